This is an optimization exercise on Yosys and OpenROAD, whose aim is small area, a short achievable clock period and few clock cycles, not a production implementation. Function was checked by simulation only, so behaviour that the tests miss may differ from the original. The runs stand in the order in which they began. Some may have run side by side, so a run need not build on the results above it, and the first need not be the original design. Not every run is shown, and edits may drop behaviour that the tests do not exercise. Power figures rest on the tool's default switching activity, not on a simulated workload.

===== design/flow/design.v =====
module m402_decoder (
    input  wire        clk,
    input  wire        rst,
    input  wire        in_valid,
    output wire        in_ready,
    input  wire        in_pvalid,
    input  wire [6:0]  in_plen,
    input  wire [87:0] in_payload,
    input  wire [15:0] in_addr,
    output reg         out_valid,
    output reg  [3:0]  out_result,
    output reg         out_vld,
    output reg  [31:0] out_value
);
    localparam [3:0] RES_OK        = 4'd0;
    localparam [3:0] RES_MALFORMED = 4'd2;
    localparam [3:0] RES_HEADER    = 4'd4;
    localparam TW = 180;    
    localparam NW = 182;    
    localparam RW = 181;    
    localparam [2:0] S_IDLE  = 3'd0;
    localparam [2:0] S_SCALE = 3'd1;
    localparam [2:0] S_DIV   = 3'd2;
    localparam [2:0] S_NORM  = 3'd3;
    localparam [2:0] S_ROUND = 3'd4;
    reg  [2:0]      state;
    reg  [TW-1:0]   t_reg;
    reg  [NW-1:0]   n_reg;
    reg  [TW-1:0]   r_reg;
    reg             neg_exp;
    reg             sign;
    reg  [5:0]      cnt;
    reg  [7:0]      div_cnt;
    reg  signed [9:0] exp_reg;
    assign in_ready = (state == S_IDLE);
    wire [7:0] p0   = in_payload[7:0];
    wire [7:0] p1   = in_payload[15:8];
    wire [7:0] p2   = in_payload[23:16];
    wire [7:0] p3   = in_payload[31:24];
    wire [7:0] pn   = in_payload[47:40];
    wire [7:0] siex = in_payload[55:48];
    wire [7:0] m0   = in_payload[63:56];
    wire [7:0] m1   = in_payload[71:64];
    wire [7:0] m2   = in_payload[79:72];
    wire [7:0] m3   = in_payload[87:80];
    reg [31:0] x_in;
    always @(*) begin
        case (pn[2:0])
            3'd1:    x_in = {24'd0, m0};
            3'd2:    x_in = {16'd0, m0, m1};
            3'd3:    x_in = {8'd0, m0, m1, m2};
            3'd4:    x_in = {m0, m1, m2, m3};
            default: x_in = 32'd0;
        endcase
    end
    wire [7:0] need_len = 8'd7 + pn;
    reg [3:0] chk_result;
    always @(*) begin
        if (!in_pvalid || in_plen < 7'd7)
            chk_result = RES_MALFORMED;
        else if (p0 != 8'h3f || p1 != 8'h10 || p2 != in_addr[15:8] || p3 != in_addr[7:0])
            chk_result = RES_HEADER;
        else if (pn > 8'd4)
            chk_result = RES_MALFORMED;
        else if ({1'b0, in_plen} < need_len)
            chk_result = RES_MALFORMED;
        else
            chk_result = RES_OK;
    end
    wire       in_s  = siex[7];
    wire       in_es = siex[6];
    wire [5:0] in_e  = siex[5:0];
    wire [TW-1:0] t_times10 = (t_reg << 3) + (t_reg << 1);
    wire [RW-1:0] r_shift   = {r_reg, n_reg[NW-1]};
    wire [RW:0]   r_diff    = {1'b0, r_shift} - {2'b00, t_reg};
    wire          q_bit     = ~r_diff[RW];
    wire [23:0] mant     = n_reg[NW-1:NW-24];
    wire        rnd_bit  = n_reg[NW-25];
    wire        sticky   = (|n_reg[NW-26:0]) | (|r_reg);
    wire        round_up = rnd_bit & (sticky | mant[0]);
    wire [24:0] mant_r   = {1'b0, mant} + {24'd0, round_up};
    reg  [23:0]        mant_f;
    reg  signed [9:0]  exp_f;
    reg  [31:0]        mag;
    always @(*) begin
        if (mant_r[24]) begin
            mant_f = 24'h800000;
            exp_f  = exp_reg + 10'sd1;
        end else begin
            mant_f = mant_r[23:0];
            exp_f  = exp_reg;
        end
        if (n_reg == {NW{1'b0}})
            mag = 32'h00000000;
        else if (exp_f > 10'sd127)
            mag = 32'h7f800000;
        else if (!mant_f[23])
            mag = {9'd0, mant_f[22:0]};
        else
            mag = {1'b0, exp_f[7:0] + 8'd127, mant_f[22:0]};
    end
    always @(posedge clk) begin
        if (rst) begin
            state      <= S_IDLE;
            out_valid  <= 1'b0;
            out_result <= 4'd0;
            out_vld    <= 1'b0;
            out_value  <= 32'd0;
        end else begin
            out_valid <= 1'b0;
            case (state)
                S_IDLE: begin
                    if (in_valid) begin
                        sign    <= in_s;
                        neg_exp <= in_es;
                        cnt     <= in_e;
                        r_reg   <= {TW{1'b0}};
                        n_reg   <= {NW{1'b0}};
                        if (chk_result != RES_OK) begin
                            out_valid  <= 1'b1;
                            out_result <= chk_result;
                            out_vld    <= 1'b0;
                            out_value  <= 32'd0;
                        end else if (x_in == 32'd0 || (in_es && in_e >= 6'd55)) begin
                            out_valid  <= 1'b1;
                            out_result <= RES_OK;
                            out_vld    <= 1'b1;
                            out_value  <= {in_s, 31'd0};
                        end else if (!in_es && in_e >= 6'd39) begin
                            out_valid  <= 1'b1;
                            out_result <= RES_OK;
                            out_vld    <= 1'b1;
                            out_value  <= {in_s, 31'h7f800000};
                        end else begin
                            t_reg <= in_es ? {{(TW-1){1'b0}}, 1'b1} : {{(TW-32){1'b0}}, x_in};
                            if (in_es)
                                n_reg <= {x_in, 150'd0};
                            state <= S_SCALE;
                        end
                    end
                end
                S_SCALE: begin
                    if (cnt != 6'd0) begin
                        t_reg <= t_times10;
                        cnt   <= cnt - 6'd1;
                    end else if (neg_exp) begin
                        div_cnt <= 8'd0;
                        state   <= S_DIV;
                    end else begin
                        n_reg   <= {{(NW-TW){1'b0}}, t_reg};
                        exp_reg <= 10'sd181;
                        state   <= S_NORM;
                    end
                end
                S_DIV: begin
                    if (q_bit)
                        r_reg <= r_diff[TW-1:0];
                    else
                        r_reg <= r_shift[TW-1:0];
                    n_reg   <= {n_reg[NW-2:0], q_bit};
                    div_cnt <= div_cnt + 8'd1;
                    if (div_cnt == NW - 1) begin
                        exp_reg <= 10'sd31;
                        state   <= S_NORM;
                    end
                end
                S_NORM: begin
                    if (n_reg[NW-1] || exp_reg == -10'sd126 || n_reg == {NW{1'b0}}) begin
                        state <= S_ROUND;
                    end else begin
                        n_reg   <= {n_reg[NW-2:0], 1'b0};
                        exp_reg <= exp_reg - 10'sd1;
                    end
                end
                S_ROUND: begin
                    out_valid  <= 1'b1;
                    out_result <= RES_OK;
                    out_vld    <= 1'b1;
                    out_value  <= {sign, 31'd0} ^ mag;
                    state      <= S_IDLE;
                end
                default: state <= S_IDLE;
            endcase
        end
    end
endmodule

===== design/flow/run.sh =====
#!/bin/bash
# synth_recipe.tcl (not shown) runs the flow's synth.tcl, then flattens the netlist and writes it again
# the make line also repeats each setting of config.mk as NAME=value (left out here)
make -C /OpenROAD-flow-scripts/flow DESIGN_CONFIG=/design/flow/config.mk WORK_HOME=/design/flow/orfs CLKGATE_MAP_FILE= SYNTH_SCRIPT=/design/flow/synth_recipe.tcl finish

===== design/flow/config.mk =====
export PLATFORM = sky130hd
export DESIGN_NAME = m402_decoder
export DESIGN_NICKNAME = m402_decoder
export VERILOG_FILES = /design/flow/design.v
export SDC_FILE = /design/flow/constraint.sdc
export NUM_CORES = 4
export LEC_CHECK = 0
export CAP_MARGIN = 20
export CORE_MARGIN = 2
export CORE_UTILIZATION = 40
export PLACE_DENSITY = 0.6
export SLEW_MARGIN = 20

===== design/flow/constraint.sdc =====
create_clock -name core_clock -period 10.0 [get_ports {clk}]
set_input_delay 2.0000 -clock core_clock [delete_from_list [all_inputs] [get_ports {clk}]]
set_output_delay 2.0000 -clock core_clock [all_outputs]
set_load 0.01 [all_outputs]

==> results of run 1 <==
cells in the final DEF (no fill, tap or decap), types with 133 or more instances in the layout:
| cell | Yosys | routed |
|---|---|---|
| sky130_fd_sc_hd__ha_1 | 377 | 377 |
| sky130_fd_sc_hd__xor2_1 | 133 | 133 |
| sky130_fd_sc_hd__inv_1 | 376 | 376 |
| sky130_fd_sc_hd__nand4_1 | 218 | 218 |
| sky130_fd_sc_hd__nand2_1 | 914 | 913 |
| sky130_fd_sc_hd__clkdlybuf4s50_1 | 0 | 143 |
| sky130_fd_sc_hd__o21ai_0 | 551 | 550 |
| sky130_fd_sc_hd__nor2_1 | 569 | 568 |
| sky130_fd_sc_hd__a21oi_1 | 758 | 757 |
| sky130_fd_sc_hd__nor4_1 | 144 | 141 |
| sky130_fd_sc_hd__edfxtp_1 | 568 | 568 |
| sky130_fd_sc_hd__o21bai_1 | 133 | 133 |
| sky130_fd_sc_hd__xnor2_1 | 264 | 264 |
power breakdown:
| group | internal [mW] | switching, mW |
|---|---|---|
| Sequential | 3.85 | 0.680 |
| Combinational | 2.69 | 5.48 |
| Clock | 1.64 | 1.18 |
layout make-up:
cell class                      count  area [um^2]  area share
Multi-Input combinational cell   5144        31500       0.551
Clock buffer                      106         2170      0.0379
Inverter                          376         1410      0.0247
Timing Repair Buffer              181         1820      0.0318
Antenna cell                        1         2.50   0.0000437
Sequential cell                   607        17800       0.312
Tap cell                         1742         2180      0.0381
Clock inverter                     28          282     0.00492
cell families (layout without fill, tap and decap cells):
logic type | Yosys count | after routing | synth area share
AO/OA/AOI/OAI | 2034 | 2034 | 0.237
XOR/XNOR | 397 | 397 | 0.0668
adder cells (fa/ha/maj) | 379 | 379 | 0.0913
buffers and inverters | 714 | 691 | 0.0543
flip-flops | 607 | 607 | 0.342
multiplexers | 18 | 18 | 0.00351
other | 1 | 3 | 0.0000720
AND/OR/NAND/NOR | 2314 | 2314 | 0.205
through the flow:
stage,power (mW),worst slack [ns],util,hold WS [ns]
finish,15.5,3.67,0.443,0.466
CTS,15.4,3.84,0.442,0.467
floorplan,10.2,1.32,-,0.476
detailed placement,12.5,3.18,0.423,0.460
global placement,12.5,3.20,0.423,0.452
global route,16.5,3.49,0.443,0.492
tightest hold or removal path, stage by stage, from the launching register on:
cell,delay [ns]
sky130_fd_sc_hd__dfxtp_1,0.32
sky130_fd_sc_hd__nand2_1,0.05
sky130_fd_sc_hd__a21oi_1,0.05
per-layer routing:
metal / wire length (um) / part of all wire
met1: 84500 / 0.44
met2: 85600 / 0.45
met3: 14800 / 0.077
met4: 7390 / 0.038
met5: 27 / 0.00014
final timing paths:
check	to	slack, ns	depth (start not counted)
min reg2reg	out_result[1]$_SDFFE_PP0P_	0.47	2
max reg2reg	r_reg[125]$_SDFFCE_PN0P_	3.83	17
max	n_reg[179]$_DFFE_PP_	3.67	13
min	out_result[1]$_SDFFE_PP0P_	0.47	2
==> reports/summary.txt, run 1 <==
OUTCOME
----------------------------------------------------------------------------------------
Outcome ................................................................... finished clean

WORST SETUP PATH
----------------------------------------------------------------------------------------
Critical Path End Type ....................................................         flop
Critical path, cell by cell ............................................... clkdlybuf4s50_1, inv_1, ha_1, and2_1, a22o_1, a221o_1, or4_1, nor4_1, a311oi_1, and4_1, and2_1, a222oi_1, inv_1
Start point of the critical path .......................................... in_payload[40]
Worst Path Buf+Inv ........................................................            3
Worst path slowest cell ................................................... sky130_fd_sc_hd__clkdlybuf4s50_1
Delay-heaviest family, CP ................................................. simple AND/OR/NAND/NOR gates
Required time worst endpoint ..............................................     10.40 ns
Max incr delay on CP ......................................................      0.61 ns
Crit Path Max Fanout ......................................................           29
Worst r2r src ............................................................. n_reg[181]$_DFFE_PP_
Kind of critical path ..................................................... primary input to flop
Critical Path Source Type ................................................. primary input
Crit path DAT .............................................................      6.73 ns

SYNTHESIS
----------------------------------------------------------------------------------------
Flop and latch count out of synthesis .....................................          607
Flip-flop cell with the highest count after synthesis ..................... sky130_fd_sc_hd__edfxtp_1
Top cell type's share of synthesized area .................................        0.327
Post-synthesis area per instance ..........................................    8.06 um^2
Top post-synthesis cells by count ......................................... sky130_fd_sc_hd__nand2_1 (914), sky130_fd_sc_hd__a21oi_1 (758), sky130_fd_sc_hd__nor2_1 (569)
Post-synth top area cell .................................................. sky130_fd_sc_hd__edfxtp_1
Fraction of registers with async set/reset ................................            0
Area contributors post-synth .............................................. sky130_fd_sc_hd__edfxtp_1 (33%), sky130_fd_sc_hd__ha_1 (9.1%), sky130_fd_sc_hd__a21oi_1 (7.3%), sky130_fd_sc_hd__nand2_1 (6.6%), sky130_fd_sc_hd__o21ai_0 (5.3%)
Synth Instances ...........................................................         6464
Cell Area, Synth ..........................................................   52100 um^2
Sequential element share of the synthesized area ..........................        0.342
Ys Warns ..................................................................            1
Most common cell in the synthesized netlist ............................... sky130_fd_sc_hd__nand2_1
Post-synth EDFFs ..........................................................          568
Count of different cell masters after synthesis ...........................          104

TIMING
----------------------------------------------------------------------------------------
Setup repair after global routing missed its margin .......................        false
Setup skew after layout ...................................................    0.0223 ns
Measured slew at the worst slew-check pin .................................      1.24 ns
Portion of the clock cycle consumed by the worst path in the final layout .        0.633
Endpoints failing setup ...................................................            0
Maximum achievable frequency ..............................................    0.158 GHz
Final sum of negative setup slack .........................................         0 ns
Tmin final ................................................................      6.33 ns
Max-slew violations .......................................................            0
Relative slew slack .......................................................        0.173
Hold Violations, Final ....................................................            0

CLOCK TREE
----------------------------------------------------------------------------------------
Worst-skew pair later-pin latency .........................................      0.67 ns
Num CTS Buffers ...........................................................           77
Number of cells upsized or downsized after cts ............................            0
Worst-path clk slew .......................................................      0.06 ns
Post CTS Setup Buffer Count ...............................................            0
Maximum clock path buffer count ...........................................            3
TritonCTS clock tree ......................................................        built
Number of sinks on the clock net ..........................................          607
H-tree level count ........................................................            3
CTS Root Cell ............................................................. sky130_fd_sc_hd__clkbuf_16
Hold buffers post-CTS .....................................................            0

PWR
----------------------------------------------------------------------------------------
Static leakage ............................................................      21.1 nW
Maximum vdd drop ..........................................................       209 uV
Power per cell area .......................................................  271 nW/um^2

ROUTE
----------------------------------------------------------------------------------------
Pre-Repair DR Iteration Count .............................................           14
Iteration-0 DRC Markers ...................................................         5408
Total length of routed wires ..............................................    192000 um
DRC violation count after routing .........................................            0
Average wire per standard cell ............................................      23.5 um
Number of vias in the routed layout .......................................        49757
Number of vias per cell ...................................................         6.08
Post-route antenna net violation count ....................................            0

MIN PATH
----------------------------------------------------------------------------------------
Hold Startpoint ........................................................... out_result[1]$_SDFFE_PP0P_
Path type of the worst min-delay path ..................................... flop to flop

GLOBAL ROUTE
----------------------------------------------------------------------------------------
Residual overflow from global routing .....................................            0
Met2 capacity usage during global routing .................................        0.446
Busiest layer in global routing ...........................................         met2
Largest net degree at the start of global routing .........................          191
Number of global-route vias before repair .................................        46985
Wire length of the first global-routing pass ..............................    288000 um
Total global-route track usage ............................................        0.280
Initial antenna violation count ...........................................            3
GRT met1 Usage ............................................................        0.380
Met3 demand-to-capacity share in global routing ...........................       0.0468

FINISH
----------------------------------------------------------------------------------------
Layout-stage area growth over the synthesis result ........................        9.88%
Largest register FFs ......................................................          182
Final std cells w/o fill ..................................................         8185
Fill cells ................................................................        12977
Post-layout net count .....................................................         6881
Fraction of layout cells with a size suffix above 1 .......................       0.0368
Post-route standard cell area excluding fillers ...........................   57200 um^2

PLACE
----------------------------------------------------------------------------------------
Area after DPL ............................................................   54700 um^2
Final weighted congestion in routability-driven placement .................         1.02
# placed instances ........................................................         8049
DPL Wire Length ...........................................................    149000 um
# port buffers ............................................................          143

FLOORPLANNING
----------------------------------------------------------------------------------------
Total Die Area ............................................................  133000 um^2
Initial core utilization ..................................................        0.403
# IOs .....................................................................          154
Core ar. ..................................................................  129000 um^2
Die width .................................................................       365 um
Placement Rows ............................................................          132
Die outline height ........................................................       365 um

JOB
----------------------------------------------------------------------------------------
Maxcap violations .........................................................            0

Testbench counts, summed over its fixed seeds: cycles 399,849.
--- run 2: outline of the changes from run 1 ---
design/flow/design.v: 186 -> 1083 lines; modules unchanged: 0
  m402_decoder: edited, 186 -> 1083 lines, shown in part
==> module m402_decoder as of run 2, first 14 of 1083 lines <==
module m402_decoder (
    input  wire        clk,
    input  wire        rst,
    input  wire        in_valid,
    output wire        in_ready,
    input  wire        in_pvalid,
    input  wire [6:0]  in_plen,
    input  wire [87:0] in_payload,
    input  wire [15:0] in_addr,
    output reg         out_valid,
    output reg  [3:0]  out_result,
    output reg         out_vld,
    output reg  [31:0] out_value
);
--- a/design/flow/config.mk
+++ b/design/flow/config.mk
@@ -9,4 +9,5 @@
 export CORE_MARGIN = 2
 export CORE_UTILIZATION = 40
 export PLACE_DENSITY = 0.6
+export SETUP_SLACK_MARGIN = 5
 export SLEW_MARGIN = 20
==> reports/summary.txt, run 2 <==
CLOCK TREE
----------------------------------------------------------------------------------------
Number of sinks on the clock net ..........................................          716   was 607
TritonCTS clock tree ......................................................        built   unchanged
Worst-skew pair later-pin latency .........................................      0.73 ns   was 0.67 ns
Num CTS Buffers ...........................................................           84   was 77
Worst-path clk slew .......................................................      0.06 ns   about the same
Maximum clock path buffer count ...........................................            3   unchanged
CTS Root Cell ............................................................. sky130_fd_sc_hd__clkbuf_16   unchanged
H-tree level count ........................................................            3   unchanged

GLOBAL ROUTE
----------------------------------------------------------------------------------------
Initial antenna violation count ...........................................           22   was 3
Wire length of the first global-routing pass ..............................    411000 um   was 288000 um
Residual overflow from global routing .....................................            0   unchanged
Number of global-route vias before repair .................................        56196   was 46985
Largest net degree at the start of global routing .........................          156   was 191
Total global-route track usage ............................................        0.354   was 0.280

FLOORPLANNING
----------------------------------------------------------------------------------------
Initial core utilization ..................................................        0.403   about the same
Core ar. ..................................................................  154000 um^2   was 129000 um^2
Die outline height ........................................................       398 um   was 365 um
Placement Rows ............................................................          144   was 132
# IOs .....................................................................          154   unchanged
Total Die Area ............................................................  158000 um^2   was 133000 um^2
Die width .................................................................       398 um   was 365 um

WORST SETUP PATH
----------------------------------------------------------------------------------------
Critical Path Source Type .................................................         flop   was primary input
Max incr delay on CP ......................................................      0.94 ns   was 0.61 ns
Required time worst endpoint ..............................................     10.36 ns   was 10.40 ns
Worst Path Buf+Inv ........................................................            4   was 3
Reg-to-reg setup timing slack .............................................      5.00 ns   was 3.83 ns
Crit path DAT .............................................................      5.36 ns   was 6.73 ns
Crit Path Max Fanout ......................................................           15   was 29
Critical path, cell by cell ............................................... buf_4, inv_1, buf_4, ha_1, and2_1, buf_4, nor2_1, nand2_1, a32oi_1, nor2_1, o311ai_0, o21ai_0   was clkdlybuf4s50_1, inv_1, ha_1, and2_1, a22o_1, a221o_1, or4_1, nor4_1, a311oi_1, and4_1, and2_1, a222oi_1, inv_1
Delay-heaviest family, CP ................................................. compound AO/OA/AOI/OAI gates   was simple AND/OR/NAND/NOR gates
Critical Path End Type ....................................................         flop   unchanged
Most frequent cell on the critical path ................................... sky130_fd_sc_hd__buf_4
Worst path slowest cell ................................................... sky130_fd_sc_hd__o311ai_0   was sky130_fd_sc_hd__clkdlybuf4s50_1
Kind of critical path ..................................................... flop to flop   was primary input to flop

ROUTE
----------------------------------------------------------------------------------------
Total length of routed wires ..............................................    290000 um   was 192000 um
Number of vias in the routed layout .......................................        59433   was 49757
Pre-Repair DR Iteration Count .............................................           11   was 14
Iteration-0 DRC Markers ...................................................         8061   was 5408
Number of vias per cell ...................................................         6.58   was 6.08
DRC violation count after routing .........................................            0   unchanged
Post-route antenna net violation count ....................................            0   unchanged
Average wire per standard cell ............................................      32.0 um   was 23.5 um

SYNTHESIS
----------------------------------------------------------------------------------------
Flop and latch count out of synthesis .....................................          716   was 607
Most common cell in the synthesized netlist ............................... sky130_fd_sc_hd__nand2_1   unchanged
Post-synth top area cell .................................................. sky130_fd_sc_hd__edfxtp_1   unchanged
Cell Area, Synth ..........................................................   62100 um^2   was 52100 um^2
Count of different cell masters after synthesis ...........................          101   was 104
Post-synthesis area per instance ..........................................    8.81 um^2   was 8.06 um^2
Flip-flop cell with the highest count after synthesis ..................... sky130_fd_sc_hd__edfxtp_1   unchanged
Synth Instances ...........................................................         7049   was 6464
Area contributors post-synth .............................................. sky130_fd_sc_hd__edfxtp_1 (19%), sky130_fd_sc_hd__dfxtp_1 (11%), sky130_fd_sc_hd__fa_1 (8.8%), sky130_fd_sc_hd__ha_1 (5.7%), sky130_fd_sc_hd__a221oi_1 (5.2%)   was sky130_fd_sc_hd__edfxtp_1 (33%), sky130_fd_sc_hd__ha_1 (9.1%), sky130_fd_sc_hd__a21oi_1 (7.3%), sky130_fd_sc_hd__nand2_1 (6.6%), sky130_fd_sc_hd__o21ai_0 (5.3%)
Fraction of registers with async set/reset ................................            0   unchanged
Ys Warns ..................................................................            1   unchanged
Sequential element share of the synthesized area ..........................        0.293   was 0.342
Top post-synthesis cells by count ......................................... sky130_fd_sc_hd__nand2_1 (602), sky130_fd_sc_hd__clkbuf_1 (563), sky130_fd_sc_hd__nor2_1 (517)   was sky130_fd_sc_hd__nand2_1 (914), sky130_fd_sc_hd__a21oi_1 (758), sky130_fd_sc_hd__nor2_1 (569)
Top cell type's share of synthesized area .................................        0.187   was 0.327
Post-synth EDFFs ..........................................................          387   was 568

FINISH
----------------------------------------------------------------------------------------
Area occupied by registers ................................................   18200 um^2   was 17800 um^2
Post-layout util ..........................................................        0.450   was 0.443
Post-layout net count .....................................................         7586   was 6881
Layout-stage area growth over the synthesis result ........................        11.7%   was 9.88%
Fill cells ................................................................        15066   was 12977
Post-route standard cell area excluding fillers ...........................   69400 um^2   was 57200 um^2
Final std cells w/o fill ..................................................         9039   was 8185
Fraction of layout cells with a size suffix above 1 .......................       0.0888   was 0.0368
Leading cell type in the layout, fill and taps excluded ................... sky130_fd_sc_hd__nand2_1   unchanged
Most frequent cells in the layout ......................................... sky130_fd_sc_hd__nand2_1 (599), sky130_fd_sc_hd__nor2_1 (508), sky130_fd_sc_hd__o21ai_0 (446)   was sky130_fd_sc_hd__nand2_1 (913), sky130_fd_sc_hd__a21oi_1 (757), sky130_fd_sc_hd__nor2_1 (568), sky130_fd_sc_hd__edfxtp_1 (568), sky130_fd_sc_hd__o21ai_0 (550)
Multi-input combinational cell area .......................................   40200 um^2   was 31500 um^2

TIMING
----------------------------------------------------------------------------------------
Endpoints failing setup ...................................................            0   unchanged
Portion of the clock cycle consumed by the worst path in the final layout .        0.500   was 0.633
Slack of the critical path ................................................      5.00 ns   was 3.67 ns
Final sum of negative setup slack .........................................         0 ns   unchanged
Relative slew slack .......................................................        0.127   was 0.173
Tmin final ................................................................      5.00 ns   was 6.33 ns
Min Hold Slack ............................................................     0.340 ns   was 0.466 ns
Hold Violations, Final ....................................................            0   unchanged
Setup skew after layout ...................................................    0.0528 ns   was 0.0223 ns
Setup repair after global routing missed its margin .......................         true   was false
Maximum achievable frequency ..............................................    0.200 GHz   was 0.158 GHz
Measured slew at the worst slew-check pin .................................      1.30 ns   was 1.24 ns
Max-slew violations .......................................................            0   unchanged

PWR
----------------------------------------------------------------------------------------
Power after layout ........................................................      30.5 mW   was 15.5 mW
Maximum vdd drop ..........................................................       857 uV   was 209 uV
Static leakage ............................................................      27.0 nW   was 21.1 nW
Power per cell area .......................................................  440 nW/um^2   was 271 nW/um^2

OUTCOME
----------------------------------------------------------------------------------------
Outcome ................................................................... finished clean   unchanged

PLACE
----------------------------------------------------------------------------------------
# port buffers ............................................................          143   unchanged
# placed instances ........................................................         8779   was 8049
Area after DPL ............................................................   65200 um^2   was 54700 um^2
DPL Wire Length ...........................................................    201000 um   was 149000 um
Final weighted congestion in routability-driven placement .................         1.02   about the same
DP Worst Slack ............................................................      4.25 ns   was 3.18 ns

JOB
----------------------------------------------------------------------------------------
Maxcap violations .........................................................            0   unchanged

MIN PATH
----------------------------------------------------------------------------------------
Path type of the worst min-delay path ..................................... flop to flop   unchanged

## run 2: cell types whose count changed after synthesis, sizes merged, moves of 181 or more
cell    before  now
fa           2  273
clkbuf     260  563
a221oi      13  369
a22o        15  346
dfxtp       39  329
nand2      914  604
edfxtp     568  387
a21oi      758  422
## run 2: path summary, 6_finish.rpt
check                                      start                end  depth (start not counted)
worst max-delay path            a_k[0]$_DFFE_PP_  b_c3[2]$_DFFE_PP_                         12
worst min-delay path             c_inf$_DFFE_PP_      d_inf$_DFF_P_                          0
worst max register to register  a_k[0]$_DFFE_PP_  b_c3[2]$_DFFE_PP_                         12
worst min register to register   c_inf$_DFFE_PP_      d_inf$_DFF_P_                          0
## run 2: what timing repair did
item                                    in CTS  in global routing
cloned                                       1                  3
endpoints found under the setup margin      48                 31
pin swaps                                    0                 14
hold buffers                                 0                  0
setup buffers                               46                 41
gates resized for setup                     28                 72
## run 2: where the power goes
| part | switching [mW] | internal (mW) | total [mW] |
|---|---|---|---|
| registers | 0.581 | 4.79 | 5.37 |
| logic | 13.0 | 8.93 | 21.9 |
| clock network | 1.36 | 1.82 | 3.18 |
## run 2: metal layers
metal,wire length (um),global-route usage,up-vias
met3,30700,0.0927,1012
met5,153,0.00272,-
met1,113000,0.453,28883
li1,-,-,25684
met2,123000,0.529,3838
met4,22800,0.221,16
## run 2: final cells by class
class	instances	area share
multi-input cells	5281	0.579
flip-flops and latches	716	0.262
repair buffers	452	0.0586
well taps	2044	0.0369
clock buffers	114	0.0337
inverters	378	0.0207
clock inverters	44	0.00808
diodes	10	0.000361
## run 2: cells by family after synthesis
logic type               count (synthesis)  synth area share
multiplexers                           161            0.0311
flip-flops                             716             0.293
XOR/XNOR                               571            0.0806
other                                    1         0.0000604
adder cells (fa/ha/maj)                558             0.145
buffers and inverters                 1053            0.0646
AND/OR/NAND/NOR                       1671             0.122
AO/OA/AOI/OAI                         2318             0.263
Testbench counts for the RTL of run 2, summed over its fixed seeds: cycles 2,534.
==> run 3, diff against run 2 <==
--- a/design/flow/design.v
+++ b/design/flow/design.v
@@ -182,13 +182,22 @@
         end
     end
     reg         m_valid, m_chk, m_rp;
-    reg  [5:0]  m_wterm;
     reg         m_spec, m_hdr, m_mal, m_inf, m_sign, m_cexact;
     reg  [31:0] m_c;
     reg  [10:0] m_s1, m_s2, m_s3, m_s4, m_neg;
     reg  [63:0] m_r0, m_r1;
     reg  [9:0]  m_ebase;
-    wire   m_amb = m_chk && (&m_wterm);
+    wire [5:0]  wa   = m_r0[37:32];
+    wire [5:0]  wb   = m_r1[37:32];
+    wire [5:0]  wx   = wa ^ wb;
+    wire [4:0]  wcnd = wx[5:1] ^ (wa[4:0] & wb[4:0]);
+    wire        g31  = m_r0[31] & m_r1[31];
+    wire        p31  = m_r0[31] ^ m_r1[31];
+    wire        g30  = m_r0[30] & m_r1[30];
+    wire        p30  = m_r0[30] ^ m_r1[30];
+    wire        cdef = g31 | (p31 & g30);
+    wire        cunk = p31 & p30;
+    wire        m_amb = m_chk && (&wcnd) && (cunk || (cdef ? !wx[0] : wx[0]));
     assign stall = m_amb;
     wire [31:0] ma   = b_c;
     wire [33:0] ma3  = b_c3;
@@ -892,17 +901,6 @@
     wire mt_c339 = mt_pp[10][33] & 1'b1;
     assign rows_r0 = {mt_s339, mt_s338, mt_s337, mt_s336, mt_s335, mt_s334, mt_s333, mt_s332, mt_s331, mt_s330, mt_s329, mt_s328, mt_s327, mt_s326, mt_s325, mt_s324, mt_s323, mt_s322, mt_s321, mt_s320, mt_s319, mt_s318, mt_s317, mt_s316, mt_s315, mt_s314, mt_s313, mt_s312, mt_s311, mt_s310, mt_s309, mt_s308, mt_s307, mt_s306, mt_s305, mt_s304, mt_s303, mt_s302, mt_s301, mt_s300, mt_s299, mt_s298, mt_s297, mt_s296, mt_s295, mt_s294, mt_s293, mt_s292, mt_s291, mt_s290, mt_s289, mt_s288, mt_s287, mt_s286, mt_s285, mt_s284, mt_s283, mt_s282, mt_s281, mt_s280, mneg[1], mt_pp[0][2], mt_pp[0][1], mt_pp[0][0]};
     assign rows_r1 = {mt_c338, mt_c337, mt_c336, mt_c335, mt_c334, mt_c333, mt_c332, mt_c331, mt_c330, mt_c329, mt_c328, mt_c327, mt_c326, mt_c325, mt_c324, mt_c323, mt_c322, mt_c321, mt_c320, mt_c319, mt_c318, mt_c317, mt_c316, mt_c315, mt_c314, mt_c313, mt_c312, mt_c311, mt_c310, mt_c309, mt_c308, mt_c307, mt_c306, mt_c305, mt_c304, mt_c303, mt_c302, mt_c301, mt_c300, mt_c299, mt_c298, mt_c297, mt_c296, mt_c295, mt_c294, mt_c293, mt_c292, mt_c291, mt_c290, mt_c289, mt_c288, mt_c287, mt_c286, mt_c285, mt_c284, mt_c283, mt_c282, mt_c281, mt_c280, mt_c279, mt_s279, 1'b0, 1'b0, mneg[0]};
-    wire [5:0]  wa   = rows_r0[37:32];
-    wire [5:0]  wb   = rows_r1[37:32];
-    wire [5:0]  wx   = wa ^ wb;
-    wire [4:0]  wcnd = wx[5:1] ^ (wa[4:0] & wb[4:0]);
-    wire        g31  = rows_r0[31] & rows_r1[31];
-    wire        p31  = rows_r0[31] ^ rows_r1[31];
-    wire        g30  = rows_r0[30] & rows_r1[30];
-    wire        p30  = rows_r0[30] ^ rows_r1[30];
-    wire        cdef = g31 | (p31 & g30);
-    wire        cunk = p31 & p30;
-    wire [5:0]  wterm = {wcnd, cunk || (cdef ? !wx[0] : wx[0])};
     wire [31:0] clo  = TAB_LO[{b_k, 5'd0} +: 32];
     wire       b_cexact = b_k[6] ? (b_k[5:0] == 6'd0) : (b_k[5:0] <= 6'd13);
     wire [9:0] b_ebase  = TAB_E[b_k * 10 +: 10] - {5'd0, b_lz};
@@ -916,7 +914,6 @@
             m_chk   <= b_valid && !b_spec && !b_cexact;
             m_rp    <= b_rp;
         end
-        m_wterm  <= wterm;
         m_r0     <= rows_r0;
         m_r1     <= rows_r1;
         m_spec   <= b_spec;
==> reports/summary.txt, run 3 <==
OUTCOME
----------------------------------------------------------------------------------------
Outcome ................................................................... finished clean   unchanged

SYNTHESIS
----------------------------------------------------------------------------------------
Cell Area, Synth ..........................................................   61700 um^2   was 62100 um^2
Ys Warns ..................................................................            1   unchanged
Sequential element share of the synthesized area ..........................        0.293   about the same
Top cell type's share of synthesized area .................................        0.188   was 0.187
Count of different cell masters after synthesis ...........................          102   was 101
Post-synth top area cell .................................................. sky130_fd_sc_hd__edfxtp_1   unchanged
Post-synthesis area per instance ..........................................    8.80 um^2   was 8.81 um^2
Flip-flop cell with the highest count after synthesis ..................... sky130_fd_sc_hd__edfxtp_1   unchanged
Synth Instances ...........................................................         7014   was 7049
Fraction of registers with async set/reset ................................            0   unchanged
Flop and latch count out of synthesis .....................................          710   was 716
Area contributors post-synth .............................................. sky130_fd_sc_hd__edfxtp_1 (19%), sky130_fd_sc_hd__dfxtp_1 (10%), sky130_fd_sc_hd__fa_1 (9.0%), sky130_fd_sc_hd__ha_1 (5.6%), sky130_fd_sc_hd__a221oi_1 (5.0%)   was sky130_fd_sc_hd__edfxtp_1 (19%), sky130_fd_sc_hd__dfxtp_1 (11%), sky130_fd_sc_hd__fa_1 (8.8%), sky130_fd_sc_hd__ha_1 (5.7%), sky130_fd_sc_hd__a221oi_1 (5.2%)
Top post-synthesis cells by count ......................................... sky130_fd_sc_hd__nand2_1 (681), sky130_fd_sc_hd__clkbuf_1 (580), sky130_fd_sc_hd__nor2_1 (440)   was sky130_fd_sc_hd__nand2_1 (602), sky130_fd_sc_hd__clkbuf_1 (563), sky130_fd_sc_hd__nor2_1 (517)
Post-synth EDFFs ..........................................................          387   unchanged
Most common cell in the synthesized netlist ............................... sky130_fd_sc_hd__nand2_1   unchanged

WORST SETUP PATH
----------------------------------------------------------------------------------------
Reg-to-reg setup timing slack .............................................      5.11 ns   was 5.00 ns
Max incr delay on CP ......................................................      0.65 ns   was 0.94 ns
Critical Path End Type ....................................................         flop   unchanged
Required time worst endpoint ..............................................     10.63 ns   was 10.36 ns
Depth of the worst register-to-register path ..............................           19   was 12
Delay-heaviest family, CP ................................................. simple AND/OR/NAND/NOR gates   was compound AO/OA/AOI/OAI gates
Worst Path Buf+Inv ........................................................            4   unchanged
Number of cells on the critical path ......................................           19   was 12
Kind of critical path ..................................................... flop to flop   unchanged
Critical Path Source Type .................................................         flop   unchanged
Worst path slowest cell ................................................... sky130_fd_sc_hd__nor3_1   was sky130_fd_sc_hd__o311ai_0
Critical path, cell by cell ............................................... buf_4, clkinvlp_4, ha_2, nor2b_1, buf_4, nor3_1, o32ai_1, nand2_1, nand4b_1, o21ai_1, ha_1, fa_1, inv_1, a21o_1, a21oi_1, nand2b_1, and3b_1, nand3_1, nand2_1   was buf_4, inv_1, buf_4, ha_1, and2_1, buf_4, nor2_1, nand2_1, a32oi_1, nor2_1, o311ai_0, o21ai_0
Crit Path Max Fanout ......................................................           17   was 15
Crit path DAT .............................................................      5.52 ns   was 5.36 ns

CLOCK TREE
----------------------------------------------------------------------------------------
Worst-path clk slew .......................................................      0.06 ns   about the same
Worst-skew pair later-pin latency .........................................      0.72 ns   was 0.73 ns
H-tree level count ........................................................            3   unchanged
TritonCTS clock tree ......................................................        built   unchanged
Maximum clock path buffer count ...........................................            3   unchanged
Hold buffers post-CTS .....................................................            0   unchanged
Num CTS Buffers ...........................................................           79   was 84
CTS Root Cell ............................................................. sky130_fd_sc_hd__clkbuf_16   unchanged
Number of sinks on the clock net ..........................................          710   was 716

FINISH
----------------------------------------------------------------------------------------
Fill cells ................................................................        15046   was 15066
Final std cells w/o fill ..................................................         8886   was 9039
Most frequent cells in the layout ......................................... sky130_fd_sc_hd__nand2_1 (678), sky130_fd_sc_hd__o21ai_0 (432), sky130_fd_sc_hd__nor2_1 (432)   was sky130_fd_sc_hd__nand2_1 (599), sky130_fd_sc_hd__nor2_1 (508), sky130_fd_sc_hd__o21ai_0 (446)
Layout-stage area growth over the synthesis result ........................        9.75%   was 11.7%
Area occupied by registers ................................................   18100 um^2   was 18200 um^2
Fraction of layout cells with a size suffix above 1 .......................       0.0695   was 0.0888
Multi-input combinational cell area .......................................   39900 um^2   was 40200 um^2
Post-layout net count .....................................................         7435   was 7586
Leading cell type in the layout, fill and taps excluded ................... sky130_fd_sc_hd__nand2_1   unchanged

MIN PATH
----------------------------------------------------------------------------------------
Path type of the worst min-delay path ..................................... flop to flop   unchanged
Hold Path Cell Cnt ........................................................            0   unchanged

PLACE
----------------------------------------------------------------------------------------
# port buffers ............................................................          143   unchanged
Final weighted congestion in routability-driven placement .................         1.04   was 1.02
DPL Wire Length ...........................................................    184000 um   was 201000 um
# placed instances ........................................................         8720   was 8779

FLOORPLANNING
----------------------------------------------------------------------------------------
Die outline height ........................................................       397 um   was 398 um
# IOs .....................................................................          154   unchanged
Die width .................................................................       397 um   was 398 um
Placement Rows ............................................................          144   unchanged
Total Die Area ............................................................  158000 um^2   about the same
Initial core utilization ..................................................        0.402   was 0.403
Core ar. ..................................................................  154000 um^2   about the same

GLOBAL ROUTE
----------------------------------------------------------------------------------------
Residual overflow from global routing .....................................            0   unchanged
Initial antenna violation count ...........................................           10   was 22
Number of global-route vias before repair .................................        55241   was 56196
Total global-route track usage ............................................        0.332   was 0.354
Largest net degree at the start of global routing .........................          164   was 156
Wire length of the first global-routing pass ..............................    391000 um   was 411000 um

TIMING
----------------------------------------------------------------------------------------
Portion of the clock cycle consumed by the worst path in the final layout .        0.489   was 0.500
Tmin final ................................................................      4.89 ns   was 5.00 ns
Final sum of negative setup slack .........................................         0 ns   unchanged
Endpoints failing setup ...................................................            0   unchanged
Setup repair after global routing missed its margin .......................        false   was true
Hold Violations, Final ....................................................            0   unchanged
Min Hold Slack ............................................................     0.339 ns   was 0.340 ns
Relative slew slack .......................................................        0.143   was 0.127
Measured slew at the worst slew-check pin .................................      1.27 ns   was 1.30 ns
Maximum achievable frequency ..............................................    0.205 GHz   was 0.200 GHz
Max-slew violations .......................................................            0   unchanged
Setup skew after layout ...................................................    0.0615 ns   was 0.0528 ns

ROUTE
----------------------------------------------------------------------------------------
Post-route antenna net violation count ....................................            0   unchanged
Number of vias in the routed layout .......................................        58917   was 59433
Number of vias per cell ...................................................         6.63   was 6.58
Average wire per standard cell ............................................      30.6 um   was 32.0 um
Total length of routed wires ..............................................    272000 um   was 290000 um
Pre-Repair DR Iteration Count .............................................            9   was 11
DRC violation count after routing .........................................            0   unchanged
Iteration-0 DRC Markers ...................................................         8240   was 8061

PWR
----------------------------------------------------------------------------------------
Static leakage ............................................................      26.3 nW   was 27.0 nW
Power per cell area .......................................................  397 nW/um^2   was 440 nW/um^2
Maximum vdd drop ..........................................................       402 uV   was 857 uV
Power after layout ........................................................      26.9 mW   was 30.5 mW

JOB
----------------------------------------------------------------------------------------
Maxcap violations .........................................................            0   unchanged

run 3: cell type report:
| type | instances | share of cell area |
|---|---|---|
| Sequential cell | 710 | 0.267 |
| Timing Repair Buffer | 353 | 0.0451 |
| Antenna cell | 12 | 0.000443 |
| Inverter | 335 | 0.0187 |
| Multi-Input combinational cell | 5285 | 0.589 |
| Clock inverter | 33 | 0.00689 |
| Clock buffer | 114 | 0.0348 |
| Tap cell | 2044 | 0.0377 |
run 3: worst paths after layout:
check | startpoint | endpoint
max | b_k[0]$_DFFE_PP_ | m_ebase[8]$_DFF_P_
min | b_sign$_DFFE_PP_ | m_sign$_DFF_P_
max reg2reg | b_k[0]$_DFFE_PP_ | m_ebase[8]$_DFF_P_
min reg2reg | b_sign$_DFFE_PP_ | m_sign$_DFF_P_
run 3: report_power, final:
group / switching [mW] / internal (mW) / total [mW]
combinational: 11.4 / 7.19 / 18.6
sequential: 0.604 / 4.63 / 5.24
clock: 1.29 / 1.80 / 3.09
total: 13.3 / 13.6 / 26.9
run 3: cells by family (layout without fill, tap and decap cells):
| kind of cell | after synthesis | in the layout | share of synthesized area |
|---|---|---|---|
| other cells | 1 | 14 | 0.0000607 |
| mux | 143 | 143 | 0.0267 |
| fa+ha+maj | 556 | 556 | 0.146 |
| xor+xnor | 557 | 557 | 0.0790 |
| buf+inv | 1022 | 835 | 0.0631 |
| simple gates | 1694 | 1694 | 0.125 |
| flops | 710 | 710 | 0.293 |
| compound gates | 2331 | 2333 | 0.267 |
run 3: layer usage:
layer,share of wire,wire [um],GRT usage,vias to the layer above
li1,-,-,-,25289
met1,0.40,109000,0.440,28566
met2,0.42,114000,0.490,4057
met3,0.12,31700,0.0961,995
met4,0.063,17200,0.169,10
met5,0.00046,126,0.00277,-
run 3: timing repair:
action,in CTS,in global routing
cloned,1,1
endpoints found under the setup margin,53,44
gates resized for setup,8,9
pin swaps,3,2
setup buffers,1,4
run 3: per-stage QoR:
step | utilization | setup WS, ns | area, um^2
finish | 0.441 | 5.11 | 67800
global route | 0.441 | 4.99 | 67700
CTS | 0.440 | 4.98 | 67600
detailed placement | 0.421 | 4.42 | 64800
global placement | 0.421 | 4.43 | 64800
floorplan | - | 5.17 | 61800
Testbench counts for the RTL of run 3, summed over its fixed seeds: cycles 2,534.
==> run 4, diff against run 3 <==
--- a/design/flow/design.v
+++ b/design/flow/design.v
@@ -36,10 +36,16 @@
     wire [2:0]  n  = pn[2:0];
     wire [31:0] xl = {(n >= 3'd1) ? m0 : 8'd0, (n >= 3'd2) ? m1 : 8'd0,
                       (n >= 3'd3) ? m2 : 8'd0, (n >= 3'd4) ? m3 : 8'd0};
+    wire        y3 = (xl[31:24] == 8'd0);
+    wire        y2 = (xl[23:16] == 8'd0);
+    wire        y1 = (xl[15:8] == 8'd0);
+    wire [1:0]  lzy = !y3 ? 2'd0 : !y2 ? 2'd1 : !y1 ? 2'd2 : 2'd3;
+    wire [31:0] xb = (lzy == 2'd0) ? xl : (lzy == 2'd1) ? {xl[23:0], 8'd0} :
+                     (lzy == 2'd2) ? {xl[15:0], 16'd0} : {xl[7:0], 24'd0};
     reg         a_valid, a_hdr, a_mal, a_sign, a_kinf, a_kzero;
-    reg  [31:0] a_xl;
+    reg  [31:0] a_xb;
     reg  [6:0]  a_k;
-    reg  [1:0]  a_nsh;
+    reg  [1:0]  a_lzy;
     assign in_ready = !(stall || b_rp);
     always @(posedge clk) begin
         if (rst) begin
@@ -51,15 +57,12 @@
             a_sign  <= siex[7];
             a_kinf  <= !siex[6] && (siex[5:0] >= 6'd39);    
             a_kzero <=  siex[6] && (siex[5:0] >= 6'd55);    
-            a_xl    <= xl;
+            a_xb    <= xb;
             a_k     <= siex[6:0];
-            a_nsh   <= 2'd0 - n[1:0];                       
+            a_lzy   <= lzy - n[1:0];                        
         end
     end
-    wire        z4 = (a_xl[31:16] == 16'd0);
-    wire [31:0] s1 = z4 ? {a_xl[15:0], 16'd0} : a_xl;
-    wire        z3 = (s1[31:24] == 8'd0);
-    wire [31:0] s2 = z3 ? {s1[23:0], 8'd0} : s1;
+    wire [31:0] s2 = a_xb;
     wire        z2 = (s2[31:28] == 4'd0);
     wire [31:0] s3 = z2 ? {s2[27:0], 4'd0} : s2;
     wire        z1 = (s3[31:30] == 2'd0);
@@ -142,6 +145,7 @@
     reg  [10:0] b_s1, b_s2, b_s3, b_s4, b_neg;
     reg  [6:0]  b_k;
     reg  [4:0]  b_lz;
+    reg  [9:0]  b_ek;
     always @(posedge clk) begin
         if (rst) begin
             b_valid <= 1'b0;
@@ -164,12 +168,7 @@
             b_s3    <= m_s3;
             b_s4    <= m_s4;
             b_neg   <= m_neg;
-        end else if (!b_rp) begin
-            b_spec  <= a_hdr || a_mal || xz || a_kinf || a_kzero;
-            b_hdr   <= a_hdr;
-            b_mal   <= a_mal;
-            b_inf   <= a_kinf && !xz;
-            b_sign  <= a_sign;
+        end else begin
             b_c     <= chi;
             b_c3    <= chi3;
             b_s1    <= bh_s1;
@@ -177,9 +176,15 @@
             b_s3    <= bh_s3;
             b_s4    <= bh_s4;
             b_neg   <= bh_neg;
-            b_k     <= a_k;
-            b_lz    <= {z4, z3, z2, z1, z0} + {a_nsh, 3'd0};    
         end
+        b_spec  <= a_hdr || a_mal || xz || a_kinf || a_kzero;
+        b_hdr   <= a_hdr;
+        b_mal   <= a_mal;
+        b_inf   <= a_kinf && !xz;
+        b_sign  <= a_sign;
+        b_k     <= a_k;
+        b_lz    <= {a_lzy, z2, z1, z0};    
+        b_ek    <= TAB_E[a_k * 10 +: 10];
     end
     reg         m_valid, m_chk, m_rp;
     reg         m_spec, m_hdr, m_mal, m_inf, m_sign, m_cexact;
@@ -903,7 +908,7 @@
     assign rows_r1 = {mt_c338, mt_c337, mt_c336, mt_c335, mt_c334, mt_c333, mt_c332, mt_c331, mt_c330, mt_c329, mt_c328, mt_c327, mt_c326, mt_c325, mt_c324, mt_c323, mt_c322, mt_c321, mt_c320, mt_c319, mt_c318, mt_c317, mt_c316, mt_c315, mt_c314, mt_c313, mt_c312, mt_c311, mt_c310, mt_c309, mt_c308, mt_c307, mt_c306, mt_c305, mt_c304, mt_c303, mt_c302, mt_c301, mt_c300, mt_c299, mt_c298, mt_c297, mt_c296, mt_c295, mt_c294, mt_c293, mt_c292, mt_c291, mt_c290, mt_c289, mt_c288, mt_c287, mt_c286, mt_c285, mt_c284, mt_c283, mt_c282, mt_c281, mt_c280, mt_c279, mt_s279, 1'b0, 1'b0, mneg[0]};
     wire [31:0] clo  = TAB_LO[{b_k, 5'd0} +: 32];
     wire       b_cexact = b_k[6] ? (b_k[5:0] == 6'd0) : (b_k[5:0] <= 6'd13);
-    wire [9:0] b_ebase  = TAB_E[b_k * 10 +: 10] - {5'd0, b_lz};
+    wire [9:0] b_ebase  = b_ek - {5'd0, b_lz};
     always @(posedge clk) begin
         if (rst) begin
             m_valid <= 1'b0;
@@ -997,9 +1002,9 @@
             c_subx   <= n_subx;
             c_osub   <= n_osub;
         end
+        c_s2 <= prod[63:32];
         if (m_rp) begin
             c_p2     <= 1'b1;
-            c_s2     <= prod[63:32];
         end else if (c_frm_e || c_frm_n) begin
             c_p2     <= 1'b0;
         end
==> reports/summary.txt, run 4 <==
CLOCK TREE
----------------------------------------------------------------------------------------
Worst-path clk slew .......................................................      0.06 ns   about the same
Number of sinks on the clock net ..........................................          719   was 710
CTS Root Cell ............................................................. sky130_fd_sc_hd__clkbuf_16   unchanged
H-tree level count ........................................................            3   unchanged
Maximum clock path buffer count ...........................................            3   unchanged
Worst-skew pair later-pin latency .........................................      0.70 ns   was 0.72 ns
TritonCTS clock tree ......................................................        built   unchanged
Hold buffers post-CTS .....................................................            0   unchanged
Num CTS Buffers ...........................................................           81   was 79

SYNTHESIS
----------------------------------------------------------------------------------------
Post-synth EDFFs ..........................................................          218   was 387
Top post-synthesis cells by count ......................................... sky130_fd_sc_hd__nand2_1 (625), sky130_fd_sc_hd__clkbuf_1 (550), sky130_fd_sc_hd__dfxtp_1 (501)   was sky130_fd_sc_hd__nand2_1 (681), sky130_fd_sc_hd__clkbuf_1 (580), sky130_fd_sc_hd__nor2_1 (440)
Ys Warns ..................................................................            1   unchanged
Post-synthesis area per instance ..........................................    8.65 um^2   was 8.80 um^2
Flop and latch count out of synthesis .....................................          719   was 710
Fraction of registers with async set/reset ................................            0   unchanged
Count of different cell masters after synthesis ...........................          105   was 102
Sequential element share of the synthesized area ..........................        0.277   was 0.293
Cell Area, Synth ..........................................................   59700 um^2   was 61700 um^2
Flip-flop cell with the highest count after synthesis ..................... sky130_fd_sc_hd__dfxtp_1   was sky130_fd_sc_hd__edfxtp_1
Top cell type's share of synthesized area .................................        0.168   was 0.188
Post-synth top area cell .................................................. sky130_fd_sc_hd__dfxtp_1   was sky130_fd_sc_hd__edfxtp_1
Most common cell in the synthesized netlist ............................... sky130_fd_sc_hd__nand2_1   unchanged
Area contributors post-synth .............................................. sky130_fd_sc_hd__dfxtp_1 (17%), sky130_fd_sc_hd__edfxtp_1 (11%), sky130_fd_sc_hd__fa_1 (9.3%), sky130_fd_sc_hd__ha_1 (5.9%), sky130_fd_sc_hd__a221oi_1 (5.4%)   was sky130_fd_sc_hd__edfxtp_1 (19%), sky130_fd_sc_hd__dfxtp_1 (10%), sky130_fd_sc_hd__fa_1 (9.0%), sky130_fd_sc_hd__ha_1 (5.6%), sky130_fd_sc_hd__a221oi_1 (5.0%)
Synth Instances ...........................................................         6905   was 7014

TIMING
----------------------------------------------------------------------------------------
Portion of the clock cycle consumed by the worst path in the final layout .        0.516   was 0.489
Hold Violations, Final ....................................................            0   unchanged
Tmin final ................................................................      5.16 ns   was 4.89 ns
Setup skew after layout ...................................................    0.0383 ns   was 0.0615 ns
Maximum achievable frequency ..............................................    0.194 GHz   was 0.205 GHz
Max-slew violations .......................................................            0   unchanged
Setup repair after global routing missed its margin .......................        false   unchanged
Final sum of negative setup slack .........................................         0 ns   unchanged
Measured slew at the worst slew-check pin .................................      1.25 ns   was 1.27 ns
Relative slew slack .......................................................        0.164   was 0.143
Endpoints failing setup ...................................................            0   unchanged

WORST SETUP PATH
----------------------------------------------------------------------------------------
Critical path, cell by cell ............................................... buf_4, inv_1, ha_1, buf_4, inv_1, ha_1, or2_2, a32oi_1, o21ai_0, a222oi_1, o21ai_0   was buf_4, clkinvlp_4, ha_2, nor2b_1, buf_4, nor3_1, o32ai_1, nand2_1, nand4b_1, o21ai_1, ha_1, fa_1, inv_1, a21o_1, a21oi_1, nand2b_1, and3b_1, nand3_1, nand2_1
Critical Path Source Type .................................................         flop   unchanged
Worst r2r src ............................................................. a_k[1]$_DFFE_PP_   was b_k[0]$_DFFE_PP_
Depth of the worst register-to-register path ..............................           11   was 19
Reg-to-reg setup timing slack .............................................      4.84 ns   was 5.11 ns
Max incr delay on CP ......................................................      0.68 ns   was 0.65 ns
Required time worst endpoint ..............................................     10.45 ns   was 10.63 ns
Number of cells on the critical path ......................................           11   was 19
Kind of critical path ..................................................... flop to flop   unchanged
Crit Path Max Fanout ......................................................           19   was 17
Worst Path Buf+Inv ........................................................            4   unchanged
Worst path slowest cell ................................................... sky130_fd_sc_hd__ha_1   was sky130_fd_sc_hd__nor3_1
Capture instance of the worst register-to-register path ................... b_c[17]$_DFF_P_   was m_ebase[8]$_DFF_P_
Delay-heaviest family, CP ................................................. compound AO/OA/AOI/OAI gates   was simple AND/OR/NAND/NOR gates
Crit path DAT .............................................................      5.61 ns   was 5.52 ns
Critical Path End Type ....................................................         flop   unchanged

PLACE
----------------------------------------------------------------------------------------
# placed instances ........................................................         8495   was 8720
Final weighted congestion in routability-driven placement .................         1.02   was 1.04
Area after DPL ............................................................   62600 um^2   was 64800 um^2
# port buffers ............................................................          143   unchanged
DPL Wire Length ...........................................................    181000 um   was 184000 um

MIN PATH
----------------------------------------------------------------------------------------
Hold Path Sink ............................................................ m_sign$_DFF_P_   unchanged
Path type of the worst min-delay path ..................................... flop to flop   unchanged
Hold Path Cell Cnt ........................................................            0   unchanged
Hold Startpoint ........................................................... b_sign$_DFF_P_   was b_sign$_DFFE_PP_

PWR
----------------------------------------------------------------------------------------
Static leakage ............................................................      25.7 nW   was 26.3 nW
Power after layout ........................................................      29.4 mW   was 26.9 mW
Power per cell area .......................................................  449 nW/um^2   was 397 nW/um^2
Maximum vdd drop ..........................................................      1000 uV   was 402 uV

ROUTE
----------------------------------------------------------------------------------------
Iteration-0 DRC Markers ...................................................         8272   was 8240
DRC violation count after routing .........................................            0   unchanged
Post-route antenna net violation count ....................................            0   unchanged
Number of vias per cell ...................................................         6.67   was 6.63
Number of vias in the routed layout .......................................        57748   was 58917
Average wire per standard cell ............................................      31.0 um   was 30.6 um
Pre-Repair DR Iteration Count .............................................           11   was 9
Total length of routed wires ..............................................    268000 um   was 272000 um

FINISH
----------------------------------------------------------------------------------------
Post-route standard cell area excluding fillers ...........................   65500 um^2   was 67800 um^2
Final std cells w/o fill ..................................................         8659   was 8886
Leading cell type in the layout, fill and taps excluded ................... sky130_fd_sc_hd__nand2_1   unchanged
Fraction of layout cells with a size suffix above 1 .......................       0.0710   was 0.0695
Most frequent cells in the layout ......................................... sky130_fd_sc_hd__nand2_1 (624), sky130_fd_sc_hd__dfxtp_1 (469), sky130_fd_sc_hd__nor2_1 (467)   was sky130_fd_sc_hd__nand2_1 (678), sky130_fd_sc_hd__o21ai_0 (432), sky130_fd_sc_hd__nor2_1 (432)
Post-layout net count .....................................................         7326   was 7435
Layout-stage area growth over the synthesis result ........................        9.62%   was 9.75%
Fill cells ................................................................        14504   was 15046

FLOORPLANNING
----------------------------------------------------------------------------------------
Die outline height ........................................................       390 um   was 397 um
Die width .................................................................       390 um   was 397 um
Placement Rows ............................................................          141   was 144
Initial core utilization ..................................................        0.404   was 0.402
Core ar. ..................................................................  148000 um^2   was 154000 um^2
# IOs .....................................................................          154   unchanged
Total Die Area ............................................................  152000 um^2   was 158000 um^2

GLOBAL ROUTE
----------------------------------------------------------------------------------------
Initial antenna violation count ...........................................           19   was 10
Total global-route track usage ............................................        0.340   was 0.332
Largest net degree at the start of global routing .........................          164   unchanged
Number of global-route vias before repair .................................        54856   was 55241
Wire length of the first global-routing pass ..............................    386000 um   was 391000 um
Residual overflow from global routing .....................................            0   unchanged

JOB
----------------------------------------------------------------------------------------
Maxcap violations .........................................................            0   unchanged

OUTCOME
----------------------------------------------------------------------------------------
Outcome ................................................................... finished clean   unchanged

## run 4: cell count changes in the layout (fill, tap and decap cells not counted), moves of 27 or more
cell | before | now
sky130_fd_sc_hd__dfxtp_1 | 323 | 469
sky130_fd_sc_hd__nand2_1 | 678 | 624
sky130_fd_sc_hd__a31oi_1 | 73 | 106
sky130_fd_sc_hd__o21ai_0 | 432 | 373
sky130_fd_sc_hd__nor2_1 | 432 | 467
sky130_fd_sc_hd__edfxtp_1 | 387 | 218
sky130_fd_sc_hd__dfxtp_2 | 0 | 32
sky130_fd_sc_hd__mux2i_1 | 90 | 121
sky130_fd_sc_hd__a21o_1 | 93 | 66
## run 4: metrics by stage
| step | utilization | hold slack (ns) | setup slack [ns] |
|---|---|---|---|
| detailed placement | 0.423 | 0.312 | 4.94 |
| global placement | 0.423 | 0.314 | 4.92 |
| floorplan | - | 0.310 | 5.17 |
| CTS | 0.442 | 0.327 | 5.06 |
| global route | 0.442 | 0.331 | 5.00 |
| finish | 0.442 | 0.327 | 4.84 |
## run 4: where the power goes
part	switching (mW)	total [mW]	internal [mW]
Sequential	0.860	5.39	4.53
Clock	1.31	3.07	1.76
Combinational	13.1	20.9	7.80
Total	15.3	29.4	14.1
## run 4: worst max path at each step
| stage | start | to | slack (ns) |
|---|---|---|---|
| final | a_k[1]$_DFFE_PP_ | b_c[17]$_DFF_P_ | 4.84 |
| after global routing | a_k[1]$_DFFE_PP_ | b_c[17]$_DFF_P_ | 5.00 |
| after CTS | m_r0[31]$_DFF_P_ | in_ready | 5.06 |
| after detailed placement | in_payload[42] | a_lzy[1]$_DFFE_PP_ | 4.94 |
| after global placement | in_payload[42] | a_lzy[1]$_DFFE_PP_ | 4.92 |
| after floorplan | c_amb$_SDFFE_PP0P_ | e_amb$_SDFFE_PP0P_ | 5.17 |
## run 4: cells by family (layout without fill, tap and decap cells)
kind of cell               Yosys count  count (layout)  share of synthesized area
AOI/OAI and AO/OA                 2248            2250                      0.267
and+or+nand+nor                   1627            1627                      0.123
buffers and inverters             1012             822                     0.0642
DFF                                719             719                      0.277
xor gates and xnor gates           564             564                     0.0827
adders and majority gates          558             558                      0.152
muxes                              176             176                     0.0336
other                                1              13                  0.0000628
## run 4: repair_timing
action	4_1_cts	5_1_grt
pin swaps	1	0
gates cloned	2	0
resized for setup	8	1
setup buffers	2	0
setup endpoints to repair	1	1
## run 4: final cells by class
class                           instances  area, um^2  area share
Multi-Input combinational cell       5177       39500       0.603
Sequential cell                       719       16600       0.254
Timing Repair Buffer                  330        2900      0.0442
Clock buffer                          118        2420      0.0370
Tap cell                             1930        2410      0.0369
Inverter                              344        1290      0.0197
Clock inverter                         30         343     0.00523
Antenna cell                           11        27.5    0.000420
## run 4: worst reg2reg max path: stages, from the launching register on
cell                       delay, ns
sky130_fd_sc_hd__edfxtp_1       0.35
sky130_fd_sc_hd__buf_4          0.26
sky130_fd_sc_hd__inv_1          0.55
sky130_fd_sc_hd__ha_1           0.68
sky130_fd_sc_hd__buf_4          0.29
sky130_fd_sc_hd__inv_1          0.15
sky130_fd_sc_hd__ha_1           0.52
sky130_fd_sc_hd__or2_2          0.48
sky130_fd_sc_hd__a32oi_1        0.45
sky130_fd_sc_hd__o21ai_0        0.17
sky130_fd_sc_hd__a222oi_1       0.63
sky130_fd_sc_hd__o21ai_0        0.39
## run 4: layer usage
layer / part of all wire / vias up / global-route usage
met3: 0.13 / 975 / 0.121
li1: - / 24792 / -
met2: 0.42 / 4117 / 0.499
met1: 0.39 / 27844 / 0.438
met4: 0.060 / 20 / 0.172
met5: 0.00061 / - / 0.000638
Testbench counts for the RTL of run 4, summed over its fixed seeds: cycles 2,534.
==> run 5, diff against run 4 <==
--- a/design/flow/design.v
+++ b/design/flow/design.v
@@ -12,10 +12,10 @@
     output reg         out_vld,
     output reg  [31:0] out_value
 );
-    localparam [128*32-1:0] TAB_HI = {32'h80000000, 32'h80000000, 32'h80000000, 32'h80000000, 32'h80000000, 32'h80000000, 32'h80000000, 32'h80000000, 32'h80000000, 32'hc428d05a, 32'hf5330471, 32'h993fe2c6, 32'hbf8fdb78, 32'hef73d256, 32'h95a86376, 32'hbb127c53, 32'he9d71b68, 32'h92267121, 32'hb6b00d69, 32'he45c10c4, 32'h8eb98a7a, 32'hb267ed19, 32'hdf01e85f, 32'h8b61313b, 32'hae397d8a, 32'hd9c7dced, 32'h881cea14, 32'haa242499, 32'hd4ad2dbf, 32'h84ec3c97, 32'ha6274bbd, 32'hcfb11ead, 32'h81ceb32c, 32'ha2425ff7, 32'hcad2f7f5, 32'hfd87b5f2, 32'h9e74d1b7, 32'hc6120625, 32'hf79687ae, 32'h9abe14cd, 32'hc16d9a00, 32'hf1c90080, 32'h971da050, 32'hbce50864, 32'hec1e4a7d, 32'h9392ee8e, 32'hb877aa32, 32'he69594be, 32'h901d7cf7, 32'hb424dc35, 32'he12e1342, 32'h8cbccc09, 32'hafebff0b, 32'hdbe6fece, 32'h89705f41, 32'habcc7711, 32'hd6bf94d5, 32'h8637bd05, 32'ha7c5ac47, 32'hd1b71758, 32'h83126e97, 32'ha3d70a3d, 32'hcccccccc, 32'h80000000, 32'h80000000, 32'h80000000, 32'h80000000, 32'h80000000, 32'h80000000, 32'h80000000, 32'h80000000, 32'h80000000, 32'h80000000, 32'h80000000, 32'h80000000, 32'h80000000, 32'h80000000, 32'h80000000, 32'h80000000, 32'h80000000, 32'h80000000, 32'h80000000, 32'h80000000, 32'h80000000, 32'h80000000, 32'h80000000, 32'h80000000, 32'h80000000, 32'h80000000, 32'h96769950, 32'hf0bdc21a, 32'hc097ce7b, 32'h9a130b96, 32'hf684df56, 32'hc5371912, 32'h9dc5ada8, 32'hfc6f7c40, 32'hc9f2c9cd, 32'ha18f07d7, 32'h813f3978, 32'hcecb8f27, 32'ha56fa5b9, 32'h84595161, 32'hd3c21bce, 32'ha968163f, 32'h87867832, 32'hd8d726b7, 32'had78ebc5, 32'h8ac72304, 32'hde0b6b3a, 32'hb1a2bc2e, 32'h8e1bc9bf, 32'he35fa931, 32'hb5e620f4, 32'h9184e72a, 32'he8d4a510, 32'hba43b740, 32'h9502f900, 32'hee6b2800, 32'hbebc2000, 32'h98968000, 32'hf4240000, 32'hc3500000, 32'h9c400000, 32'hfa000000, 32'hc8000000, 32'ha0000000, 32'h80000000};
-    localparam [128*32-1:0] TAB_LO = {32'h0, 32'h0, 32'h0, 32'h0, 32'h0, 32'h0, 32'h0, 32'h0, 32'h0, 32'ha4751e4c, 32'h4d9265df, 32'hd07b7fab, 32'h849a5f96, 32'ha5c0f77c, 32'h27989aad, 32'hb17ec159, 32'h9dde71af, 32'h62ab070d, 32'hbb55c8d1, 32'h2a2b3b05, 32'h9a5b04e3, 32'h40f1c61c, 32'h912e37a3, 32'hbabce2c6, 32'ha96c1b77, 32'h53c72255, 32'h545c7575, 32'h697392d2, 32'hc3d07787, 32'hda624ab4, 32'hd0fadd61, 32'h453994ba, 32'h4b43fcf4, 32'h5e14fc31, 32'h359a3b3e, 32'h8300ca0d, 32'h91e07e48, 32'h76589dda, 32'hd3eec551, 32'h44753b52, 32'h95928a27, 32'hbaf72cb1, 32'h74da7bee, 32'h92111aea, 32'hb69561a5, 32'h921d5d07, 32'h36a4b449, 32'hc44de15b, 32'h3ab0acd9, 32'h95cd80f, 32'h4bb40e13, 32'h6f5088cb, 32'hcb24aafe, 32'hbdedd5be, 32'h36b4a597, 32'h8461cefc, 32'he57a42bc, 32'haf6c69b5, 32'h1b478423, 32'he219652b, 32'h8d4fdf3b, 32'h70a3d70a, 32'hcccccccc, 32'h0, 32'h0, 32'h0, 32'h0, 32'h0, 32'h0, 32'h0, 32'h0, 32'h0, 32'h0, 32'h0, 32'h0, 32'h0, 32'h0, 32'h0, 32'h0, 32'h0, 32'h0, 32'h0, 32'h0, 32'h0, 32'h0, 32'h0, 32'h0, 32'h0, 32'h0, 32'hb50d88f4, 32'hbb48db20, 32'hc90715b3, 32'h3a6c115c, 32'hc3e01bc6, 32'h364ce305, 32'h2b70b59d, 32'h45812296, 32'h4674ede, 32'h36b90be5, 32'hf8940984, 32'hf4200f3a, 32'h9019a5c8, 32'h401484a0, 32'hcceda100, 32'ha57b400, 32'h6eac9000, 32'h177a8000, 32'hac620000, 32'h89e80000, 32'h76400000, 32'hc5000000, 32'h4000000, 32'ha0000000, 32'h80000000, 32'h0, 32'h0, 32'h0, 32'h0, 32'h0, 32'h0, 32'h0, 32'h0, 32'h0, 32'h0, 32'h0, 32'h0, 32'h0, 32'h0};
-    localparam [128*10-1:0] TAB_E  = {10'h0, 10'h0, 10'h0, 10'h0, 10'h0, 10'h0, 10'h0, 10'h0, 10'h0, 10'h36b, 10'h36e, 10'h372, 10'h375, 10'h378, 10'h37c, 10'h37f, 10'h382, 10'h386, 10'h389, 10'h38c, 10'h390, 10'h393, 10'h396, 10'h39a, 10'h39d, 10'h3a0, 10'h3a4, 10'h3a7, 10'h3aa, 10'h3ae, 10'h3b1, 10'h3b4, 10'h3b8, 10'h3bb, 10'h3be, 10'h3c1, 10'h3c5, 10'h3c8, 10'h3cb, 10'h3cf, 10'h3d2, 10'h3d5, 10'h3d9, 10'h3dc, 10'h3df, 10'h3e3, 10'h3e6, 10'h3e9, 10'h3ed, 10'h3f0, 10'h3f3, 10'h3f7, 10'h3fa, 10'h3fd, 10'h1, 10'h4, 10'h7, 10'hb, 10'he, 10'h11, 10'h15, 10'h18, 10'h1b, 10'h1f, 10'h0, 10'h0, 10'h0, 10'h0, 10'h0, 10'h0, 10'h0, 10'h0, 10'h0, 10'h0, 10'h0, 10'h0, 10'h0, 10'h0, 10'h0, 10'h0, 10'h0, 10'h0, 10'h0, 10'h0, 10'h0, 10'h0, 10'h0, 10'h0, 10'h0, 10'h9d, 10'h99, 10'h96, 10'h93, 10'h8f, 10'h8c, 10'h89, 10'h85, 10'h82, 10'h7f, 10'h7c, 10'h78, 10'h75, 10'h72, 10'h6e, 10'h6b, 10'h68, 10'h64, 10'h61, 10'h5e, 10'h5a, 10'h57, 10'h54, 10'h50, 10'h4d, 10'h4a, 10'h46, 10'h43, 10'h40, 10'h3c, 10'h39, 10'h36, 10'h32, 10'h2f, 10'h2c, 10'h28, 10'h25, 10'h22, 10'h1f};
-    localparam [128*34-1:0] TAB_HI3 = {34'h180000000, 34'h180000000, 34'h180000000, 34'h180000000, 34'h180000000, 34'h180000000, 34'h180000000, 34'h180000000, 34'h180000000, 34'h24c7a710e, 34'h2df990d53, 34'h1cbbfa852, 34'h23eaf9268, 34'h2ce5b7702, 34'h1c0f92a62, 34'h2313774f9, 34'h2bd855238, 34'h1b6735363, 34'h22410283b, 34'h2ad14324c, 34'h1ac2c9f6e, 34'h21737c74b, 34'h29d05b91d, 34'h1a22393b1, 34'h20aac789e, 34'h28d5796c7, 34'h19856be3c, 34'h1fe6c6dcb, 34'h27e07893d, 34'h18ec4b5c5, 34'h1f275e337, 34'h26f135c07, 34'h1856c1984, 34'h1e6c71fe5, 34'h26078e7df, 34'h2f89721d6, 34'h1db5e7525, 34'h25236126f, 34'h2e6c3970a, 34'h1d03a3e67, 34'h24448ce00, 34'h2d55b0180, 34'h1c558e0f0, 34'h236af192c, 34'h2c45adf77, 34'h1bab8cbaa, 34'h22966fe96, 34'h2b3c0be3a, 34'h1b05876e5, 34'h21c6e949f, 34'h2a38a39c6, 34'h1a636641b, 34'h20fc3fd21, 34'h293b4fc6a, 34'h19c511dc3, 34'h203656533, 34'h2843ebe7f, 34'h192a7370f, 34'h1f75104d5, 34'h275254608, 34'h189374bc5, 34'h1eb851eb7, 34'h266666664, 34'h180000000, 34'h180000000, 34'h180000000, 34'h180000000, 34'h180000000, 34'h180000000, 34'h180000000, 34'h180000000, 34'h180000000, 34'h180000000, 34'h180000000, 34'h180000000, 34'h180000000, 34'h180000000, 34'h180000000, 34'h180000000, 34'h180000000, 34'h180000000, 34'h180000000, 34'h180000000, 34'h180000000, 34'h180000000, 34'h180000000, 34'h180000000, 34'h180000000, 34'h180000000, 34'h1c363cbf0, 34'h2d239464e, 34'h241c76b71, 34'h1ce3922c2, 34'h2e38e9e02, 34'h24fa54b36, 34'h1d95108f8, 34'h2f54e74c0, 34'h25dd85d67, 34'h1e4ad1785, 34'h183bdac68, 34'h26c62ad75, 34'h1f04ef12b, 34'h18d0bf423, 34'h27b46536a, 34'h1fc3842bd, 34'h196936896, 34'h28a857425, 34'h2086ac34f, 34'h1a055690c, 34'h29a2241ae, 34'h214e8348a, 34'h1aa535d3d, 34'h2aa1efb93, 34'h221b262dc, 34'h1b48eb57e, 34'h2ba7def30, 34'h22ecb25c0, 34'h1bf08eb00, 34'h2cb417800, 34'h23c346000, 34'h1c9c38000, 34'h2dc6c0000, 34'h249f00000, 34'h1d4c00000, 34'h2ee000000, 34'h258000000, 34'h1e0000000, 34'h180000000};
+    localparam [128*32-1:0] TAB_HI = {32'h81ceb32c, 32'ha2425ff7, 32'hcad2f7f5, 32'hfd87b5f2, 32'h9e74d1b7, 32'hc6120625, 32'hf79687ae, 32'h9abe14cd, 32'hc16d9a00, 32'hc428d05a, 32'hf5330471, 32'h993fe2c6, 32'hbf8fdb78, 32'hef73d256, 32'h95a86376, 32'hbb127c53, 32'he9d71b68, 32'h92267121, 32'hb6b00d69, 32'he45c10c4, 32'h8eb98a7a, 32'hb267ed19, 32'hdf01e85f, 32'h8b61313b, 32'hae397d8a, 32'hd9c7dced, 32'h881cea14, 32'haa242499, 32'hd4ad2dbf, 32'h84ec3c97, 32'ha6274bbd, 32'hcfb11ead, 32'h81ceb32c, 32'ha2425ff7, 32'hcad2f7f5, 32'hfd87b5f2, 32'h9e74d1b7, 32'hc6120625, 32'hf79687ae, 32'h9abe14cd, 32'hc16d9a00, 32'hf1c90080, 32'h971da050, 32'hbce50864, 32'hec1e4a7d, 32'h9392ee8e, 32'hb877aa32, 32'he69594be, 32'h901d7cf7, 32'hb424dc35, 32'he12e1342, 32'h8cbccc09, 32'hafebff0b, 32'hdbe6fece, 32'h89705f41, 32'habcc7711, 32'hd6bf94d5, 32'h8637bd05, 32'ha7c5ac47, 32'hd1b71758, 32'h83126e97, 32'ha3d70a3d, 32'hcccccccc, 32'h80000000, 32'hfc6f7c40, 32'hc9f2c9cd, 32'ha18f07d7, 32'h813f3978, 32'hcecb8f27, 32'ha56fa5b9, 32'h84595161, 32'hd3c21bce, 32'ha968163f, 32'h87867832, 32'hd8d726b7, 32'had78ebc5, 32'h8ac72304, 32'hde0b6b3a, 32'hb1a2bc2e, 32'h8e1bc9bf, 32'he35fa931, 32'hb5e620f4, 32'h9184e72a, 32'he8d4a510, 32'hba43b740, 32'h9502f900, 32'hee6b2800, 32'hbebc2000, 32'h98968000, 32'h96769950, 32'hf0bdc21a, 32'hc097ce7b, 32'h9a130b96, 32'hf684df56, 32'hc5371912, 32'h9dc5ada8, 32'hfc6f7c40, 32'hc9f2c9cd, 32'ha18f07d7, 32'h813f3978, 32'hcecb8f27, 32'ha56fa5b9, 32'h84595161, 32'hd3c21bce, 32'ha968163f, 32'h87867832, 32'hd8d726b7, 32'had78ebc5, 32'h8ac72304, 32'hde0b6b3a, 32'hb1a2bc2e, 32'h8e1bc9bf, 32'he35fa931, 32'hb5e620f4, 32'h9184e72a, 32'he8d4a510, 32'hba43b740, 32'h9502f900, 32'hee6b2800, 32'hbebc2000, 32'h98968000, 32'hf4240000, 32'hc3500000, 32'h9c400000, 32'hfa000000, 32'hc8000000, 32'ha0000000, 32'h80000000};
+    localparam [128*32-1:0] TAB_LO = {32'h4b43fcf4, 32'h5e14fc31, 32'h359a3b3e, 32'h8300ca0d, 32'h91e07e48, 32'h76589dda, 32'hd3eec551, 32'h44753b52, 32'h95928a27, 32'ha4751e4c, 32'h4d9265df, 32'hd07b7fab, 32'h849a5f96, 32'ha5c0f77c, 32'h27989aad, 32'hb17ec159, 32'h9dde71af, 32'h62ab070d, 32'hbb55c8d1, 32'h2a2b3b05, 32'h9a5b04e3, 32'h40f1c61c, 32'h912e37a3, 32'hbabce2c6, 32'ha96c1b77, 32'h53c72255, 32'h545c7575, 32'h697392d2, 32'hc3d07787, 32'hda624ab4, 32'hd0fadd61, 32'h453994ba, 32'h4b43fcf4, 32'h5e14fc31, 32'h359a3b3e, 32'h8300ca0d, 32'h91e07e48, 32'h76589dda, 32'hd3eec551, 32'h44753b52, 32'h95928a27, 32'hbaf72cb1, 32'h74da7bee, 32'h92111aea, 32'hb69561a5, 32'h921d5d07, 32'h36a4b449, 32'hc44de15b, 32'h3ab0acd9, 32'h95cd80f, 32'h4bb40e13, 32'h6f5088cb, 32'hcb24aafe, 32'hbdedd5be, 32'h36b4a597, 32'h8461cefc, 32'he57a42bc, 32'haf6c69b5, 32'h1b478423, 32'he219652b, 32'h8d4fdf3b, 32'h70a3d70a, 32'hcccccccc, 32'h0, 32'h45812296, 32'h4674ede, 32'h36b90be5, 32'hf8940984, 32'hf4200f3a, 32'h9019a5c8, 32'h401484a0, 32'hcceda100, 32'ha57b400, 32'h6eac9000, 32'h177a8000, 32'hac620000, 32'h89e80000, 32'h76400000, 32'hc5000000, 32'h4000000, 32'ha0000000, 32'h80000000, 32'h0, 32'h0, 32'h0, 32'h0, 32'h0, 32'h0, 32'h0, 32'hb50d88f4, 32'hbb48db20, 32'hc90715b3, 32'h3a6c115c, 32'hc3e01bc6, 32'h364ce305, 32'h2b70b59d, 32'h45812296, 32'h4674ede, 32'h36b90be5, 32'hf8940984, 32'hf4200f3a, 32'h9019a5c8, 32'h401484a0, 32'hcceda100, 32'ha57b400, 32'h6eac9000, 32'h177a8000, 32'hac620000, 32'h89e80000, 32'h76400000, 32'hc5000000, 32'h4000000, 32'ha0000000, 32'h80000000, 32'h0, 32'h0, 32'h0, 32'h0, 32'h0, 32'h0, 32'h0, 32'h0, 32'h0, 32'h0, 32'h0, 32'h0, 32'h0, 32'h0};
+    localparam [128*16-1:0] TAB_E  = {16'h3b8, 16'h3bb, 16'h3be, 16'h3c1, 16'h3c5, 16'h3c8, 16'h3cb, 16'h3cf, 16'h3d2, 16'h36b, 16'h36e, 16'h372, 16'h375, 16'h378, 16'h37c, 16'h37f, 16'h382, 16'h386, 16'h389, 16'h38c, 16'h390, 16'h393, 16'h396, 16'h39a, 16'h39d, 16'h3a0, 16'h3a4, 16'h3a7, 16'h3aa, 16'h3ae, 16'h3b1, 16'h3b4, 16'h3b8, 16'h3bb, 16'h3be, 16'h3c1, 16'h3c5, 16'h3c8, 16'h3cb, 16'h3cf, 16'h3d2, 16'h3d5, 16'h3d9, 16'h3dc, 16'h3df, 16'h3e3, 16'h3e6, 16'h3e9, 16'h3ed, 16'h3f0, 16'h3f3, 16'h3f7, 16'h3fa, 16'h3fd, 16'h1, 16'h4, 16'h7, 16'hb, 16'he, 16'h11, 16'h15, 16'h18, 16'h1b, 16'h1f, 16'h85, 16'h82, 16'h7f, 16'h7c, 16'h78, 16'h75, 16'h72, 16'h6e, 16'h6b, 16'h68, 16'h64, 16'h61, 16'h5e, 16'h5a, 16'h57, 16'h54, 16'h50, 16'h4d, 16'h4a, 16'h46, 16'h43, 16'h40, 16'h3c, 16'h39, 16'h36, 16'h9d, 16'h99, 16'h96, 16'h93, 16'h8f, 16'h8c, 16'h89, 16'h85, 16'h82, 16'h7f, 16'h7c, 16'h78, 16'h75, 16'h72, 16'h6e, 16'h6b, 16'h68, 16'h64, 16'h61, 16'h5e, 16'h5a, 16'h57, 16'h54, 16'h50, 16'h4d, 16'h4a, 16'h46, 16'h43, 16'h40, 16'h3c, 16'h39, 16'h36, 16'h32, 16'h2f, 16'h2c, 16'h28, 16'h25, 16'h22, 16'h1f};
+    localparam [128*64-1:0] TAB_HI3 = {64'h1856c1984, 64'h1e6c71fe5, 64'h26078e7df, 64'h2f89721d6, 64'h1db5e7525, 64'h25236126f, 64'h2e6c3970a, 64'h1d03a3e67, 64'h24448ce00, 64'h24c7a710e, 64'h2df990d53, 64'h1cbbfa852, 64'h23eaf9268, 64'h2ce5b7702, 64'h1c0f92a62, 64'h2313774f9, 64'h2bd855238, 64'h1b6735363, 64'h22410283b, 64'h2ad14324c, 64'h1ac2c9f6e, 64'h21737c74b, 64'h29d05b91d, 64'h1a22393b1, 64'h20aac789e, 64'h28d5796c7, 64'h19856be3c, 64'h1fe6c6dcb, 64'h27e07893d, 64'h18ec4b5c5, 64'h1f275e337, 64'h26f135c07, 64'h1856c1984, 64'h1e6c71fe5, 64'h26078e7df, 64'h2f89721d6, 64'h1db5e7525, 64'h25236126f, 64'h2e6c3970a, 64'h1d03a3e67, 64'h24448ce00, 64'h2d55b0180, 64'h1c558e0f0, 64'h236af192c, 64'h2c45adf77, 64'h1bab8cbaa, 64'h22966fe96, 64'h2b3c0be3a, 64'h1b05876e5, 64'h21c6e949f, 64'h2a38a39c6, 64'h1a636641b, 64'h20fc3fd21, 64'h293b4fc6a, 64'h19c511dc3, 64'h203656533, 64'h2843ebe7f, 64'h192a7370f, 64'h1f75104d5, 64'h275254608, 64'h189374bc5, 64'h1eb851eb7, 64'h266666664, 64'h180000000, 64'h2f54e74c0, 64'h25dd85d67, 64'h1e4ad1785, 64'h183bdac68, 64'h26c62ad75, 64'h1f04ef12b, 64'h18d0bf423, 64'h27b46536a, 64'h1fc3842bd, 64'h196936896, 64'h28a857425, 64'h2086ac34f, 64'h1a055690c, 64'h29a2241ae, 64'h214e8348a, 64'h1aa535d3d, 64'h2aa1efb93, 64'h221b262dc, 64'h1b48eb57e, 64'h2ba7def30, 64'h22ecb25c0, 64'h1bf08eb00, 64'h2cb417800, 64'h23c346000, 64'h1c9c38000, 64'h1c363cbf0, 64'h2d239464e, 64'h241c76b71, 64'h1ce3922c2, 64'h2e38e9e02, 64'h24fa54b36, 64'h1d95108f8, 64'h2f54e74c0, 64'h25dd85d67, 64'h1e4ad1785, 64'h183bdac68, 64'h26c62ad75, 64'h1f04ef12b, 64'h18d0bf423, 64'h27b46536a, 64'h1fc3842bd, 64'h196936896, 64'h28a857425, 64'h2086ac34f, 64'h1a055690c, 64'h29a2241ae, 64'h214e8348a, 64'h1aa535d3d, 64'h2aa1efb93, 64'h221b262dc, 64'h1b48eb57e, 64'h2ba7def30, 64'h22ecb25c0, 64'h1bf08eb00, 64'h2cb417800, 64'h23c346000, 64'h1c9c38000, 64'h2dc6c0000, 64'h249f00000, 64'h1d4c00000, 64'h2ee000000, 64'h258000000, 64'h1e0000000, 64'h180000000};
     wire stall;                
     reg  b_rp;                 
     wire [7:0] p0   = in_payload[7:0];
@@ -71,7 +71,7 @@
     wire [31:0] xn = z0 ? {s4[30:0], 1'b0} : s4;
     wire        xz = !xn[31];
     wire [31:0] chi  = TAB_HI[{a_k, 5'd0} +: 32];
-    wire [33:0] chi3 = TAB_HI3[a_k * 34 +: 34];
+    wire [33:0] chi3 = TAB_HI3[{a_k, 6'd0} +: 34];
     wire [10:0] bh_s1, bh_s2, bh_s3, bh_s4, bh_neg;
     wire [3:0] bh_t0 = {xn[2], xn[1], xn[0], 1'b0};
     assign bh_s1[0] = (bh_t0 == 4'b0001) | (bh_t0 == 4'b0010) | (bh_t0 == 4'b1101) | (bh_t0 == 4'b1110);
@@ -184,7 +184,7 @@
         b_sign  <= a_sign;
         b_k     <= a_k;
         b_lz    <= {a_lzy, z2, z1, z0};    
-        b_ek    <= TAB_E[a_k * 10 +: 10];
+        b_ek    <= TAB_E[{a_k, 4'd0} +: 10];
     end
     reg         m_valid, m_chk, m_rp;
     reg         m_spec, m_hdr, m_mal, m_inf, m_sign, m_cexact;
==> reports/summary.txt, run 5 <==
OUTCOME
----------------------------------------------------------------------------------------
Outcome ................................................................... finished clean   unchanged

SYNTHESIS
----------------------------------------------------------------------------------------
Cell Area, Synth ..........................................................   59900 um^2   was 59700 um^2
Post-synth top area cell .................................................. sky130_fd_sc_hd__dfxtp_1   unchanged
Top post-synthesis cells by count ......................................... sky130_fd_sc_hd__nand2_1 (642), sky130_fd_sc_hd__clkbuf_1 (552), sky130_fd_sc_hd__dfxtp_1 (501)   was sky130_fd_sc_hd__nand2_1 (625), sky130_fd_sc_hd__clkbuf_1 (550), sky130_fd_sc_hd__dfxtp_1 (501)
Post-synth EDFFs ..........................................................          218   unchanged
Count of different cell masters after synthesis ...........................           98   was 105
Most common cell in the synthesized netlist ............................... sky130_fd_sc_hd__nand2_1   unchanged
Synth Instances ...........................................................         6926   was 6905
Flop and latch count out of synthesis .....................................          719   unchanged
Ys Warns ..................................................................            1   unchanged
Sequential element share of the synthesized area ..........................        0.277   about the same
Top cell type's share of synthesized area .................................        0.168   about the same
Flip-flop cell with the highest count after synthesis ..................... sky130_fd_sc_hd__dfxtp_1   unchanged
Area contributors post-synth .............................................. sky130_fd_sc_hd__dfxtp_1 (17%), sky130_fd_sc_hd__edfxtp_1 (11%), sky130_fd_sc_hd__fa_1 (9.3%), sky130_fd_sc_hd__ha_1 (5.6%), sky130_fd_sc_hd__a221oi_1 (5.1%)   was sky130_fd_sc_hd__dfxtp_1 (17%), sky130_fd_sc_hd__edfxtp_1 (11%), sky130_fd_sc_hd__fa_1 (9.3%), sky130_fd_sc_hd__ha_1 (5.9%), sky130_fd_sc_hd__a221oi_1 (5.4%)
Post-synthesis area per instance ..........................................    8.64 um^2   was 8.65 um^2
Fraction of registers with async set/reset ................................            0   unchanged

ROUTE
----------------------------------------------------------------------------------------
Pre-Repair DR Iteration Count .............................................            8   was 11
Number of vias per cell ...................................................         6.56   was 6.67
Average wire per standard cell ............................................      30.5 um   was 31.0 um
DRC violation count after routing .........................................            0   unchanged
Post-route antenna net violation count ....................................            0   unchanged
Iteration-0 DRC Markers ...................................................         7949   was 8272
Total length of routed wires ..............................................    265000 um   was 268000 um
Number of vias in the routed layout .......................................        56872   was 57748

GLOBAL ROUTE
----------------------------------------------------------------------------------------
Residual overflow from global routing .....................................            0   unchanged
Largest net degree at the start of global routing .........................          175   was 164
Number of global-route vias before repair .................................        53945   was 54856
Wire length of the first global-routing pass ..............................    381000 um   was 386000 um
Total global-route track usage ............................................        0.335   was 0.340
Initial antenna violation count ...........................................            8   was 19

WORST SETUP PATH
----------------------------------------------------------------------------------------
Critical Path End Type ....................................................         flop   unchanged
Kind of critical path ..................................................... flop to flop   unchanged
Most frequent cell on the critical path ................................... sky130_fd_sc_hd__buf_4
Depth of the worst register-to-register path ..............................           11   unchanged
Max incr delay on CP ......................................................      1.03 ns   was 0.68 ns
Critical Path Source Type .................................................         flop   unchanged
Crit path DAT .............................................................      5.40 ns   was 5.61 ns
Critical path, cell by cell ............................................... buf_4, inv_1, ha_1, nor2b_2, buf_4, nor2_1, nand2_1, o211ai_1, o2111ai_1, a311oi_1, a21oi_1   was buf_4, inv_1, ha_1, buf_4, inv_1, ha_1, or2_2, a32oi_1, o21ai_0, a222oi_1, o21ai_0
Required time worst endpoint ..............................................     10.53 ns   was 10.45 ns
Crit Path Max Fanout ......................................................           21   was 19
Worst path slowest cell ................................................... sky130_fd_sc_hd__a311oi_1   was sky130_fd_sc_hd__ha_1

FINISH
----------------------------------------------------------------------------------------
Most frequent cells in the layout ......................................... sky130_fd_sc_hd__nand2_1 (640), sky130_fd_sc_hd__dfxtp_1 (476), sky130_fd_sc_hd__nor2_1 (426), sky130_fd_sc_hd__a21oi_1 (426), sky130_fd_sc_hd__o21ai_0 (406)   was sky130_fd_sc_hd__nand2_1 (624), sky130_fd_sc_hd__dfxtp_1 (469), sky130_fd_sc_hd__nor2_1 (467)
Leading cell type in the layout, fill and taps excluded ................... sky130_fd_sc_hd__nand2_1   unchanged
Fill cells ................................................................        14576   was 14504
Fraction of layout cells with a size suffix above 1 .......................       0.0722   was 0.0710
Layout-stage area growth over the synthesis result ........................        9.56%   was 9.62%
Post-layout net count .....................................................         7338   was 7326
Final std cells w/o fill ..................................................         8676   was 8659

FLOORPLANNING
----------------------------------------------------------------------------------------
Total Die Area ............................................................  153000 um^2   was 152000 um^2
Initial core utilization ..................................................        0.404   about the same
Die width .................................................................       391 um   was 390 um
Placement Rows ............................................................          141   unchanged
# IOs .....................................................................          154   unchanged
Core ar. ..................................................................  148000 um^2   about the same
Die outline height ........................................................       391 um   was 390 um

CLOCK TREE
----------------------------------------------------------------------------------------
Worst-path clk slew .......................................................      0.06 ns   about the same
CTS Root Cell ............................................................. sky130_fd_sc_hd__clkbuf_16   unchanged
Num CTS Buffers ...........................................................           81   unchanged
Maximum clock path buffer count ...........................................            3   unchanged
H-tree level count ........................................................            3   unchanged
TritonCTS clock tree ......................................................        built   unchanged
Number of sinks on the clock net ..........................................          719   unchanged
Worst-skew pair later-pin latency .........................................      0.70 ns   about the same

TIMING
----------------------------------------------------------------------------------------
Max-slew violations .......................................................            0   unchanged
Measured slew at the worst slew-check pin .................................      1.32 ns   was 1.25 ns
Portion of the clock cycle consumed by the worst path in the final layout .        0.487   was 0.516
Endpoints failing setup ...................................................            0   unchanged
Maximum achievable frequency ..............................................    0.205 GHz   was 0.194 GHz
Final sum of negative setup slack .........................................         0 ns   unchanged
Hold Violations, Final ....................................................            0   unchanged
Setup repair after global routing missed its margin .......................        false   unchanged
Relative slew slack .......................................................        0.113   was 0.164
Setup skew after layout ...................................................    0.0534 ns   was 0.0383 ns
Min Hold Slack ............................................................     0.324 ns   was 0.327 ns
Slack of the critical path ................................................      5.13 ns   was 4.84 ns
Tmin final ................................................................      4.87 ns   was 5.16 ns

MIN PATH
----------------------------------------------------------------------------------------
Path type of the worst min-delay path ..................................... flop to flop   unchanged
Hold Path Cell Cnt ........................................................            0   unchanged

PWR
----------------------------------------------------------------------------------------
Power after layout ........................................................      28.5 mW   was 29.4 mW
Maximum vdd drop ..........................................................       443 uV   was 1000 uV
Power per cell area .......................................................  435 nW/um^2   was 449 nW/um^2
Static leakage ............................................................      25.8 nW   was 25.7 nW

PLACE
----------------------------------------------------------------------------------------
DP Worst Slack ............................................................      4.33 ns   was 4.94 ns
# placed instances ........................................................         8519   was 8495
# port buffers ............................................................          143   unchanged
Final weighted congestion in routability-driven placement .................         1.04   was 1.02
DPL Wire Length ...........................................................    183000 um   was 181000 um

JOB
----------------------------------------------------------------------------------------
Maxcap violations .........................................................            0   unchanged

==> run 5: worst max-delay path, delay by kind of cell, from the launching register on <==
family          cells  cell delay, ns
fa+ha+maj           1            0.60
compound gates      4            1.55
simple gates        3            1.18
flops               1            0.31
buf+inv             3            1.08
==> run 5: cell type report <==
cell class	instances	area, um^2	area share
antenna	3	7.51	0.000114
clock buffer	122	2370	0.0361
clock inverter	29	380	0.00580
inverter	350	1320	0.0201
multi-input combinational	5182	39500	0.602
sequential	719	16600	0.253
tap	1930	2410	0.0368
timing repair buffer	341	3000	0.0458
==> run 5: report_power, final <==
part           leakage [nW]  switching [mW]  internal (mW)
Clock                  1.35            1.26           1.79
Sequential             6.34           0.789           4.57
Combinational          18.1            12.3           7.85
Total                  25.8            14.3           14.2
==> run 5: worst paths after layout <==
check                        start                to  slack [ns]
setup / recovery  a_k[1]$_DFFE_PP_  b_c3[24]$_DFF_P_        5.13
hold / removal      b_sign$_DFF_P_    m_sign$_DFF_P_        0.32
setup reg to reg  a_k[1]$_DFFE_PP_  b_c3[24]$_DFF_P_        5.13
hold reg to reg     b_sign$_DFF_P_    m_sign$_DFF_P_        0.32
==> run 5: cell families (layout without fill, tap and decap cells) <==
logic type | Yosys count | after routing | synth area share
flip-flops | 719 | 719 | 0.277
other | 1 | 5 | 0.0000626
buffers and inverters | 1026 | 842 | 0.0652
adder cells (fa/ha/maj) | 548 | 548 | 0.149
AO/OA/AOI/OAI | 2286 | 2286 | 0.269
XOR/XNOR | 561 | 561 | 0.0824
multiplexers | 182 | 182 | 0.0365
AND/OR/NAND/NOR | 1603 | 1603 | 0.121
==> run 5: per-stage QoR <==
step           utilization  instance area, um^2
2_1_floorplan            -                59900
5_1_grt              0.443                65600
3_5_place_dp         0.424                62800
6_report             0.443                65600
3_3_place_gp         0.423                62700
4_1_cts              0.443                65600
==> run 5: timing repair <==
action,in CTS,in global routing
setup endpoints to repair,1,0
gates resized for setup,10,0
hold buffers,0,0
setup buffers,2,0
==> run 5: per-layer routing <==
| layer | part of all wire | wire [um] | global-route usage |
|---|---|---|---|
| met1 | 0.40 | 107000 | 0.441 |
| met2 | 0.42 | 112000 | 0.497 |
| met3 | 0.12 | 30700 | 0.105 |
| met4 | 0.058 | 15300 | 0.164 |
| met5 | 0.00030 | 80 | 0 |
Testbench counts for the RTL of run 5, summed over its fixed seeds: cycles 2,534.
==> run 6, diff against run 5 <==
--- a/design/flow/config.mk
+++ b/design/flow/config.mk
@@ -5,9 +5,9 @@
 export SDC_FILE = /design/flow/constraint.sdc
 export NUM_CORES = 4
 export LEC_CHECK = 0
-export CAP_MARGIN = 20
+export CAP_MARGIN = 10
 export CORE_MARGIN = 2
 export CORE_UTILIZATION = 40
 export PLACE_DENSITY = 0.6
 export SETUP_SLACK_MARGIN = 5
-export SLEW_MARGIN = 20
+export SLEW_MARGIN = 10
==> reports/summary.txt, run 6 <==
FLOORPLANNING
----------------------------------------------------------------------------------------
Placement Rows ............................................................          141   unchanged
# IOs .....................................................................          154   unchanged
Core ar. ..................................................................  148000 um^2   unchanged
Total Die Area ............................................................  153000 um^2   unchanged
Die width .................................................................       391 um   unchanged
Initial core utilization ..................................................        0.404   unchanged
Die outline height ........................................................       391 um   unchanged

SYNTHESIS
----------------------------------------------------------------------------------------
Post-synth top area cell .................................................. sky130_fd_sc_hd__dfxtp_1   unchanged
Area contributors post-synth .............................................. sky130_fd_sc_hd__dfxtp_1 (17%), sky130_fd_sc_hd__edfxtp_1 (11%), sky130_fd_sc_hd__fa_1 (9.3%), sky130_fd_sc_hd__ha_1 (5.6%), sky130_fd_sc_hd__a221oi_1 (5.1%)   unchanged
Post-synth EDFFs ..........................................................          218   unchanged
Flip-flop cell with the highest count after synthesis ..................... sky130_fd_sc_hd__dfxtp_1   unchanged
Post-synthesis area per instance ..........................................    8.64 um^2   unchanged
Synth Instances ...........................................................         6926   unchanged
Cell Area, Synth ..........................................................   59900 um^2   unchanged
Fraction of registers with async set/reset ................................            0   unchanged
Top post-synthesis cells by count ......................................... sky130_fd_sc_hd__nand2_1 (642), sky130_fd_sc_hd__clkbuf_1 (552), sky130_fd_sc_hd__dfxtp_1 (501)   unchanged
Flop and latch count out of synthesis .....................................          719   unchanged
Top cell type's share of synthesized area .................................        0.168   unchanged
Most common cell in the synthesized netlist ............................... sky130_fd_sc_hd__nand2_1   unchanged
Count of different cell masters after synthesis ...........................           98   unchanged
Sequential element share of the synthesized area ..........................        0.277   unchanged
Ys Warns ..................................................................            1   unchanged

PWR
----------------------------------------------------------------------------------------
Net switching share of the total power ....................................        0.501   was 0.502
Sw Pwr ....................................................................      14.3 mW   about the same
Int Pwr ...................................................................      14.3 mW   was 14.2 mW
Proportion of power drawn by the clock network ............................        0.112   was 0.107
Power after layout ........................................................      28.6 mW   was 28.5 mW
Static leakage ............................................................      25.9 nW   was 25.8 nW
Sequential share of power .................................................        0.188   about the same
Power per cell area .......................................................  434 nW/um^2   was 435 nW/um^2
Maximum vdd drop ..........................................................       456 uV   was 443 uV
Gate power share ..........................................................        0.700   was 0.706

WORST SETUP PATH
----------------------------------------------------------------------------------------
Depth of the worst register-to-register path ..............................           11   unchanged
Worst path slowest cell ................................................... sky130_fd_sc_hd__a311oi_1   unchanged
Reg-to-reg setup timing slack .............................................      5.13 ns   about the same
Crit path DAT .............................................................      5.36 ns   was 5.40 ns
Critical Path Source Type .................................................         flop   unchanged
Max incr delay on CP ......................................................      0.96 ns   was 1.03 ns
Most frequent cell on the critical path ................................... sky130_fd_sc_hd__buf_4   unchanged
Capture instance of the worst register-to-register path ................... b_c3[24]$_DFF_P_   unchanged
Required time worst endpoint ..............................................     10.49 ns   was 10.53 ns
Critical path, cell by cell ............................................... buf_4, inv_1, ha_1, nor2b_2, buf_4, nor2_1, nand2_1, o211ai_1, o2111ai_1, a311oi_1, a21oi_1   unchanged
Worst r2r src ............................................................. a_k[1]$_DFFE_PP_   unchanged
Critical Path End Type ....................................................         flop   unchanged
Crit Path Max Fanout ......................................................           21   unchanged
Kind of critical path ..................................................... flop to flop   unchanged

PLACE
----------------------------------------------------------------------------------------
Area after DPL ............................................................   62700 um^2   was 62800 um^2
DP Worst Slack ............................................................      4.31 ns   was 4.33 ns
DPL Wire Length ...........................................................    182000 um   was 183000 um
# port buffers ............................................................          143   unchanged
# placed instances ........................................................         8518   was 8519
Final weighted congestion in routability-driven placement .................         1.04   unchanged

CLOCK TREE
----------------------------------------------------------------------------------------
CTS Root Cell ............................................................. sky130_fd_sc_hd__clkbuf_16   unchanged
TritonCTS clock tree ......................................................        built   unchanged
Worst-skew pair later-pin latency .........................................      0.72 ns   was 0.70 ns
H-tree level count ........................................................            3   unchanged
Worst-path clk slew .......................................................      0.06 ns   about the same
Num CTS Buffers ...........................................................           83   was 81
Hold buffers post-CTS .....................................................            0   unchanged
Maximum clock path buffer count ...........................................            3   unchanged
Number of sinks on the clock net ..........................................          719   unchanged

ROUTE
----------------------------------------------------------------------------------------
DRC violation count after routing .........................................            0   unchanged
Pre-Repair DR Iteration Count .............................................            9   was 8
Iteration-0 DRC Markers ...................................................         8064   was 7949
Total length of routed wires ..............................................    265000 um   about the same
Number of vias in the routed layout .......................................        56969   was 56872
Number of vias per cell ...................................................         6.56   about the same
Average wire per standard cell ............................................      30.5 um   about the same
Post-route antenna net violation count ....................................            0   unchanged

GLOBAL ROUTE
----------------------------------------------------------------------------------------
Number of global-route vias before repair .................................        54033   was 53945
Total global-route track usage ............................................        0.336   was 0.335
Initial antenna violation count ...........................................           10   was 8
Wire length of the first global-routing pass ..............................    382000 um   was 381000 um
Largest net degree at the start of global routing .........................          175   unchanged
Residual overflow from global routing .....................................            0   unchanged

TIMING
----------------------------------------------------------------------------------------
Hold Violations, Final ....................................................            0   unchanged
Setup repair after global routing missed its margin .......................        false   unchanged
Portion of the clock cycle consumed by the worst path in the final layout .        0.487   about the same
Min Hold Slack ............................................................     0.332 ns   was 0.324 ns
Measured slew at the worst slew-check pin .................................      1.26 ns   was 1.32 ns
Relative slew slack .......................................................        0.154   was 0.113
Max-slew violations .......................................................            0   unchanged
Setup skew after layout ...................................................    0.0678 ns   was 0.0534 ns
Final sum of negative setup slack .........................................         0 ns   unchanged
Maximum achievable frequency ..............................................    0.205 GHz   about the same
Tmin final ................................................................      4.87 ns   about the same
Slack of the critical path ................................................      5.13 ns   about the same
Endpoints failing setup ...................................................            0   unchanged

MIN PATH
----------------------------------------------------------------------------------------
Hold Startpoint ........................................................... b_neg[3]$_DFF_P_   was b_sign$_DFF_P_
Path type of the worst min-delay path ..................................... flop to flop   unchanged
Hold Path Sink ............................................................ m_neg[3]$_DFF_P_   was m_sign$_DFF_P_
Hold Path Cell Cnt ........................................................            0   unchanged

FINISH
----------------------------------------------------------------------------------------
Post-layout util ..........................................................        0.444   was 0.443
Layout-stage area growth over the synthesis result ........................        9.85%   was 9.56%
Leading cell type in the layout, fill and taps excluded ................... sky130_fd_sc_hd__nand2_1   unchanged
Most frequent cells in the layout ......................................... sky130_fd_sc_hd__nand2_1 (640), sky130_fd_sc_hd__dfxtp_1 (476), sky130_fd_sc_hd__nor2_1 (427)   was sky130_fd_sc_hd__nand2_1 (640), sky130_fd_sc_hd__dfxtp_1 (476), sky130_fd_sc_hd__nor2_1 (426), sky130_fd_sc_hd__a21oi_1 (426), sky130_fd_sc_hd__o21ai_0 (406)
Final std cells w/o fill ..................................................         8681   was 8676
Post-route standard cell area excluding fillers ...........................   65800 um^2   was 65600 um^2
Fraction of layout cells with a size suffix above 1 .......................       0.0741   was 0.0722
Fill cells ................................................................        14587   was 14576
Post-layout net count .....................................................         7340   was 7338

OUTCOME
----------------------------------------------------------------------------------------
Outcome ................................................................... finished clean   unchanged

JOB
----------------------------------------------------------------------------------------
Maxcap violations .........................................................            0   unchanged

## run 6: repair_timing
action | CTS | global route
pin swaps | 1 | 0
gates cloned | 1 | 0
endpoints found under the setup margin | 1 | 14
setup buffers | 2 | 0
gates resized for setup | 10 | 1
## run 6: per-layer routing
metal / vias to the layer above / GRT usage / wire length (um)
met4: 6 / 0.161 / 15600
met5: - / 0 / 48
met2: 3632 / 0.501 / 112000
met1: 27667 / 0.443 / 107000
met3: 801 / 0.101 / 30400
li1: 24863 / - / -
## run 6: how the worst max path moves through the flow
stage	start	cells past startpoint	slack [ns]	end
floorplan	c_amb$_SDFFE_PP0P_	5	5.17	e_amb$_SDFFE_PP0P_
global placement	in_payload[42]	8	4.27	a_lzy[1]$_DFFE_PP_
detailed placement	in_payload[42]	8	4.31	a_lzy[1]$_DFFE_PP_
CTS	in_payload[42]	8	5.07	a_lzy[1]$_DFFE_PP_
global route	m_r0[33]$_DFF_P_	7	5.08	in_ready
finish	a_k[1]$_DFFE_PP_	11	5.13	b_c3[24]$_DFF_P_
## run 6: cells by family after synthesis
| group | synth area share |
|---|---|
| adders and majority gates | 0.149 |
| and+or+nand+nor | 0.121 |
| muxes | 0.0365 |
| DFF | 0.277 |
| buffers and inverters | 0.0652 |
| xor gates and xnor gates | 0.0824 |
| AOI/OAI and AO/OA | 0.269 |
| other | 0.0000626 |
## run 6: final cells by class
class                      instances  area [um^2]  area share
multi-input combinational       5182        39500       0.600
sequential                       719        16600       0.253
timing repair buffer             341         3000      0.0456
clock buffer                     113         2430      0.0369
tap                             1930         2410      0.0367
inverter                         350         1320      0.0200
clock inverter                    43          508     0.00772
antenna                            3         7.51    0.000114
## run 6: critical path: cells and delay by family (launching register included)
kind / cells / cell delay, ns
buffers and inverters: 3 / 1.09
adders and majority gates: 1 / 0.60
DFF: 1 / 0.32
AOI/OAI and AO/OA: 4 / 1.47
and+or+nand+nor: 3 / 1.16
## run 6: power groups by stage
stage | logic (mW) | registers [mW] | clock network (mW)
global route | 22.2 | 5.42 | 3.38
CTS | 19.6 | 5.34 | 3.27
floorplan | 12.8 | 4.93 | 0
finish | 20.0 | 5.36 | 3.21
global placement | 19.1 | 5.38 | 0
detailed placement | 19.5 | 5.39 | 0
==> run 7, diff against run 6 <==
--- a/design/flow/config.mk
+++ b/design/flow/config.mk
@@ -5,9 +5,12 @@
 export SDC_FILE = /design/flow/constraint.sdc
 export NUM_CORES = 4
 export LEC_CHECK = 0
-export CAP_MARGIN = 10
+export CAP_MARGIN = 20
 export CORE_MARGIN = 2
 export CORE_UTILIZATION = 40
+export CTS_BUF_LIST = sky130_fd_sc_hd__clkbuf_8
+export CTS_CLUSTER_DIAMETER = 60
+export CTS_CLUSTER_SIZE = 12
 export PLACE_DENSITY = 0.6
 export SETUP_SLACK_MARGIN = 5
-export SLEW_MARGIN = 10
+export SLEW_MARGIN = 20
==> reports/summary.txt, run 7 <==
TIMING
----------------------------------------------------------------------------------------
Endpoints failing setup ...................................................            0   unchanged
Max-slew violations .......................................................            0   unchanged
Hold Violations, Final ....................................................            0   unchanged
Tmin final ................................................................      4.82 ns   was 4.87 ns
Measured slew at the worst slew-check pin .................................      1.38 ns   was 1.26 ns
Setup skew after layout ...................................................    0.0600 ns   was 0.0678 ns
Slack of the critical path ................................................      5.18 ns   was 5.13 ns
Portion of the clock cycle consumed by the worst path in the final layout .        0.482   was 0.487
Maximum achievable frequency ..............................................    0.207 GHz   was 0.205 GHz
Setup repair after global routing missed its margin .......................        false   unchanged
Relative slew slack .......................................................       0.0732   was 0.154
Final sum of negative setup slack .........................................         0 ns   unchanged

MIN PATH
----------------------------------------------------------------------------------------
Hold Startpoint ........................................................... b_sign$_DFF_P_   was b_neg[3]$_DFF_P_
Hold Path Cell Cnt ........................................................            0   unchanged
Path type of the worst min-delay path ..................................... flop to flop   unchanged
Hold Path Sink ............................................................ m_sign$_DFF_P_   was m_neg[3]$_DFF_P_

FLOORPLANNING
----------------------------------------------------------------------------------------
Die outline height ........................................................       391 um   unchanged
Core ar. ..................................................................  148000 um^2   unchanged
Placement Rows ............................................................          141   unchanged
Initial core utilization ..................................................        0.404   unchanged
Total Die Area ............................................................  153000 um^2   unchanged
# IOs .....................................................................          154   unchanged
Die width .................................................................       391 um   unchanged

FINISH
----------------------------------------------------------------------------------------
Layout-stage area growth over the synthesis result ........................        7.92%   was 9.85%
Fill cells ................................................................        14723   was 14587
Post-route standard cell area excluding fillers ...........................   64600 um^2   was 65800 um^2
Leading cell type in the layout, fill and taps excluded ................... sky130_fd_sc_hd__nand2_1   unchanged
Fraction of layout cells with a size suffix above 1 .......................       0.0718   was 0.0741
Most frequent cells in the layout ......................................... sky130_fd_sc_hd__nand2_1 (640), sky130_fd_sc_hd__dfxtp_1 (476), sky130_fd_sc_hd__nor2_1 (426), sky130_fd_sc_hd__a21oi_1 (426), sky130_fd_sc_hd__o21ai_0 (406)   was sky130_fd_sc_hd__nand2_1 (640), sky130_fd_sc_hd__dfxtp_1 (476), sky130_fd_sc_hd__nor2_1 (427)
Area occupied by registers ................................................   16600 um^2   unchanged
Post-layout net count .....................................................         7341   was 7340
Post-layout util ..........................................................        0.436   was 0.444
Multi-input combinational cell area .......................................   39500 um^2   about the same

SYNTHESIS
----------------------------------------------------------------------------------------
Post-synth top area cell .................................................. sky130_fd_sc_hd__dfxtp_1   unchanged
Post-synthesis area per instance ..........................................    8.64 um^2   unchanged
Flop and latch count out of synthesis .....................................          719   unchanged
Most common cell in the synthesized netlist ............................... sky130_fd_sc_hd__nand2_1   unchanged
Top post-synthesis cells by count ......................................... sky130_fd_sc_hd__nand2_1 (642), sky130_fd_sc_hd__clkbuf_1 (552), sky130_fd_sc_hd__dfxtp_1 (501)   unchanged
Area contributors post-synth .............................................. sky130_fd_sc_hd__dfxtp_1 (17%), sky130_fd_sc_hd__edfxtp_1 (11%), sky130_fd_sc_hd__fa_1 (9.3%), sky130_fd_sc_hd__ha_1 (5.6%), sky130_fd_sc_hd__a221oi_1 (5.1%)   unchanged
Synth Instances ...........................................................         6926   unchanged
Cell Area, Synth ..........................................................   59900 um^2   unchanged
Count of different cell masters after synthesis ...........................           98   unchanged
Ys Warns ..................................................................            1   unchanged
Top cell type's share of synthesized area .................................        0.168   unchanged
Post-synth EDFFs ..........................................................          218   unchanged
Fraction of registers with async set/reset ................................            0   unchanged
Flip-flop cell with the highest count after synthesis ..................... sky130_fd_sc_hd__dfxtp_1   unchanged
Sequential element share of the synthesized area ..........................        0.277   unchanged

WORST SETUP PATH
----------------------------------------------------------------------------------------
Depth of the worst register-to-register path ..............................           11   unchanged
Capture instance of the worst register-to-register path ................... b_c3[24]$_DFF_P_   unchanged
Required time worst endpoint ..............................................      8.00 ns   was 10.49 ns
Worst r2r src ............................................................. a_k[1]$_DFFE_PP_   unchanged
Crit Path Max Fanout ......................................................            2   was 21
Critical Path End Type ....................................................  output port   was flop
Kind of critical path ..................................................... flop to output port   was flop to flop
Critical Path Source Type .................................................         flop   unchanged
Reg-to-reg setup timing slack .............................................      5.19 ns   was 5.13 ns
Crit path DAT .............................................................      2.82 ns   was 5.36 ns

CLOCK TREE
----------------------------------------------------------------------------------------
Num CTS Buffers ...........................................................           82   was 83
Number of sinks on the clock net ..........................................          719   unchanged
Maximum clock path buffer count ...........................................            3   unchanged
Worst-path clk slew .......................................................      0.07 ns   was 0.06 ns
CTS Root Cell ............................................................. sky130_fd_sc_hd__clkbuf_8   was sky130_fd_sc_hd__clkbuf_16
TritonCTS clock tree ......................................................        built   unchanged
Worst-skew pair later-pin latency .........................................      0.83 ns   was 0.72 ns
Hold buffers post-CTS .....................................................            0   unchanged
H-tree level count ........................................................            3   unchanged

JOB
----------------------------------------------------------------------------------------
Maxcap violations .........................................................            0   unchanged

GLOBAL ROUTE
----------------------------------------------------------------------------------------
Wire length of the first global-routing pass ..............................    380000 um   was 382000 um
Total global-route track usage ............................................        0.335   was 0.336
Residual overflow from global routing .....................................            0   unchanged
Largest net degree at the start of global routing .........................          175   unchanged
Number of global-route vias before repair .................................        53781   was 54033
Initial antenna violation count ...........................................            9   was 10

OUTCOME
----------------------------------------------------------------------------------------
Outcome ................................................................... finished clean   unchanged

PLACE
----------------------------------------------------------------------------------------
DPL Wire Length ...........................................................    183000 um   was 182000 um
DP Worst Slack ............................................................      4.33 ns   was 4.31 ns
# port buffers ............................................................          143   unchanged
Final weighted congestion in routability-driven placement .................         1.04   unchanged
Area after DPL ............................................................   62800 um^2   was 62700 um^2

ROUTE
----------------------------------------------------------------------------------------
Number of vias per cell ...................................................         6.57   was 6.56
Iteration-0 DRC Markers ...................................................         8126   was 8064
Number of vias in the routed layout .......................................        56978   was 56969
Post-route antenna net violation count ....................................            0   unchanged
DRC violation count after routing .........................................            0   unchanged
Pre-Repair DR Iteration Count .............................................           10   was 9
Average wire per standard cell ............................................      30.5 um   about the same
Total length of routed wires ..............................................    264000 um   was 265000 um

PWR
----------------------------------------------------------------------------------------
Maximum vdd drop ..........................................................       429 uV   was 456 uV
Power per cell area .......................................................  427 nW/um^2   was 434 nW/um^2
Static leakage ............................................................      25.5 nW   was 25.9 nW

[run 7: cells by family after synthesis]
| kind of cell | share of synthesized area |
|---|---|
| XOR/XNOR | 0.0824 |
| flip-flops | 0.277 |
| AO/OA/AOI/OAI | 0.269 |
| buffers and inverters | 0.0652 |
| other | 0.0000626 |
| multiplexers | 0.0365 |
| adder cells (fa/ha/maj) | 0.149 |
| AND/OR/NAND/NOR | 0.121 |
[run 7: stage by stage]
| step | total power [mW] | hold slack [ns] | std cells |
|---|---|---|---|
| 6_report | 27.6 | 0.328 | 8673 |
| 2_1_floorplan | 17.7 | 0.310 | 6927 |
| 5_1_grt | 29.9 | 0.335 | 8670 |
| 4_1_cts | 27.2 | 0.331 | 8665 |
| 3_3_place_gp | 24.5 | 0.312 | 8518 |
| 3_5_place_dp | 24.9 | 0.314 | 8519 |
[run 7: worst max path at each step]
stage	depth (start not counted)	endpoint	slack, ns	startpoint
floorplan	5	e_amb$_SDFFE_PP0P_	5.17	c_amb$_SDFFE_PP0P_
global placement	8	a_lzy[1]$_DFFE_PP_	4.27	in_payload[42]
detailed placement	8	a_lzy[1]$_DFFE_PP_	4.33	in_payload[42]
CTS	7	in_ready	5.04	m_r0[33]$_DFF_P_
global route	7	in_ready	5.03	m_r0[36]$_DFF_P_
finish	7	in_ready	5.18	m_r0[36]$_DFF_P_
[run 7: layout make-up]
type,instances,share of cell area
multi-input cells,5182,0.611
flip-flops and latches,719,0.257
repair buffers,343,0.0466
well taps,1930,0.0374
inverters,350,0.0204
clock buffers,88,0.0187
clock inverters,55,0.00835
diodes,6,0.000232
[run 7: metal layers]
layer / global-route usage / vias to the layer above / routed length (um)
met5: 0 / - / 69
met4: 0.155 / 10 / 14600
met3: 0.101 / 751 / 31200
met2: 0.498 / 3723 / 112000
met1: 0.444 / 27661 / 106000
li1: - / 24833 / -
[run 7: power breakdown]
| part | switching, mW | internal (mW) |
|---|---|---|
| Sequential | 0.789 | 4.56 |
| Clock | 1.16 | 1.01 |
| Combinational | 12.2 | 7.85 |
| Total | 14.2 | 13.4 |
[run 7: worst max-delay path, cell delays in order, from the launching register on]
cell	delay [ns]
sky130_fd_sc_hd__dfxtp_1	0.33
sky130_fd_sc_hd__ha_1	0.21
sky130_fd_sc_hd__fa_1	0.48
sky130_fd_sc_hd__nand2_1	0.10
sky130_fd_sc_hd__nor4_4	0.35
sky130_fd_sc_hd__clkbuf_16	0.21
sky130_fd_sc_hd__nor2_4	0.05
sky130_fd_sc_hd__dlygate4sd2_1	0.29
[run 7: what timing repair did]
action | 4_1_cts | 5_1_grt
gates cloned | 1 | 0
setup endpoints to repair | 1 | 1
setup buffers | 2 | 2
gates resized for setup | 10 | 2
pin swaps | 1 | 2
==> run 8, diff against run 7 <==
--- a/design/flow/config.mk
+++ b/design/flow/config.mk
@@ -8,9 +8,9 @@
 export CAP_MARGIN = 20
 export CORE_MARGIN = 2
 export CORE_UTILIZATION = 40
-export CTS_BUF_LIST = sky130_fd_sc_hd__clkbuf_8
-export CTS_CLUSTER_DIAMETER = 60
-export CTS_CLUSTER_SIZE = 12
+export CTS_BUF_LIST = sky130_fd_sc_hd__clkbuf_16
+export CTS_CLUSTER_DIAMETER = 80
+export CTS_CLUSTER_SIZE = 16
 export PLACE_DENSITY = 0.6
 export SETUP_SLACK_MARGIN = 5
 export SLEW_MARGIN = 20
==> reports/summary.txt, run 8 <==
SYNTHESIS
----------------------------------------------------------------------------------------
Area contributors post-synth .............................................. sky130_fd_sc_hd__dfxtp_1 (17%), sky130_fd_sc_hd__edfxtp_1 (11%), sky130_fd_sc_hd__fa_1 (9.3%), sky130_fd_sc_hd__ha_1 (5.6%), sky130_fd_sc_hd__a221oi_1 (5.1%)   unchanged
Most common cell in the synthesized netlist ............................... sky130_fd_sc_hd__nand2_1   unchanged
Synth Instances ...........................................................         6926   unchanged
Count of different cell masters after synthesis ...........................           98   unchanged
Post-synth top area cell .................................................. sky130_fd_sc_hd__dfxtp_1   unchanged
Top cell type's share of synthesized area .................................        0.168   unchanged
Cell Area, Synth ..........................................................   59900 um^2   unchanged
Ys Warns ..................................................................            1   unchanged
Sequential element share of the synthesized area ..........................        0.277   unchanged
Top post-synthesis cells by count ......................................... sky130_fd_sc_hd__nand2_1 (642), sky130_fd_sc_hd__clkbuf_1 (552), sky130_fd_sc_hd__dfxtp_1 (501)   unchanged
Post-synthesis area per instance ..........................................    8.64 um^2   unchanged
Post-synth EDFFs ..........................................................          218   unchanged
Fraction of registers with async set/reset ................................            0   unchanged
Flop and latch count out of synthesis .....................................          719   unchanged
Flip-flop cell with the highest count after synthesis ..................... sky130_fd_sc_hd__dfxtp_1   unchanged

WORST SETUP PATH
----------------------------------------------------------------------------------------
Start point of the critical path .......................................... a_k[1]$_DFFE_PP_   was m_r0[36]$_DFF_P_
Worst r2r src ............................................................. a_k[1]$_DFFE_PP_   unchanged
Critical Path Source Type .................................................         flop   unchanged
Kind of critical path ..................................................... flop to flop   was flop to output port
Max incr delay on CP ......................................................      1.10 ns   was 0.48 ns
Required time worst endpoint ..............................................     10.49 ns   was 8.00 ns
Critical Path End Type ....................................................         flop   was output port
Most frequent cell on the critical path ................................... sky130_fd_sc_hd__buf_4
Delay-heaviest family, CP ................................................. compound AO/OA/AOI/OAI gates   was adder cells
Worst Path Buf+Inv ........................................................            3   was 2
Crit Path Max Fanout ......................................................           21   was 2
Worst path slowest cell ................................................... sky130_fd_sc_hd__a311oi_1   was sky130_fd_sc_hd__fa_1
Critical path, cell by cell ............................................... buf_4, inv_1, ha_1, nor2b_2, buf_4, nor2_1, nand2_1, o211ai_1, o2111ai_1, a311oi_1, a21oi_1   was ha_1, fa_1, nand2_1, nor4_4, clkbuf_16, nor2_4, dlygate4sd2_1
Crit path DAT .............................................................      5.46 ns   was 2.82 ns

FINISH
----------------------------------------------------------------------------------------
Fill cells ................................................................        14674   was 14723
Leading cell type in the layout, fill and taps excluded ................... sky130_fd_sc_hd__nand2_1   unchanged
Final std cells w/o fill ..................................................         8626   was 8673
Fraction of layout cells with a size suffix above 1 .......................       0.0662   was 0.0718
Layout-stage area growth over the synthesis result ........................        8.15%   was 7.92%
Post-layout util ..........................................................        0.437   was 0.436
Post-layout net count .....................................................         7316   was 7341
Post-route standard cell area excluding fillers ...........................   64800 um^2   was 64600 um^2
Most frequent cells in the layout ......................................... sky130_fd_sc_hd__nand2_1 (640), sky130_fd_sc_hd__dfxtp_1 (476), sky130_fd_sc_hd__nor2_1 (426), sky130_fd_sc_hd__a21oi_1 (426), sky130_fd_sc_hd__o21ai_0 (406)   unchanged

CLOCK TREE
----------------------------------------------------------------------------------------
CTS Root Cell ............................................................. sky130_fd_sc_hd__clkbuf_16   was sky130_fd_sc_hd__clkbuf_8
TritonCTS clock tree ......................................................        built   unchanged
Number of sinks on the clock net ..........................................          719   unchanged
Worst-skew pair later-pin latency .........................................      0.71 ns   was 0.83 ns
Worst-path clk slew .......................................................      0.08 ns   was 0.07 ns
Hold buffers post-CTS .....................................................            0   unchanged
Num CTS Buffers ...........................................................           59   was 82
Maximum clock path buffer count ...........................................            3   unchanged
H-tree level count ........................................................            2   was 3

TIMING
----------------------------------------------------------------------------------------
Hold Violations, Final ....................................................            0   unchanged
Final sum of negative setup slack .........................................         0 ns   unchanged
Slack of the critical path ................................................      5.03 ns   was 5.18 ns
Min Hold Slack ............................................................     0.328 ns   about the same
Maximum achievable frequency ..............................................    0.201 GHz   was 0.207 GHz
Measured slew at the worst slew-check pin .................................      1.25 ns   was 1.38 ns
Portion of the clock cycle consumed by the worst path in the final layout .        0.497   was 0.482
Tmin final ................................................................      4.97 ns   was 4.82 ns
Setup skew after layout ...................................................    0.0796 ns   was 0.0600 ns
Setup repair after global routing missed its margin .......................        false   unchanged
Endpoints failing setup ...................................................            0   unchanged
Relative slew slack .......................................................        0.157   was 0.0732
Max-slew violations .......................................................            0   unchanged

FLOORPLANNING
----------------------------------------------------------------------------------------
Die width .................................................................       391 um   unchanged
Die outline height ........................................................       391 um   unchanged
Core ar. ..................................................................  148000 um^2   unchanged
Initial core utilization ..................................................        0.404   unchanged
# IOs .....................................................................          154   unchanged
Placement Rows ............................................................          141   unchanged
Total Die Area ............................................................  153000 um^2   unchanged

PLACE
----------------------------------------------------------------------------------------
DPL Wire Length ...........................................................    183000 um   unchanged
# placed instances ........................................................         8519   unchanged
# port buffers ............................................................          143   unchanged
Area after DPL ............................................................   62800 um^2   unchanged
Final weighted congestion in routability-driven placement .................         1.04   unchanged
DP Worst Slack ............................................................      4.33 ns   unchanged

ROUTE
----------------------------------------------------------------------------------------
Average wire per standard cell ............................................      30.6 um   was 30.5 um
Pre-Repair DR Iteration Count .............................................            6   was 10
Iteration-0 DRC Markers ...................................................         8254   was 8126
DRC violation count after routing .........................................            0   unchanged
Post-route antenna net violation count ....................................            0   unchanged
Total length of routed wires ..............................................    264000 um   about the same
Number of vias per cell ...................................................         6.59   was 6.57
Number of vias in the routed layout .......................................        56874   was 56978

GLOBAL ROUTE
----------------------------------------------------------------------------------------
Largest net degree at the start of global routing .........................          175   unchanged
Number of global-route vias before repair .................................        53878   was 53781
Residual overflow from global routing .....................................            0   unchanged
Total global-route track usage ............................................        0.333   was 0.335
Initial antenna violation count ...........................................            7   was 9
Wire length of the first global-routing pass ..............................    379000 um   was 380000 um

PWR
----------------------------------------------------------------------------------------
Maximum vdd drop ..........................................................       441 uV   was 429 uV
Power per cell area .......................................................  429 nW/um^2   was 427 nW/um^2
Static leakage ............................................................      25.4 nW   was 25.5 nW
Power after layout ........................................................      27.8 mW   was 27.6 mW

OUTCOME
----------------------------------------------------------------------------------------
Outcome ................................................................... finished clean   unchanged

MIN PATH
----------------------------------------------------------------------------------------
Path type of the worst min-delay path ..................................... flop to flop   unchanged
Hold Startpoint ........................................................... b_sign$_DFF_P_   unchanged

JOB
----------------------------------------------------------------------------------------
Maxcap violations .........................................................            0   unchanged

[run 8: cells by family (layout without fill, tap and decap cells)]
| group | after synthesis | count (layout) | share of synthesized area |
|---|---|---|---|
| xor+xnor | 561 | 561 | 0.0824 |
| flops | 719 | 719 | 0.277 |
| fa+ha+maj | 548 | 548 | 0.149 |
| other cells | 1 | 6 | 0.0000626 |
| buf+inv | 1026 | 791 | 0.0652 |
| compound gates | 2286 | 2286 | 0.269 |
| simple gates | 1603 | 1603 | 0.121 |
| mux | 182 | 182 | 0.0365 |
[run 8: what timing repair did]
action                     CTS  global route
setup endpoints to repair    1             0
resized for setup           10             0
setup buffers                2             0
[run 8: worst paths after layout]
check,slack [ns],cells after the start,end
worst max-delay path,5.03,11,b_c3[24]$_DFF_P_
worst max register to register,5.03,11,b_c3[24]$_DFF_P_
worst min register to register,0.33,0,m_sign$_DFF_P_
worst min-delay path,0.33,0,m_sign$_DFF_P_
[run 8: area by class of cell]
type                       count  area (um^2)  share of cell area
tap                         1930         2410              0.0373
inverter                     350         1320              0.0203
sequential                   719        16600               0.257
timing repair buffer         341         3000              0.0464
multi-input combinational   5182        39500               0.610
clock buffer                  60         1500              0.0232
antenna                        4         10.0            0.000155
clock inverter                40          397             0.00613
[run 8: metal layers]
metal | global-route usage | routed length (um) | up-vias
met5 | 0.00510 | 153 | -
met4 | 0.160 | 15200 | 10
met3 | 0.0998 | 31000 | 775
met2 | 0.495 | 111000 | 3665
met1 | 0.441 | 106000 | 27650
li1 | - | - | 24774
[run 8: worst register-to-register path, stage by stage (launching register included)]
cell,delay [ns]
sky130_fd_sc_hd__edfxtp_1,0.32
sky130_fd_sc_hd__buf_4,0.40
sky130_fd_sc_hd__inv_1,0.43
sky130_fd_sc_hd__ha_1,0.61
sky130_fd_sc_hd__nor2b_2,0.24
sky130_fd_sc_hd__buf_4,0.26
sky130_fd_sc_hd__nor2_1,0.62
sky130_fd_sc_hd__nand2_1,0.32
sky130_fd_sc_hd__o211ai_1,0.26
sky130_fd_sc_hd__o2111ai_1,0.19
sky130_fd_sc_hd__a311oi_1,1.10
sky130_fd_sc_hd__a21oi_1,0.07
[run 8: where the power goes]
group          internal, mW  switching (mW)
clock                  1.17            1.14
sequential             4.57           0.788
combinational          7.85            12.3
total                  13.6            14.2

port drivers added, routing unchanged:
In the flow no input, the clock included, has a driving cell. The finished layouts below were timed again as built, in two steps.
Step 1, drivers: a clkbuf_16 drives clk and a buf_2 each remaining input, both assumed.
Step 2 times the ports against the registers' clock, not the clock port: input delays grow and output delays shrink by t, the midpoint of the rising clock arrivals with the driver on.
a / b / c = ideal / step 1 / step 2; a / b = the first two.
run	t, ns	setup WS [ns]	worst hold slack (ns)	worst setup path after step 2	slew at the worst register clock pin (ns)
run 1	0.736	3.673 / 3.715 / 2.979	0.466 / 0.466 / 0.466	input to register	0.07 / 0.07
run 2	0.778	5.002 / 5.002 / 5.002	0.340 / 0.340 / 0.340	register to register	0.08 / 0.08
run 3	0.780	5.114 / 5.103 / 4.891	0.339 / 0.339 / 0.339	input to register	0.07 / 0.07
run 4	0.760	4.840 / 4.840 / 4.840	0.327 / 0.327 / 0.327	register to register	0.08 / 0.08
run 5	0.756	5.128 / 5.128 / 4.647	0.324 / 0.324 / 0.324	input to register	0.07 / 0.07
run 6	0.769	5.133 / 5.108 / 4.663	0.332 / 0.332 / 0.332	input to register	0.07 / 0.07
run 7	0.885	5.179 / 5.099 / 4.642	0.328 / 0.328 / 0.328	input to register	0.09 / 0.09
run 8	0.760	5.028 / 5.028 / 4.695	0.328 / 0.328 / 0.328	input to register	0.08 / 0.08
After both steps setup and hold are still met in every run listed. For run 1, which loses most, drivers alone change the setup slack by +0.042 ns; drivers and shift together by -0.694 ns.
